This design comes from an exercise in tuning for small area on the open sky130 flow, not from production work. Where RTL was checked, it was by simulation tests only, not by an equivalence proof against the original. Runs are listed by start time; runs that overlapped did not see each other's results, and the first one shown may already differ from the original design. Some runs may be left out. An edit can pass the tests and still lose a function that they never use. Function not checked in run 1: the RTL went through the layout flow alone. The clock port is modelled as an ideal driver; clocking choices that lean on that would not hold on a real chip. No activity file was given, so power comes from the tool's default toggle rates.

[design.v]
module lfb_queue #(
    parameter W   = 8,
    parameter CAP = 5
) (
    input  wire         clk,
    input  wire         rst,
    input  wire         put_valid,
    input  wire [W-1:0] put_data,
    output wire         put_ok,
    output wire         get_valid,
    output wire [W-1:0] get_data,
    input  wire         get_ready
);
    localparam PW = $clog2(2 * CAP);
    reg [W-1:0]  slot [0:CAP-1];
    reg [PW-1:0] wr;
    reg [PW-1:0] rd;
    wire [PW-1:0] count = (wr >= rd) ? (wr - rd) : (wr + 2 * CAP - rd);
    wire          full  = (count == CAP);
    wire          empty = (count == 0);
    wire [PW-1:0] wr_idx = (wr >= CAP) ? (wr - CAP) : wr;
    wire [PW-1:0] rd_idx = (rd >= CAP) ? (rd - CAP) : rd;
    wire do_put = put_valid && !full;
    wire do_get = get_ready && !empty;
    assign put_ok    = do_put;
    assign get_valid = !empty;
    assign get_data  = slot[rd_idx];
    always @(posedge clk) begin
        if (rst) begin
            wr <= 0;
            rd <= 0;
        end else begin
            if (do_put) begin
                slot[wr_idx] <= put_data;
                wr <= (wr == 2 * CAP - 1) ? 0 : wr + 1;
            end
            if (do_get)
                rd <= (rd == 2 * CAP - 1) ? 0 : rd + 1;
        end
    end
endmodule
module lfb_pool #(
    parameter N_PACKETS = 5,
    parameter HW        = 3
) (
    input  wire                 clk,
    input  wire                 rst,
    input  wire                 alloc_req,
    output reg                  alloc_ok,
    output reg  [HW-1:0]        alloc_h,
    input  wire                 rel_a_valid,
    input  wire [HW-1:0]        rel_a_h,
    input  wire                 rel_b_valid,
    input  wire [HW-1:0]        rel_b_h,
    output wire [N_PACKETS-1:0] free_mask
);
    reg [N_PACKETS-1:0] free;
    integer i;
    assign free_mask = free;
    always @(*) begin
        alloc_ok = 1'b0;
        alloc_h  = 0;
        for (i = N_PACKETS - 1; i >= 0; i = i - 1) begin
            if (free[i]) begin
                alloc_ok = 1'b1;
                alloc_h  = i[HW-1:0];
            end
        end
    end
    always @(posedge clk) begin
        if (rst) begin
            free <= {N_PACKETS{1'b1}};
        end else begin
            for (i = 0; i < N_PACKETS; i = i + 1) begin
                if (alloc_req && alloc_ok && alloc_h == i)
                    free[i] <= 1'b0;
                if ((rel_a_valid && rel_a_h == i) || (rel_b_valid && rel_b_h == i))
                    free[i] <= 1'b1;
            end
        end
    end
endmodule
module lora_frame_block #(
    parameter N_PACKETS   = 5,
    parameter MAX_PAYLOAD = 64,
    parameter PQ_CAP      = 5,
    parameter EQ_CAP      = 5
) (
    input  wire        clk,
    input  wire        rst,
    input  wire        rx_valid,
    input  wire [7:0]  rx_byte,
    input  wire        edge_valid,
    input  wire [15:0] edge_pin,
    input  wire        edge_rising,
    output wire        pq_valid,
    output wire [2:0]  pq_handle,
    input  wire        pq_ready,
    input  wire        rel_valid,
    input  wire [2:0]  rel_handle,
    input  wire [2:0]  rd_handle,
    input  wire [1:0]  rd_sel,       
    input  wire [5:0]  rd_off,
    output reg  [15:0] rd_data,
    output wire        eq_valid,
    output wire [15:0] eq_pin,
    output wire        eq_rising,
    input  wire        eq_ready,
    output wire [4:0]  pool_free
);
    localparam HW = 3;
    localparam CW = $clog2(MAX_PAYLOAD + 1);
    localparam [1:0] S_CMD   = 2'd0,
                     S_LENLO = 2'd1,
                     S_LENHI = 2'd2,
                     S_DATA  = 2'd3;
    reg [7:0]  buf_cmd [0:N_PACKETS-1];
    reg [15:0] buf_len [0:N_PACKETS-1];
    reg [7:0]  buf_pay [0:N_PACKETS*MAX_PAYLOAD-1];
    reg [1:0]    ps;
    reg [HW-1:0] cur;
    reg [CW-1:0] cnt;
    wire        tag_ok  = (rx_byte >= 8'h01) && (rx_byte <= 8'h09);
    wire [15:0] len_new = {rx_byte, buf_len[cur][7:0]};
    wire [CW:0] cnt_inc = cnt + 1'b1;
    wire        alloc_ok;
    wire [HW-1:0] alloc_h;
    wire        pq_put_ok;
    reg  alloc_req;
    reg  emit;
    reg  abort;
    always @(*) begin
        alloc_req = 1'b0;
        emit      = 1'b0;
        abort     = 1'b0;
        if (rx_valid) begin
            case (ps)
                S_CMD:   alloc_req = tag_ok;
                S_LENHI: begin
                    if (len_new > MAX_PAYLOAD)
                        abort = 1'b1;
                    else if (len_new == 0)
                        emit = 1'b1;
                end
                S_DATA:  emit = (cnt_inc == buf_len[cur]);
                default: ;
            endcase
        end
    end
    wire parser_rel = abort || (emit && !pq_put_ok);
    always @(posedge clk) begin
        if (rst) begin
            ps  <= S_CMD;
            cnt <= 0;
        end else if (rx_valid) begin
            case (ps)
                S_CMD: begin
                    if (tag_ok && alloc_ok) begin
                        cur <= alloc_h;
                        buf_cmd[alloc_h] <= rx_byte;
                        ps <= S_LENLO;
                    end
                end
                S_LENLO: begin
                    buf_len[cur] <= {8'h00, rx_byte};
                    ps <= S_LENHI;
                end
                S_LENHI: begin
                    buf_len[cur] <= len_new;
                    if (abort || emit) begin
                        cnt <= 0;
                        ps  <= S_CMD;
                    end else begin
                        cnt <= 0;
                        ps  <= S_DATA;
                    end
                end
                S_DATA: begin
                    buf_pay[cur * MAX_PAYLOAD + cnt] <= rx_byte;
                    if (emit) begin
                        cnt <= 0;
                        ps  <= S_CMD;
                    end else begin
                        cnt <= cnt_inc[CW-1:0];
                    end
                end
            endcase
        end
    end
    lfb_pool #(.N_PACKETS(N_PACKETS), .HW(HW)) u_pool (
        .clk         (clk),
        .rst         (rst),
        .alloc_req   (alloc_req),
        .alloc_ok    (alloc_ok),
        .alloc_h     (alloc_h),
        .rel_a_valid (parser_rel),
        .rel_a_h     (cur),
        .rel_b_valid (rel_valid),
        .rel_b_h     (rel_handle),
        .free_mask   (pool_free)
    );
    lfb_queue #(.W(HW), .CAP(PQ_CAP)) u_pq (
        .clk       (clk),
        .rst       (rst),
        .put_valid (emit),
        .put_data  (cur),
        .put_ok    (pq_put_ok),
        .get_valid (pq_valid),
        .get_data  (pq_handle),
        .get_ready (pq_ready)
    );
    wire eq_put_ok;
    lfb_queue #(.W(17), .CAP(EQ_CAP)) u_eq (
        .clk       (clk),
        .rst       (rst),
        .put_valid (edge_valid),
        .put_data  ({edge_rising, edge_pin}),
        .put_ok    (eq_put_ok),
        .get_valid (eq_valid),
        .get_data  ({eq_rising, eq_pin}),
        .get_ready (eq_ready)
    );
    always @(*) begin
        case (rd_sel)
            2'd0:    rd_data = {8'h00, buf_cmd[rd_handle]};
            2'd1:    rd_data = buf_len[rd_handle];
            default: rd_data = {8'h00, buf_pay[rd_handle * MAX_PAYLOAD + rd_off]};
        endcase
    end
endmodule
[run.sh]
#!/bin/bash
# synth_recipe.tcl (not shown) runs the flow's synth.tcl, then flattens the netlist and writes it again
# the make line also repeats each setting of config.mk as NAME=value (left out here)
make -C /OpenROAD-flow-scripts/flow DESIGN_CONFIG=/design/flow/config.mk WORK_HOME=/design/flow/orfs CLKGATE_MAP_FILE= SYNTH_SCRIPT=/design/flow/synth_recipe.tcl finish
[config.mk]
export PLATFORM = sky130hd
export DESIGN_NAME = lora_frame_block
export DESIGN_NICKNAME = lora_frame_block
export VERILOG_FILES = /design/flow/design.v
export SDC_FILE = /design/flow/constraint.sdc
export NUM_CORES = 4
export LEC_CHECK = 0
export CAP_MARGIN = 20
export CORE_MARGIN = 2
export CORE_UTILIZATION = 40
export SLEW_MARGIN = 20
[constraint.sdc]
create_clock -name core_clock -period 10.0 [get_ports {clk}]
set_input_delay 2.0000 -clock core_clock [delete_from_list [all_inputs] [get_ports {clk}]]
set_output_delay 2.0000 -clock core_clock [all_outputs]
set_load 0.01 [all_outputs]
==> results of run 1 <==
-- tightest hold or removal path, delay by kind of cell (launching register included) --
family,cells,cell delay [ps]
AND/OR/NAND/NOR,1,70
flip-flops,1,360
AO/OA/AOI/OAI,1,60
-- report_power, final --
| group | internal [W] | leakage, nW | switching [W] |
|---|---|---|---|
| Sequential | 0.0130 | 25.4 | 0.0000236 |
| Clock | 0.00595 | 4.41 | 0.00446 |
| Combinational | 0.000650 | 9.07 | 0.000880 |
-- kinds of logic (layout without fill, tap and decap cells) --
family                   count (synthesis)  after routing  share of synthesized area [%]
AO/OA/AOI/OAI                          292            292                           1.81
adder cells (fa/ha/maj)                 46             46                          0.557
other                                    0              7                              0
XOR/XNOR                                20             20                          0.157
flip-flops                            2816           2816                           75.7
buffers and inverters                  333            783                           1.42
multiplexers                           963            963                           17.5
AND/OR/NAND/NOR                        722            722                           2.87
-- metal layers --
metal | global-route usage, % | vias to the layer above
met1 | 28.3 | 28900
met2 | 29.4 | 2297
met3 | 3.71 | 397
met4 | 4.71 | 12
li1 | - | 22200
met5 | 0 | -
-- sequential cells by signal (all words and copies together) (netlist names), named ones only --
| signal | flops |
|---|---|
| buf_cmd | 40 |
| ps | 2 |
| buf_pay | 2560 |
| u_pq.wr | 4 |
| u_eq.wr | 4 |
| cur | 3 |
| u_eq.rd | 4 |
| cnt | 7 |
| u_pool.free | 5 |
| u_eq.slot | 85 |
| u_pq.rd | 4 |
| buf_len | 80 |
| u_pq.slot | 15 |
-- cells in the mapped netlist, drive strengths merged, types with 8 or more instances --
library cell	instances	share of area, %
o22ai	25	0.14
ha	40	0.45
nor2	424	1.4
o221ai	11	0.092
edfxtp	2783	75
nand3	29	0.13
a31oi	10	0.056
nor4	23	0.13
nand2	105	0.35
nand2b	20	0.11
a22oi	30	0.21
xnor2	15	0.12
dfxtp	33	0.59
a21oi	54	0.24
a2111oi	14	0.12
nand4	8	0.045
a211oi	15	0.10
o211ai	10	0.067
mux4	786	16
nor2b	29	0.16
mux2i	144	1.3
inv	41	0.14
buf	157	0.82
nor3	27	0.12
o21ai	58	0.26
and3	25	0.14
clkbuf	135	0.46
o2bb2ai	21	0.17
mux2	33	0.33
-- final cells by class --
class	count	area, um2
antenna	7	17.5
clock buffer	359	7810
clock inverter	152	1190
fill	23100	151000
inverter	41	154
multi-input combinational	2043	25700
sequential	2816	84200
tap	3705	4640
timing repair buffer	231	2280
-- stage by stage --
step	setup slack, ps	cell area [um2]	power, W	hold WS (ps)	util [%]
floorplan	3430	111000	0.0141	475	-
global placement	1010	117000	0.0148	513	42.2
detailed placement	1120	117000	0.0148	523	42.3
CTS	1080	126000	0.0251	540	45.5
global route	889	126000	0.0257	564	45.5
finish	1010	126000	0.0249	533	45.5
-- path summary, 6_finish.rpt --
path                                  from              end  cells past startpoint
worst max-delay path             rd_off[0]       rd_data[3]                     11
worst min-delay path            u_eq.wr[0]       u_eq.wr[0]                      2
worst max register to register      cur[0]  buf_pay[116][2]                      7
worst min register to register  u_eq.wr[0]       u_eq.wr[0]                      2
==> results.txt, run 1 <==
The flow ran to the end and the layout has no timing, DRC or antenna violations. The mean number of vias per cell works out to 5.76. The worst setup path is captured at an output pin. The logs give 398000 um for the global-route wire length before repair and 19.2% for the global-route usage over all layers. For this run, the number of Yosys warnings is 4. The worst endpoint required time was 8000 ps; the starting density of the core was 40.2%.

The library cells used most frequently in the layout, excluding fill and tap cells, are 2783 x sky130_fd_sc_hd__edfxtp_1, 786 x sky130_fd_sc_hd__mux4_2, 422 x sky130_fd_sc_hd__nor2_1. In this run the post-CTS setup repair buffer count came out at 0. The slowest stage of the critical path belongs to the cell sky130_fd_sc_hd__a2111oi_0. The most common cell after layout, fill and taps aside is sky130_fd_sc_hd__edfxtp_1. The mean post-synth cell area came out at 21.4 um2.

The power per cell area was 198 nW/um2; the minimum clock period was 8990 ps. The final layout contains 5518 nets. Entering global routing, the biggest net connects 208 pins.

TritonCTS built the clock tree. The fraction of final layout cells sized beyond drive strength 1 was 25.3%. The number of H-tree levels is 5, and the die width is 532 um.

The height of the chip works out to 532 um. Input and output buffers added on the ports amount to 88. The synthesized netlist contains 75 unique library cells.

The CTS buffer count was 293. Clock-pin slew was measured on the worst setup and hold paths at 60 ps. The tools report the detailed-routing wirelength on met1 as 117000 um.

Grouping stages by cell kind, the critical path spends the most delay in buffers and inverters. The core region is 277000 um2. For this block, the routed nets add up to 274000 um of wire. Type of the tightest min-delay check: reg2reg. The routed layout has 53800 vias.

Proportion of synthesized flip-flops having asynchronous set or reset: 0%. Routability-driven placement finished with a final weighted congestion of 0.823. Setup repair after global routing left no endpoint under its margin. The number of global-route vias before repair is 54000. The post-synthesis to final-layout area growth came out at 13.2%. The maximum buffer depth of the clock tree is 4. At the pin with the least slew margin, the transition time is 1190 ps. Clock skew on the completed layout was measured at 59.2 ps. Across all register-to-register paths, the minimum setup slack is 5250 ps. IR analysis of the VDD net gives a maximum drop of 133 uV. The number of enable flip-flop cells after synthesis was 2783. The run gives 6874 as the number of DRC violations after detailed-routing iteration 0. Setup violations remaining at the end of the flow were counted as 0. In this run, post-CTS hold repair placed 0 buffers.

The average detailed-routed wire length per instance came out at 29.3 um. The peak per-stage delay on the critical path works out to 810 ps. The top layer reached by signal wires is met5. For the sequential-to-total area share from yosys stat, the log shows 75.7%. The number of buffers and inverters on the critical path is 5. STA puts the critical path data arrival time at 6990 ps. Path type of the worst setup path: in2out.

The count of max-cap constraint violations was 0; the overall die area was 283000 um2. The logs give 23200 um for the routed wire length on met3 and 128000 um for the total met2 wirelength after detailed routing. The main flop type after synthesis was sky130_fd_sc_hd__edfxtp_1.

The biggest fanout along the worst timing path is 46, and the number of top-level design ports is 89. Number of instances resized during post-cts repair: 0. Synthesis inferred 2816 register bits. After technology mapping, the gate count stands at 5192. For the number of sinks handled by clock tree synthesis, the log shows 2816. The number of optimization iterations in the first detailed-route pass is 5, and the ratio of final minimum period to clock period is 89.9%. The number of antenna violations at the first check in global routing was 17; the final non-filler cell total was 9354. CTS root buffer: sky130_fd_sc_hd__clkbuf_16. The count of standard-cell rows is 193. Derived from the worst setup path, the maximum achievable clock frequency is 111 MHz.

The final routed DRC violation total was 0. Counting tap cells, the placed design contains a total of 8835 instances. In this run the remaining antenna-violating nets after routing total 0.

After routing, the total negative slack on setup checks comes to 0 ps. The headroom to the max-slew limit is 20.2%. STA classifies the critical path startpoint as a primary input. The tools report the hold violation total from the final report as 0. For the number of pins with negative max-slew slack in the final report, the log shows 0. At the later pin of the worst-skew pair, clock insertion delay measures 890 ps. The critical path goes through buf_8 > buf_12 > buf_4 > mux4_2 > mux4_2 > a2111oi_0 > nor3_1 > buf_4 > a31oi_1 > a21oi_1 > clkdlybuf4s50_1. Summed over all nets, the half-perimeter wirelength after detailed placement is 166000 um. The combined area of all synthesized cells was 111000 um2; the leakage power summed over all cells was 38.9 nW.

For the sum of overflow across all layers after global routing, the log shows 0.
==> run 2, diff against run 1 <==
--- a/design.v
+++ b/design.v
@@ -11,31 +11,38 @@
     output wire [W-1:0] get_data,
     input  wire         get_ready
 );
-    localparam PW = $clog2(2 * CAP);
-    reg [W-1:0]  slot [0:CAP-1];
-    reg [PW-1:0] wr;
-    reg [PW-1:0] rd;
-    wire [PW-1:0] count = (wr >= rd) ? (wr - rd) : (wr + 2 * CAP - rd);
-    wire          full  = (count == CAP);
-    wire          empty = (count == 0);
-    wire [PW-1:0] wr_idx = (wr >= CAP) ? (wr - CAP) : wr;
-    wire [PW-1:0] rd_idx = (rd >= CAP) ? (rd - CAP) : rd;
+    reg [W-1:0] slot0, slot1, slot2, slot3, slot4;
+    reg [2:0]   rd;
+    reg [2:0]   wr;
+    reg         full;
+    wire [2:0] rd_nxt = {rd[1], rd[0], ~(rd[2] | rd[1])};
+    wire [2:0] wr_nxt = {wr[1], wr[0], ~(wr[2] | wr[1])};
+    wire [4:0] rd_oh = {rd[2] & ~rd[1], rd[2] & rd[1], rd[1] & rd[0],
+                        rd[0] & ~rd[1], ~rd[2] & ~rd[0]};
+    wire [4:0] wr_oh = {wr[2] & ~wr[1], wr[2] & wr[1], wr[1] & wr[0],
+                        wr[0] & ~wr[1], ~wr[2] & ~wr[0]};
+    wire empty  = (rd == wr) && !full;
     wire do_put = put_valid && !full;
     wire do_get = get_ready && !empty;
     assign put_ok    = do_put;
     assign get_valid = !empty;
-    assign get_data  = slot[rd_idx];
+    assign get_data  = ({W{rd_oh[0]}} & slot0) | ({W{rd_oh[1]}} & slot1) |
+                       ({W{rd_oh[2]}} & slot2) | ({W{rd_oh[3]}} & slot3) |
+                       ({W{rd_oh[4]}} & slot4);
     always @(posedge clk) begin
+        if (do_put && wr_oh[0]) slot0 <= put_data;
+        if (do_put && wr_oh[1]) slot1 <= put_data;
+        if (do_put && wr_oh[2]) slot2 <= put_data;
+        if (do_put && wr_oh[3]) slot3 <= put_data;
+        if (do_put && wr_oh[4]) slot4 <= put_data;
         if (rst) begin
-            wr <= 0;
-            rd <= 0;
+            rd   <= 3'b000;
+            wr   <= 3'b000;
+            full <= 1'b0;
         end else begin
-            if (do_put) begin
-                slot[wr_idx] <= put_data;
-                wr <= (wr == 2 * CAP - 1) ? 0 : wr + 1;
-            end
-            if (do_get)
-                rd <= (rd == 2 * CAP - 1) ? 0 : rd + 1;
+            if (do_get) rd <= rd_nxt;
+            if (do_put) wr <= wr_nxt;
+            full <= !do_get && (full || (do_put && wr_nxt == rd));
         end
     end
 endmodule
@@ -72,7 +79,7 @@
             free <= {N_PACKETS{1'b1}};
         end else begin
             for (i = 0; i < N_PACKETS; i = i + 1) begin
-                if (alloc_req && alloc_ok && alloc_h == i)
+                if (alloc_req && alloc_h == i)
                     free[i] <= 1'b0;
                 if ((rel_a_valid && rel_a_h == i) || (rel_b_valid && rel_b_h == i))
                     free[i] <= 1'b1;
@@ -109,23 +116,28 @@
     output wire [4:0]  pool_free
 );
     localparam HW = 3;
-    localparam CW = $clog2(MAX_PAYLOAD + 1);
+    localparam LW = 7;     
+    localparam OW = 6;     
     localparam [1:0] S_CMD   = 2'd0,
                      S_LENLO = 2'd1,
                      S_LENHI = 2'd2,
                      S_DATA  = 2'd3;
-    reg [7:0]  buf_cmd [0:N_PACKETS-1];
-    reg [15:0] buf_len [0:N_PACKETS-1];
-    reg [7:0]  buf_pay [0:N_PACKETS*MAX_PAYLOAD-1];
+    reg [3:0]    buf_cmd [0:N_PACKETS-1];
+    reg [LW-1:0] buf_len [0:N_PACKETS-1];
+    reg [8*MAX_PAYLOAD-1:0] buf_pay0, buf_pay1, buf_pay2, buf_pay3, buf_pay4;
+    wire [8*MAX_PAYLOAD-1:0] buf_pay [0:N_PACKETS-1];
+    assign buf_pay[0] = buf_pay0;
+    assign buf_pay[1] = buf_pay1;
+    assign buf_pay[2] = buf_pay2;
+    assign buf_pay[3] = buf_pay3;
+    assign buf_pay[4] = buf_pay4;
     reg [1:0]    ps;
     reg [HW-1:0] cur;
-    reg [CW-1:0] cnt;
-    wire        tag_ok  = (rx_byte >= 8'h01) && (rx_byte <= 8'h09);
-    wire [15:0] len_new = {rx_byte, buf_len[cur][7:0]};
-    wire [CW:0] cnt_inc = cnt + 1'b1;
-    wire        alloc_ok;
+    reg [LW-1:0] rem;      
+    wire tag_ok = (rx_byte >= 8'h01) && (rx_byte <= 8'h09);
+    wire          alloc_ok;
     wire [HW-1:0] alloc_h;
-    wire        pq_put_ok;
+    wire          pq_put_ok;
     reg  alloc_req;
     reg  emit;
     reg  abort;
@@ -137,12 +149,12 @@
             case (ps)
                 S_CMD:   alloc_req = tag_ok;
                 S_LENHI: begin
-                    if (len_new > MAX_PAYLOAD)
+                    if (rx_byte != 8'h00 || rem > MAX_PAYLOAD)
                         abort = 1'b1;
-                    else if (len_new == 0)
+                    else if (rem == 0)
                         emit = 1'b1;
                 end
-                S_DATA:  emit = (cnt_inc == buf_len[cur]);
+                S_DATA:  emit = (rem == 1);
                 default: ;
             endcase
         end
@@ -150,42 +162,39 @@
     wire parser_rel = abort || (emit && !pq_put_ok);
     always @(posedge clk) begin
         if (rst) begin
-            ps  <= S_CMD;
-            cnt <= 0;
+            ps <= S_CMD;
         end else if (rx_valid) begin
             case (ps)
                 S_CMD: begin
                     if (tag_ok && alloc_ok) begin
                         cur <= alloc_h;
-                        buf_cmd[alloc_h] <= rx_byte;
+                        buf_cmd[alloc_h] <= rx_byte[3:0];
                         ps <= S_LENLO;
                     end
                 end
                 S_LENLO: begin
-                    buf_len[cur] <= {8'h00, rx_byte};
-                    ps <= S_LENHI;
+                    rem <= rx_byte[7] ? {LW{1'b1}} : rx_byte[LW-1:0];
+                    ps  <= S_LENHI;
                 end
                 S_LENHI: begin
-                    buf_len[cur] <= len_new;
-                    if (abort || emit) begin
-                        cnt <= 0;
-                        ps  <= S_CMD;
-                    end else begin
-                        cnt <= 0;
-                        ps  <= S_DATA;
-                    end
+                    buf_len[cur] <= rem;
+                    ps <= (abort || emit) ? S_CMD : S_DATA;
                 end
                 S_DATA: begin
-                    buf_pay[cur * MAX_PAYLOAD + cnt] <= rx_byte;
-                    if (emit) begin
-                        cnt <= 0;
-                        ps  <= S_CMD;
-                    end else begin
-                        cnt <= cnt_inc[CW-1:0];
-                    end
+                    rem <= rem - 1'b1;
+                    if (emit)
+                        ps <= S_CMD;
                 end
             endcase
         end
+    end
+    wire pay_shift = rx_valid && (ps == S_DATA);
+    always @(posedge clk) begin
+        if (pay_shift && cur == 3'd0) buf_pay0 <= {buf_pay0[8*MAX_PAYLOAD-9:0], rx_byte};
+        if (pay_shift && cur == 3'd1) buf_pay1 <= {buf_pay1[8*MAX_PAYLOAD-9:0], rx_byte};
+        if (pay_shift && cur == 3'd2) buf_pay2 <= {buf_pay2[8*MAX_PAYLOAD-9:0], rx_byte};
+        if (pay_shift && cur == 3'd3) buf_pay3 <= {buf_pay3[8*MAX_PAYLOAD-9:0], rx_byte};
+        if (pay_shift && cur == 3'd4) buf_pay4 <= {buf_pay4[8*MAX_PAYLOAD-9:0], rx_byte};
     end
     lfb_pool #(.N_PACKETS(N_PACKETS), .HW(HW)) u_pool (
         .clk         (clk),
@@ -220,11 +229,93 @@
         .get_data  ({eq_rising, eq_pin}),
         .get_ready (eq_ready)
     );
+    wire [LW-1:0]           rd_len = buf_len[rd_handle];
+    wire [OW-1:0]           rd_pos = rd_len[OW-1:0] + ~rd_off;    
+    wire [N_PACKETS-1:0] hsel = {{(N_PACKETS-1){1'b0}}, 1'b1} << rd_handle;
+    wire [15:0]          sl [0:N_PACKETS-1];
+    wire [7:0]           rd_byte;
+    genvar gh, gb;
+    generate
+        for (gh = 0; gh < N_PACKETS; gh = gh + 1) begin : g_slice
+            lfb_rdslice u_slice (.d(buf_pay[gh]), .pos(rd_pos), .hs(hsel[gh]),
+                                 .y_n(sl[gh]));
+        end
+        for (gb = 0; gb < 8; gb = gb + 1) begin : g_bit
+            assign rd_byte[gb] = ~(sl[0][2*gb] & sl[0][2*gb+1] &
+                                   sl[1][2*gb] & sl[1][2*gb+1] &
+                                   sl[2][2*gb] & sl[2][2*gb+1] &
+                                   sl[3][2*gb] & sl[3][2*gb+1] &
+                                   sl[4][2*gb] & sl[4][2*gb+1]);
+        end
+    endgenerate
     always @(*) begin
         case (rd_sel)
-            2'd0:    rd_data = {8'h00, buf_cmd[rd_handle]};
-            2'd1:    rd_data = buf_len[rd_handle];
-            default: rd_data = {8'h00, buf_pay[rd_handle * MAX_PAYLOAD + rd_off]};
+            2'd0:    rd_data = {12'h000, buf_cmd[rd_handle]};
+            2'd1:    rd_data = {9'h000, rd_len};
+            default: rd_data = {8'h00, rd_byte};
         endcase
     end
 endmodule
+module lfb_rdslice (
+    input  wire [511:0] d,
+    input  wire [5:0]   pos,
+    input  wire         hs,
+    output wire [15:0]  y_n
+);
+    wire [63:0] sel;
+    lfb_dec64 u_dec (.pos(pos), .hs(hs), .sel(sel));
+    genvar gb, gg;
+    generate
+        for (gb = 0; gb < 8; gb = gb + 1) begin : g_bit
+            wire [21:0] l1;          
+            wire [5:0]  l2;          
+            for (gg = 0; gg < 21; gg = gg + 1) begin : g_l1
+                lfb_aoi222 u (.a0(d[8*(3*gg)+gb]),   .s0(sel[3*gg]),
+                              .a1(d[8*(3*gg+1)+gb]), .s1(sel[3*gg+1]),
+                              .a2(d[8*(3*gg+2)+gb]), .s2(sel[3*gg+2]),
+                              .y(l1[gg]));
+            end
+            lfb_nand2 u_l1 (.a(d[8*63+gb]), .b(sel[63]), .y(l1[21]));
+            for (gg = 0; gg < 4; gg = gg + 1) begin : g_l2
+                lfb_nand4 u (.a(l1[4*gg]), .b(l1[4*gg+1]), .c(l1[4*gg+2]),
+                             .d(l1[4*gg+3]), .y(l2[gg]));
+            end
+            lfb_nand3 u_l2a (.a(l1[16]), .b(l1[17]), .c(l1[18]), .y(l2[4]));
+            lfb_nand3 u_l2b (.a(l1[19]), .b(l1[20]), .c(l1[21]), .y(l2[5]));
+            lfb_nor4 u_l3a (.a(l2[0]), .b(l2[1]), .c(l2[2]), .d(l2[3]), .y(y_n[2*gb]));
+            lfb_nor2 u_l3b (.a(l2[4]), .b(l2[5]), .y(y_n[2*gb+1]));
+        end
+    endgenerate
+endmodule
+module lfb_dec64 (
+    input  wire [5:0]  pos,
+    input  wire        hs,
+    output wire [63:0] sel
+);
+    wire [7:0] lo = 8'h01 << pos[2:0];
+    wire [7:0] hi = {7'h00, hs} << pos[5:3];
+    genvar g;
+    generate
+        for (g = 0; g < 64; g = g + 1) begin : g_sel
+            assign sel[g] = lo[g % 8] & hi[g / 8];
+        end
+    endgenerate
+endmodule
+module lfb_aoi222 (input wire a0, s0, a1, s1, a2, s2, output wire y);
+    assign y = ~((a0 & s0) | (a1 & s1) | (a2 & s2));
+endmodule
+module lfb_nand3 (input wire a, b, c, output wire y);
+    assign y = ~(a & b & c);
+endmodule
+module lfb_nor4 (input wire a, b, c, d, output wire y);
+    assign y = ~(a | b | c | d);
+endmodule
+module lfb_nor2 (input wire a, b, output wire y);
+    assign y = ~(a | b);
+endmodule
+module lfb_nand4 (input wire a, b, c, d, output wire y);
+    assign y = ~(a & b & c & d);
+endmodule
+module lfb_nand2 (input wire a, b, output wire y);
+    assign y = ~(a & b);
+endmodule
==> flow/run.sh (new file) <==
#!/bin/bash
# Own layout flow: the standard flow (bash standard.sh), with two changes:
#  - clock tree synthesis without dummy loads, on larger sink clusters;
#  - after floorplan, cells that synthesis sized up are sized back down to
#    their smallest variant and synthesis buffers are removed; the resizer's
#    repair_design after placement then sizes and buffers what the placed
#    design needs.
set -euo pipefail
HERE=$(pwd)
export CTS_ARGS="-sink_clustering_enable -repair_clock_nets -sink_clustering_size 24 -sink_clustering_max_diameter 80 -buf_list sky130_fd_sc_hd__clkbuf_16 -dont_use_dummy_load"
export POST_FLOORPLAN_TCL="$HERE/flow/downsize.tcl"
bash standard.sh > "$HERE/standard_flow.log" 2>&1
==> flow/downsize.tcl (new file) <==
# Size every non-register cell that synthesis sized up back to its smallest
# drive strength, and remove synthesis buffers.
remove_buffers
set db [ord::get_db]
set block [ord::get_db_block]
set n 0
foreach inst [$block getInsts] {
  set m [[$inst getMaster] getName]
  if {![regexp {^(sky130_fd_sc_hd__[a-z0-9]+)_([0-9]+)$} $m -> base sz]} { continue }
  if {$sz <= 1} { continue }
  if {[regexp {df|dl|clk|conb|tap|fill|decap|ha|fa} $base]} { continue }
  set new [$db findMaster ${base}_1]
  if {$new eq "NULL"} { continue }
  set old [$inst getMaster]
  if {[$new getWidth] >= [$old getWidth]} { continue }
  $inst swapMaster $new
  incr n
}
puts "downsize: replaced $n cells"
==> standard.sh (new file) <==
#!/bin/bash
# synth_recipe.tcl (not shown) runs the flow's synth.tcl, then flattens the netlist and writes it again
# the make line also repeats each setting of config.mk as NAME=value (left out here)
make -C /OpenROAD-flow-scripts/flow DESIGN_CONFIG=/design/flow/config.mk WORK_HOME=/design/flow/orfs CLKGATE_MAP_FILE= SYNTH_SCRIPT=/design/flow/synth_recipe.tcl "${@:-finish}"
--- a/config.mk
+++ b/config.mk
@@ -8,4 +8,8 @@
 export CAP_MARGIN = 20
 export CORE_MARGIN = 2
 export CORE_UTILIZATION = 40
+export GPL_TIMING_DRIVEN = 0
+export SETUP_SLACK_MARGIN = 0.1
 export SLEW_MARGIN = 20
+export SYNTH_HIERARCHICAL = 1
+export SYNTH_MINIMUM_KEEP_SIZE = 0
removed: run.sh
==> run 2 against run 1 <==
Effect of this change: wire length fell by 21%; die area fell by 12%; clock power fell by 44%; flip-flop and latch count fell by 70; power fell by 23%; first-iteration DRC count rose by 42%.
==> results.txt, run 2 <==
The worst slack after detailed placement came out at -1370 ps (-2490 ps). Sorting the synthesized cells by area gives the leading types as sky130_fd_sc_hd__edfxtp_1 83%, sky130_fd_sc_hd__a222oi_1 8.5%, sky130_fd_sc_hd__nor2_1 1.5%. The number of sinks handled by clock tree synthesis came out at 2746 (-2.5%). The logs give 174 uV (+30%) for the largest vdd supply drop and 31.2 nW (-20%) for the leakage power summed over all cells. The transition time at the pin with the least slew margin is 1110 ps (-80.0 ps), and the height of the chip is 500 um (-6.0%).

The number of DRC violations after detailed-routing iteration 0 is 9788 (+42%), and the mean post-synth cell area is 20.3 um2 (-5.5%). The number of register bits inferred by synthesis was 2746 (-2.5%). The mean number of vias per cell came out at 6.23 (+8.2%). The logs give 82.5 ps (+23.3 ps) for the worst clock skew and 182 (-5.7%) for the count of standard-cell rows.

The tools report the count of max-cap constraint violations as 0 (unchanged). The final RePlAce weighted congestion came out at 0.822 (about the same). The tools report the number of antenna violations at the first check in global routing as 12 (-5).

The hold violation total from the final report was 0 (unchanged). The final core area utilization was 44.7% (-0.85 points); the ratio of final minimum period to clock period was 98.7% (+8.8 points). Number of port buffers: 80 (-9.1%). The type of the tightest min-delay check is reg2reg. Timing-limited maximum frequency: 101 MHz (-9.0%).

The worst setup path is launched from a primary input. The logs give 52100 (-3.2%) for the vias after detailed routing and 0 (unchanged) for the sum of overflow across all layers after global routing. The number of H-tree levels was 4 (-1); the layout net count was 5212 (-5.5%).

The post-synthesis cell count came out at 4854 (-6.5%). Compared with the post-synthesis result, the final layout area differs by 11.4%. The number of global-route vias before repair was 50700 (-6.2%). The flow ran to the end and the layout has no timing, DRC or antenna violations. The tools report the final routed DRC violation total as 0 (unchanged). Cell type contributing the most total cell area after synthesis: sky130_fd_sc_hd__edfxtp_1. Among all cell types in the netlist, the one instantiated most often is sky130_fd_sc_hd__edfxtp_1. The tools report the setup-violating endpoint count in the final report as 0 (unchanged). Leaving out fill and tap cells, the most frequent cell in the layout is sky130_fd_sc_hd__edfxtp_1.

The sequential-to-total area share from yosys stat was 83.6% (+8.0 points). The arrival time reported for the critical path endpoint is 7870 ps (+880 ps). The logs give 325000 um (-18%) for the global-route wire length before repair and 146000 um (-12%) for the estimated wirelength of the detail-placed design. The worst setup path is captured at an output pin. The tools report the count of yosys warnings during synthesis as 10 (+6). The post-detailed-route count of antenna-violating nets is 0 (unchanged). The number of enable flip-flop cells after synthesis was 2725 (-2.1%); the area inside the core boundary was 245000 um2 (-11%). Main flop type after synthesis: sky130_fd_sc_hd__edfxtp_1.

The average detailed-routed wire length per instance came out at 26.0 um (-11%). The final setup slack of the worst path is 128 ps (-884 ps). The logs give 25.5% (+5.3 points) for the headroom to the max-slew limit and 40.1% (-0.13 points) for the starting density of the core. The biggest fanout along the worst timing path is 16 (-65%), and the post-detailed-routing wire length is 218000 um (-21%). TritonCTS built the clock tree. The overall power consumption came out at 0.0191 W (-23%). Leaving out fill and tap cells, the most frequent cells in the layout are 2725 x sky130_fd_sc_hd__edfxtp_1, 840 x sky130_fd_sc_hd__a222oi_1, 340 x sky130_fd_sc_hd__nor2_1.

The minimum clock period was 9870 ps (+884 ps); the number of pins with negative max-slew slack in the final report was 0 (unchanged). The overall die area was 250000 um2 (-12%). The global-route usage over all layers is 16.8% (-2.4 points), and the clock-pin slew of the registers on the worst-case setup and hold paths is 90 ps (+30 ps).

The worst setup path is of the in2out kind. Setup repair after global routing could not meet its margin everywhere. The root buffer cell chosen for the clock tree is sky130_fd_sc_hd__clkbuf_16. The logs give 8000 ps (about the same) for the worst endpoint required time and 8375 (-10%) for the final non-filler cell total. The tools report the number of distinct library cells after synthesis as 73 (-2.7%). The proportion of netlist area held by the largest area contributor was 83.2% (+8.1 points); the largest net degree at the start of global routing was 41 (-80%). The clock insertion delay at the later pin of the skew report is 810 ps (-80 ps), and the maximum buffer depth of the clock tree is 3 (-1). The run gives 20500 (-11%) as the filler cell count in the final layout. By count the netlist is led by 2725 x sky130_fd_sc_hd__edfxtp_1, 840 x sky130_fd_sc_hd__a222oi_1, 387 x sky130_fd_sc_hd__nor2_1.

The quantity of hold-fixing buffers added after cts is 0 (unchanged), and the combined area of all synthesized cells is 98300 um2 (-12%). The die width is 500 um (-6.0%), and the proportion of synthesized flip-flops having asynchronous set or reset is 0% (unchanged). For the CTS buffer count, the log shows 138 (-53%).

The number of top-level design ports was 89 (unchanged). The tools report the number of optimization iterations in the first detailed-route pass as 14 (+9). The power per cell area came out at 174 nW/um2 (-12%). The number of placed instances with taps included was 8209 (-7.1%); the fraction of final layout cells sized beyond drive strength 1 was 10.1% (-15 points).
[run 2: routing by layer]
| metal | global-route usage [%] | up-vias | wire, um |
|---|---|---|---|
| met3 | 3.02 | 256 | 18600 |
| li1 | - | 22300 | - |
| met2 | 25.8 | 2460 | 101000 |
| met5 | 0 | - | 13 |
| met1 | 24.7 | 27200 | 93100 |
| met4 | 4.47 | 2 | 5010 |
[run 2: kinds of logic (layout without fill, tap and decap cells)]
kind of cell / Yosys count / after routing / synth area share (%)
xor gates and xnor gates: 19 / 19 / 0.219
other: 1 / 13 / 0.00381
buffers and inverters: 132 / 421 / 0.698
muxes: 46 / 46 / 0.645
DFF: 2746 / 2746 / 83.6
and+or+nand+nor: 948 / 948 / 5.24
AOI/OAI and AO/OA: 948 / 948 / 9.38
adders and majority gates: 14 / 14 / 0.186
[run 2: area by class of cell]
type | count | area (um2) | area share, %
timing repair buffer | 263 | 3680 | 3.36
tap | 3220 | 4030 | 3.68
clock buffer | 138 | 3450 | 3.15
sequential | 2746 | 82300 | 75.1
antenna | 5 | 12.5 | 0.0114
inverter | 20 | 75.1 | 0.0685
multi-input combinational | 1983 | 16100 | 14.7
[run 2: metrics by stage]
step                      hold WS, ps   TNS, ps  instance area (um2)
after CTS                         408         0               109000
final                             407         0               110000
after detailed placement          432     -8560               105000
after global routing              413         0               110000
after global placement            430         -               102000
after floorplan                   426  -3361320                98400
[run 2: modules after synthesis, one instance, submodules excluded, excerpt]
module,flip-flops and latches,area (um2),cells inside,copies in the design
lfb_nand4,0,6.26,1,160
lora_frame_block,2627,80500,2846,1
lfb_nand3,0,5.00,1,80
lfb_nor4,0,12.5,1,40
lfb_aoi222,0,10.0,1,840
lfb_nor2,0,3.75,1,40
lfb_nand2,0,3.75,1,40
lfb_dec64,0,460,95,5
[run 2: worst paths after layout]
kind | start | cells past startpoint | endpoint | slack (ps)
min | buf_pay4[57] | 0 | buf_pay4[65] | 410
min reg2reg | buf_pay4[57] | 0 | buf_pay4[65] | 410
max | rd_handle[0] | 19 | rd_data[5] | 130
max reg2reg | ps[1] | 16 | buf_pay0[327] | 5040
[run 2: critical path, stage by stage]
cell                              delay (ps)
sky130_fd_sc_hd__buf_2                   100
sky130_fd_sc_hd__buf_12                  170
sky130_fd_sc_hd__mux4_2                  520
sky130_fd_sc_hd__mux2_2                  320
sky130_fd_sc_hd__ha_2                    200
sky130_fd_sc_hd__fa_2                    390
sky130_fd_sc_hd__a21o_1                  240
sky130_fd_sc_hd__a21oi_4                 230
sky130_fd_sc_hd__xnor2_4                 180
sky130_fd_sc_hd__buf_4                   220
sky130_fd_sc_hd__nand4bb_1               320
sky130_fd_sc_hd__nor2_1                  290
sky130_fd_sc_hd__a222oi_1                440
sky130_fd_sc_hd__nand4_1                 290
sky130_fd_sc_hd__nor4_2                  470
sky130_fd_sc_hd__nand4_1                 330
sky130_fd_sc_hd__o31ai_1                 360
sky130_fd_sc_hd__o21ai_2                 210
sky130_fd_sc_hd__clkdlybuf4s50_1         530
[run 2: power by group]
group	total (W)	internal (W)	switching, W
clock	0.00585	0.00247	0.00338
sequential	0.0125	0.0125	0.0000146
combinational	0.000769	0.000266	0.000503
total	0.0191	0.0152	0.00390
[run 2: what timing repair did]
item / in CTS / in global routing
setup buffers: 15 / 8
pin swaps: 45 / 56
setup endpoints to repair: 8 / 8
hold endpoints to repair: 0 / 0
gates resized for setup: 125 / 45
==> run 3, diff against run 2 <==
==> run.sh (new file) <==
#!/bin/bash
# synth_recipe.tcl (not shown) runs the flow's synth.tcl, then flattens the netlist and writes it again
# the make line also repeats each setting of config.mk as NAME=value (left out here)
make -C /OpenROAD-flow-scripts/flow DESIGN_CONFIG=/design/flow/config.mk WORK_HOME=/design/flow/orfs CLKGATE_MAP_FILE= SYNTH_SCRIPT=/design/flow/synth_recipe.tcl finish
--- a/config.mk
+++ b/config.mk
@@ -8,6 +8,9 @@
 export CAP_MARGIN = 20
 export CORE_MARGIN = 2
 export CORE_UTILIZATION = 40
+export CTS_BUF_LIST = sky130_fd_sc_hd__clkbuf_16
+export CTS_CLUSTER_DIAMETER = 80
+export CTS_CLUSTER_SIZE = 24
 export GPL_TIMING_DRIVEN = 0
 export SETUP_SLACK_MARGIN = 0.1
 export SLEW_MARGIN = 20
removed: flow/run.sh
removed: flow/downsize.tcl
removed: standard.sh
==> run 3 against run 2 <==
Effect of this change: still clean; clock skew shrank 43 ps; global-route usage shrank 0.069 points; power is 0.98% higher; die area is the same; core utilization rose by 0.31 points; flip-flop and latch count did not move; hold slack improved by 24 ps; worst setup slack gained 130 ps; final area is 0.69% higher; largest cell class unchanged; largest power group unchanged.
==> results.txt, run 3 <==
For the estimated wirelength of the detail-placed design, the log shows 146000 um (-0.39%). The multiplexer share of the synthesized area is 0.645% (unchanged). For the headroom to the max-slew limit, the log shows 23.3% (-2.2 points). The area inside the core boundary was 245000 um2 (unchanged).

The routed wire length on met3 was 17400 um (-6.3%); the detailed-routing wirelength on met1 was 93000 um (about the same). The final routed DRC violation total was 0 (unchanged); the count of standard-cell rows was 182 (unchanged). Number of DRC violations after detailed-routing iteration 0: 9488 (-3.1%).

TritonCTS built the clock tree. The destination of the worst hold path is buf_pay1[64]. The proportion of netlist area held by the largest area contributor came out at 83.2% (unchanged). The flow ran to the end and the layout has no timing, DRC or antenna violations.

The fraction of final layout cells sized beyond drive strength 1 is 10.9% (+0.83 points). The cell area after placement is 106000 um2 (+0.84%), and the number of global-route vias before repair is 50600 (-0.081%). The tools report the worst endpoint required time as 8000 ps (about the same).

The logs give 0 (unchanged) for the hold violation total from the final report and 89 (unchanged) for the number of top-level design ports. The ratio of final minimum period to clock period is 97.4% (-1.3 points). The number of register bits inferred by synthesis was 2746 (unchanged). The proportion of synthesized flip-flops having asynchronous set or reset is 0% (unchanged). In this run the critical register-to-register path is captured at buf_pay1[265]. The tools report the number of optimization iterations in the first detailed-route pass as 13 (-1). The slowest stage of the critical path belongs to the cell sky130_fd_sc_hd__nor4_4.

The maximum buffer depth of the clock tree was 3 (unchanged); the total met2 wirelength after detailed routing was 101000 um (-0.26%). Basic-gate share of the synthesized area counting and, or, nand and nor cells: 5.24% (unchanged). In the post-synthesis netlist, the biggest area contributors are sky130_fd_sc_hd__edfxtp_1 83%, sky130_fd_sc_hd__a222oi_1 8.5%, sky130_fd_sc_hd__nor2_1 1.5%.

The logs give 830 ps (+20 ps) for the clock insertion delay at the later pin of the skew report and 83.6% (unchanged) for the sequential-to-total area share from yosys stat. The final RePlAce weighted congestion is 0.829 (+0.88%). In the synthesized netlist the dominant register cell turns out to be sky130_fd_sc_hd__edfxtp_1.

The worst hold path belongs to the class reg2reg. The average detailed-routed wire length per instance came out at 25.6 um (-1.6%). For the layout net count, the log shows 5258 (+0.88%). CTS placed an instance of sky130_fd_sc_hd__clkbuf_16 at the clock tree root. The combined area of all synthesized cells is 98300 um2 (unchanged). The number of distinct library cells after synthesis was 73 (unchanged); the global-route usage over all layers was 16.7% (-0.069 points). The clock-pin slew of the registers on the worst-case setup and hold paths came out at 90 ps (about the same). The power per cell area is 175 nW/um2 (+0.29%), and the quantity of hold-fixing buffers added after cts is 0 (unchanged).

The minimum clock period was 9740 ps (-132 ps); the post-detailed-routing wire length was 217000 um (-0.43%). The peak per-stage delay on the critical path was 650 ps (+120 ps); the post-detailed-route count of antenna-violating nets was 0 (unchanged). Adder-cell share of the synthesized area: 0.186% (unchanged). The dominant combinational cell family by area after synthesis is compound AO/OA/AOI/OAI gates. Largest net degree at the start of global routing: 32 (-22%). The path type of the worst setup path is in2out. For the post-route worst hold slack, the log shows 431 ps (+24.2 ps). The critical path goes through buf_6 > buf_12 > mux4_2 > mux2_2 > ha_2 > fa_2 > a21o_1 > a21oi_4 > xnor2_4 > buf_12 > clkbuf_2 > nand4bb_1 > clkbuf_4 > nor2_1 > a222oi_1 > nand4_1 > nor4_4 > nand4_1 > nor3_2 > nor3_1 > buf_2. The worst register-to-register path begins at ps[1]. STA classifies the critical path endpoint as an output pin.

Leaving out fill and tap cells, the most frequent cells in the layout are 2725 x sky130_fd_sc_hd__edfxtp_1, 840 x sky130_fd_sc_hd__a222oi_1, 352 x sky130_fd_sc_hd__nor2_1. The worst hold path begins at buf_pay1[56]. The total non-filler cell area in the finished layout was 110000 um2 (+0.69%).

The highest metal layer carrying signal wires in the routed design is met5. The leakage power summed over all cells was 31.6 nW (+1.3%); the global-route wire length before repair was 324000 um (-0.24%). The xor-xnor portion of the synthesized cell area was 0.219% (unchanged); the count of yosys warnings during synthesis was 10 (unchanged).

The post-synthesis cell count is 4854 (unchanged). The overall die area came out at 250000 um2 (unchanged). The logs give 6150 ps (+1110 ps) for the setup slack of the most critical reg-to-reg path and 0 (unchanged) for the number of pins with negative max-slew slack in the final report. The tools report the number of sinks handled by clock tree synthesis as 2746 (unchanged).

The cell with the most instances after synthesis was sky130_fd_sc_hd__edfxtp_1. The number of H-tree levels was 4 (unchanged); the cell depth of the worst min-delay path was 0 (unchanged). Leaving out fill and tap cells, the most frequent cell in the layout is sky130_fd_sc_hd__edfxtp_1.

STA classifies the critical path startpoint as a primary input. The synthesized-area fraction occupied by ao, oa, aoi and oai cells was 9.38% (unchanged); the vias after detailed routing was 52400 (+0.41%). Number of antenna violations at the first check in global routing: 15 (+3). The arrival time reported for the critical path endpoint is 7740 ps (-130 ps), and the number of enable flip-flop cells after synthesis is 2725 (unchanged). The post-synthesis to final-layout area growth is 12.2%, and the filler cell count in the final layout is 20600 (+0.15%). The timing-limited maximum frequency is 103 MHz (+1.4%). The mean post-synth cell area was 20.3 um2 (unchanged). The number of placed instances with taps included is 8284 (+0.91%).

The number of port buffers was 77 (-3.8%); the sum of overflow across all layers after global routing was 0 (unchanged). The worst clock skew was 39.2 ps (-43.3 ps); the mean number of vias per cell was 6.18 (-0.77%). The transition time at the pin with the least slew margin works out to 1150 ps (+33.9 ps).

The setup-violating endpoint count in the final report is 0 (unchanged). The commonest cells after synthesis are 2725 x sky130_fd_sc_hd__edfxtp_1, 840 x sky130_fd_sc_hd__a222oi_1, 387 x sky130_fd_sc_hd__nor2_1. Cell type contributing the most total cell area after synthesis: sky130_fd_sc_hd__edfxtp_1. Number of cells on the worst reg-to-reg path: 13 (-3). The tools report the largest vdd supply drop as 161 uV (-7.0%).

The tools report the final non-filler cell total as 8475 (+1.2%). The count of max-cap constraint violations came out at 0 (unchanged). Setup repair after global routing could not meet its margin everywhere.

The starting density of the core was 40.1% (unchanged); the biggest fanout along the worst timing path was 10 (-6). The die width is 500 um (unchanged), and the height of the chip is 500 um (unchanged). The CTS buffer count came out at 136 (-1.4%).
==> run 3: changes by cell type in the layout (fill, tap and decap cells not counted), moves of 11 or more <==
| cell | before | now |
|---|---|---|
| sky130_fd_sc_hd__buf_4 | 67 | 25 |
| sky130_fd_sc_hd__buf_8 | 7 | 36 |
| sky130_fd_sc_hd__buf_2 | 11 | 40 |
| sky130_fd_sc_hd__nor2_1 | 340 | 352 |
| sky130_fd_sc_hd__clkbuf_2 | 0 | 18 |
| sky130_fd_sc_hd__inv_1 | 20 | 40 |
| sky130_fd_sc_hd__nand4bb_1 | 4 | 15 |
==> run 3: worst max-delay path by stage <==
stage                  from       endpoint  slack [ps]  depth (start not counted)
6_report       rd_handle[0]     rd_data[3]         260                         21
5_1_grt        rd_handle[0]     rd_data[1]          70                         21
4_1_cts        rd_handle[0]     rd_data[4]          80                         21
3_5_place_dp   rd_handle[1]     rd_data[4]       -1700                         21
3_3_place_gp       rx_valid  buf_pay0[313]       -8960                          4
2_1_floorplan      rx_valid    buf_pay0[0]       -5030                          4
==> run 3: layer usage <==
| metal | vias to the layer above | GRT usage (%) |
|---|---|---|
| met1 | 27300 | 24.5 |
| met2 | 2420 | 25.9 |
| met3 | 250 | 2.67 |
| li1 | 22400 | - |
| met5 | - | 0 |
| met4 | 2 | 4.93 |
==> run 3: what timing repair did <==
item,in CTS,in global routing
gates resized for setup,112,47
pin swaps,73,44
endpoints found under the setup margin,8,8
setup buffers,8,7
==> run 3: layout make-up <==
cell class              instances  area [um2]  share of cell area (%)
diodes                          9        22.5                  0.0204
plain buffers                  93         641                   0.581
clock buffers                 137        3430                    3.11
clock inverters                49         419                   0.380
inverters                      20        75.1                  0.0681
multi-input cells            1983       16000                    14.5
flip-flops and latches       2746       82200                    74.6
well taps                    3220        4030                    3.65
repair buffers                218        3480                    3.16
==> run 3: kinds of logic after synthesis <==
group                    count (synthesis)
buffers and inverters                  132
flip-flops                            2746
other                                    1
XOR/XNOR                                19
AND/OR/NAND/NOR                        948
AO/OA/AOI/OAI                          948
adder cells (fa/ha/maj)                 14
multiplexers                            46
==> run 3: critical path, delay by kind of cell <==
| kind | cells | cell delay (ps) |
|---|---|---|
| xor+xnor | 1 | 210 |
| compound gates | 3 | 960 |
| mux | 2 | 780 |
| fa+ha+maj | 2 | 570 |
| simple gates | 7 | 2120 |
| buf+inv | 6 | 1050 |
==> run 3: metrics by stage <==
step                      util (%)  total power [W]  TNS (ps)  setup slack (ps)
after global routing          45.0           0.0199         0              70.7
final                         45.0           0.0193         0               260
after detailed placement      43.2           0.0134    -11850             -1700
after global placement        42.1           0.0134         -             -8960
after CTS                     44.9           0.0195         0              80.6
after floorplan                  -           0.0130  -3361320             -5030
==> run 3: per-module statistics from Yosys (local to each module, per instance), excerpt <==
module	flip-flops and latches	cells inside	times used	cell area [um2]
lfb_aoi222	0	1	840	10.0
lora_frame_block	2627	2846	1	80500
lfb_nand4	0	1	160	6.26
lfb_dec64	0	95	5	460
lfb_nand2	0	1	40	3.75
lfb_nand3	0	1	80	5.00
lfb_nor4	0	1	40	12.5
lfb_nor2	0	1	40	3.75
==> run 3: where the power goes <==
part           internal [W]  leakage, nW  total, W  switching, W
Combinational      0.000254         6.84  0.000747      0.000493
Sequential           0.0125         22.8    0.0125    0.00000590
Clock               0.00254         1.95   0.00607       0.00353
Total                0.0153         31.6    0.0193       0.00403
==> run 4, diff against run 3 <==
--- a/design.v
+++ b/design.v
@@ -26,9 +26,17 @@
     wire do_get = get_ready && !empty;
     assign put_ok    = do_put;
     assign get_valid = !empty;
-    assign get_data  = ({W{rd_oh[0]}} & slot0) | ({W{rd_oh[1]}} & slot1) |
-                       ({W{rd_oh[2]}} & slot2) | ({W{rd_oh[3]}} & slot3) |
-                       ({W{rd_oh[4]}} & slot4);
+    genvar gb;
+    generate
+        for (gb = 0; gb < W; gb = gb + 1) begin : g_rd
+            wire y0, y1;
+            lfb_aoi222 u_a (.a0(slot0[gb]), .s0(rd_oh[0]), .a1(slot1[gb]), .s1(rd_oh[1]),
+                            .a2(slot2[gb]), .s2(rd_oh[2]), .y(y0));
+            lfb_aoi22  u_b (.a0(slot3[gb]), .s0(rd_oh[3]), .a1(slot4[gb]), .s1(rd_oh[4]),
+                            .y(y1));
+            lfb_nand2  u_c (.a(y0), .b(y1), .y(get_data[gb]));
+        end
+    endgenerate
     always @(posedge clk) begin
         if (do_put && wr_oh[0]) slot0 <= put_data;
         if (do_put && wr_oh[1]) slot1 <= put_data;
@@ -304,6 +312,9 @@
 module lfb_aoi222 (input wire a0, s0, a1, s1, a2, s2, output wire y);
     assign y = ~((a0 & s0) | (a1 & s1) | (a2 & s2));
 endmodule
+module lfb_aoi22 (input wire a0, s0, a1, s1, output wire y);
+    assign y = ~((a0 & s0) | (a1 & s1));
+endmodule
 module lfb_nand3 (input wire a, b, c, output wire y);
     assign y = ~(a & b & c);
 endmodule
==> flow/run.sh (new file) <==
#!/bin/bash
# Own layout flow: the standard flow (bash standard.sh) with these changes:
#  - after floorplan, cells that synthesis sized up are sized back down to
#    their smallest variant and synthesis buffers are removed; the resizer's
#    repair_design after placement then sizes and buffers what the placed
#    design needs (flow/downsize.tcl);
#  - clock tree synthesis without dummy loads, on larger sink clusters;
#  - after clock tree synthesis, power recovery sizes down cells on paths
#    with slack to spare, followed by repair_design (flow/recover.tcl).
# ORFS writes each step's full log under orfs/logs; make's own output goes to
# standard_flow.log here.
set -euo pipefail
HERE=$(pwd)
export CTS_ARGS="-sink_clustering_enable -repair_clock_nets -sink_clustering_size 28 -sink_clustering_max_diameter 90 -buf_list sky130_fd_sc_hd__clkbuf_16 -dont_use_dummy_load"
export POST_FLOORPLAN_TCL="$HERE/flow/downsize.tcl"
export POST_CTS_TCL="$HERE/flow/recover.tcl"
bash standard.sh > "$HERE/standard_flow.log" 2>&1
==> flow/downsize.tcl (new file) <==
# Size every non-register cell that synthesis sized up back to its smallest
# drive strength, and remove synthesis buffers.
remove_buffers
set db [ord::get_db]
set block [ord::get_db_block]
set n 0
foreach inst [$block getInsts] {
  set m [[$inst getMaster] getName]
  if {![regexp {^(sky130_fd_sc_hd__[a-z0-9]+)_([0-9]+)$} $m -> base sz]} { continue }
  if {$sz <= 1} { continue }
  if {[regexp {df|dl|clk|conb|tap|fill|decap|ha|fa} $base]} { continue }
  set new [$db findMaster ${base}_1]
  if {$new eq "NULL"} { continue }
  set old [$inst getMaster]
  if {[$new getWidth] >= [$old getWidth]} { continue }
  $inst swapMaster $new
  incr n
}
puts "downsize: replaced $n cells"
==> flow/recover.tcl (new file) <==
# After clock tree synthesis: size down cells on paths that keep positive
# slack (power recovery), then repair any slew or capacitance violation this
# leaves and legalize the placement again.
estimate_parasitics -placement
repair_timing -recover_power 100 -setup_margin $::env(SETUP_SLACK_MARGIN) -verbose
repair_design -slew_margin $::env(SLEW_MARGIN) -cap_margin $::env(CAP_MARGIN) -verbose
detailed_placement
check_placement -verbose
estimate_parasitics -placement
report_design_area
==> standard.sh (new file) <==
#!/bin/bash
# synth_recipe.tcl (not shown) runs the flow's synth.tcl, then flattens the netlist and writes it again
# the make line also repeats each setting of config.mk as NAME=value (left out here)
make -C /OpenROAD-flow-scripts/flow DESIGN_CONFIG=/design/flow/config.mk WORK_HOME=/design/flow/orfs CLKGATE_MAP_FILE= SYNTH_SCRIPT=/design/flow/synth_recipe.tcl "${@:-finish}"
--- a/config.mk
+++ b/config.mk
@@ -8,9 +8,6 @@
 export CAP_MARGIN = 20
 export CORE_MARGIN = 2
 export CORE_UTILIZATION = 40
-export CTS_BUF_LIST = sky130_fd_sc_hd__clkbuf_16
-export CTS_CLUSTER_DIAMETER = 80
-export CTS_CLUSTER_SIZE = 24
 export GPL_TIMING_DRIVEN = 0
 export SETUP_SLACK_MARGIN = 0.1
 export SLEW_MARGIN = 20
removed: run.sh
==> run 4 against run 3 <==
Effect of this change: count of clock-buffer cells in the layout decreased by 25; combinational power decreased by 1%; largest power group unchanged; sequential power about the same; maximum frequency decreased by 1.4%; non-clock buffer count decreased by 45; die area about the same; global-route usage decreased by 0.22 points; highest routed layer unchanged.
==> results.txt, run 4 <==
The filler cell count in the final layout was 20800 (+1.2%); the largest net degree at the start of global routing was 41 (+28%). The tools report the final routed DRC violation total as 0 (unchanged). Among all stages on the critical path, the largest delay is contributed by sky130_fd_sc_hd__nand3b_1. The count of yosys warnings during synthesis is 10 (unchanged), and the area inside the core boundary is 244000 um2 (-0.64%). The tools report the post-synthesis cell count as 4823 (-0.64%). For the final core area utilization, the log shows 43.9% (-1.1 points). The path with the worst hold slack has its endpoint at buf_pay2[324]. The total non-filler cell area in the finished layout came out at 107000 um2 (-3.0%). The biggest fanout along the worst timing path is 17 (+7), and the number of optimization iterations in the first detailed-route pass is 13 (unchanged). The mean post-synth cell area is 20.4 um2 (+0.55%).

Relative to the synthesized area, the layout overhead comes to 8.86%. Cell type contributing the most total cell area after synthesis: sky130_fd_sc_hd__edfxtp_1. The ratio of final minimum period to clock period came out at 98.7% (+1.3 points).

Count of max-cap constraint violations: 0 (unchanged). The average detailed-routed wire length per instance was 25.9 um (+1.3%); the worst clock skew was 119 ps (+79.9 ps). Walking the worst path, the cells encountered are buf_2 > buf_12 > mux4_2 > mux2_2 > ha_4 > fa_2 > xor2_4 > buf_12 > nand3b_1 > nor2_1 > a222oi_1 > nand4_1 > nor4_4 > nand4_1 > o31ai_2 > o21ai_2 > clkdlybuf4s50_1.

The number of port buffers works out to 80 (+3.9%). The estimated wirelength of the detail-placed design was 145000 um (-0.50%). The cell with the most instances after synthesis is sky130_fd_sc_hd__edfxtp_1. The tools report the global-route usage over all layers as 16.5% (-0.22 points). For this run, the leading register cell type out of synthesis is sky130_fd_sc_hd__edfxtp_1. The run gives 49500 (-2.3%) as the number of global-route vias before repair. TritonCTS built the clock tree.

The tools report the capture point of the worst reg-to-reg path as buf_pay0[449]. The tools report the global-route wire length before repair as 320000 um (-1.3%). The run gives 30.0 nW (-5.0%) as the leakage power summed over all cells. The height of the chip works out to 500 um (about the same). The setup slack of the most critical reg-to-reg path was 1700 ps (-4450 ps). The transition time at the pin with the least slew margin works out to 1280 ps (+134 ps). The worst endpoint required time is 8000 ps (about the same).

The startpoint identified for the worst hold timing path is buf_pay2[316]. The run gives 385 ps (-46.3 ps) as the post-route worst hold slack. The number of top-level design ports was 89 (unchanged). The fraction of final layout cells sized beyond drive strength 1 came out at 7.53% (-3.4 points).

Number of DRC violations after detailed-routing iteration 0: 10100 (+6.3%). The number of register bits inferred by synthesis was 2746 (unchanged); the mean number of vias per cell was 6.18 (about the same). The run gives 250000 um2 (about the same) as the overall die area. The power per cell area is 173 nW/um2 (-1.2%), and the number of distinct library cells after synthesis is 73 (unchanged).

The cell area after placement was 105000 um2 (-1.0%). Vias after detailed routing: 51400 (-1.8%). For the final RePlAce weighted congestion, the log shows 0.819 (-1.2%). Startpoint type of the worst setup path: a primary input. The proportion of netlist area held by the largest area contributor works out to 83.3% (about the same). The layout net count was 5164 (-1.8%). The number of enable flip-flop cells after synthesis is 2725 (unchanged).

The sequential-to-total area share from yosys stat is 83.7% (about the same), and the combined area of all synthesized cells is 98200 um2 (about the same). The clock-pin slew of the registers on the worst-case setup and hold paths came out at 100 ps (about the same). After synthesis, the most frequently instantiated cells are 2725 x sky130_fd_sc_hd__edfxtp_1, 860 x sky130_fd_sc_hd__a222oi_1, 384 x sky130_fd_sc_hd__nor2_1.

The number of antenna violations at the first check in global routing was 10 (-5); the count of standard-cell rows was 181 (-0.55%). The number of cells on the worst reg-to-reg path was 16 (+3); the setup-violating endpoint count in the final report was 0 (unchanged). The number of pins with negative max-slew slack in the final report is 0 (unchanged). The cell depth of the worst min-delay path was 0 (unchanged).

The minimum clock period came out at 9870 ps (+134 ps). The flow ran to the end and the layout has no timing, DRC or antenna violations. Ranked by total cell area, the synthesized netlist is headed by sky130_fd_sc_hd__edfxtp_1 83%, sky130_fd_sc_hd__a222oi_1 8.8%, sky130_fd_sc_hd__nor2_1 1.5%. The logs give 830 ps (about the same) for the clock insertion delay at the later pin of the skew report and 215000 um (-0.57%) for the post-detailed-routing wire length. Kind of end point of the critical path: an output pin. The die width works out to 500 um (about the same).

The library cell used most frequently in the layout, excluding fill and tap cells, is sky130_fd_sc_hd__edfxtp_1. The timing-limited maximum frequency came out at 101 MHz (-1.4%). The run gives 0 (unchanged) as the post-detailed-route count of antenna-violating nets. The worst register-to-register path begins at ps[1].

The setup TNS after final layout came out at 0 ps (unchanged). The headroom to the max-slew limit was 14.0% (-9.4 points). The proportion of synthesized flip-flops having asynchronous set or reset was 0% (unchanged); the peak per-stage delay on the critical path was 600 ps (-50 ps). Number of sinks handled by clock tree synthesis: 2746 (unchanged). The sum of overflow across all layers after global routing was 0 (unchanged). The tools report the starting density of the core as 40.3% (+0.22 points). The critical path is of the in2out type.

Setup repair after global routing could not meet its margin everywhere. The path class of the tightest hold or removal check is reg2reg. In the layout the commonest cells are 2725 x sky130_fd_sc_hd__edfxtp_1, 860 x sky130_fd_sc_hd__a222oi_1, 348 x sky130_fd_sc_hd__nor2_1. The logs give 7870 ps (+130 ps) for the arrival time reported for the critical path endpoint and 142 uV (-12%) for the largest vdd supply drop. The run gives 0 (unchanged) as the hold violation total from the final report.
## run 4: logic make-up after synthesis
| kind of cell | Yosys count | synth area share, % |
|---|---|---|
| buffers and inverters | 126 | 0.703 |
| AO/OA/AOI/OAI | 944 | 9.52 |
| XOR/XNOR | 19 | 0.219 |
| multiplexers | 22 | 0.371 |
| flip-flops | 2746 | 83.7 |
| AND/OR/NAND/NOR | 951 | 5.29 |
| other | 1 | 0.00382 |
| adder cells (fa/ha/maj) | 14 | 0.186 |
## run 4: area by class of cell
class | instances | area [um2] | share of cell area [%]
Antenna cell | 17 | 42.5 | 0.0398
Clock buffer | 112 | 2800 | 2.62
Inverter | 20 | 75.1 | 0.0702
Multi-Input combinational cell | 1958 | 15600 | 14.6
Sequential cell | 2746 | 82200 | 76.9
Tap cell | 3202 | 4010 | 3.75
Timing Repair Buffer | 266 | 2180 | 2.04
## run 4: worst max-delay path by stage
| stage | from | end | slack [ps] | depth (start not counted) |
|---|---|---|---|---|
| after floorplan | rx_valid | buf_pay0[0] | -5030 | 4 |
| after global placement | rx_valid | buf_pay0[322] | -40320 | 4 |
| after detailed placement | rd_handle[1] | rd_data[5] | -1320 | 18 |
| after global routing | rd_handle[0] | rd_data[6] | -90 | 19 |
| final | rd_handle[0] | rd_data[6] | 130 | 17 |
## run 4: report_power, final
part	internal, W	switching, W
combinational	0.000249	0.000490
clock	0.00201	0.00326
sequential	0.0125	0.00000829
## run 4: Yosys stat by module (local to each module, per instance), a selection
| module | cells inside | flip-flops and latches | cell area, um2 |
|---|---|---|---|
| lfb_aoi22 | 1 | 0 | 12.5 |
| lfb_nor4 | 1 | 0 | 12.5 |
| lfb_nand3 | 1 | 0 | 5.00 |
| lfb_dec64 | 95 | 0 | 460 |
| lfb_nor2 | 1 | 0 | 3.75 |
| lfb_nand2 | 1 | 0 | 3.75 |
| lora_frame_block | 2846 | 2627 | 80500 |
| lfb_nand4 | 1 | 0 | 6.26 |
| lfb_aoi222 | 1 | 0 | 10.0 |
## run 4: through the flow
step / total power [W] / instances / setup WS (ps)
2_1_floorplan: 0.0130 / 4830 / -5030
5_1_grt: 0.0190 / 8306 / -87.7
6_report: 0.0185 / 8321 / 126
3_5_place_dp: 0.0134 / 8166 / -1320
3_3_place_gp: 0.0134 / 8006 / -40320
## run 4: metal layers
metal,vias up,track usage (%),wire (um)
met3,252,2.53,16900
li1,22100,-,-
met5,-,0,92
met4,14,4.27,5900
met2,2339,25.7,99900
met1,26700,24.3,92700
## run 4: critical path: cells and delay by family
kind	cells	cell delay, ps
AO/OA/AOI/OAI	3	1010
XOR/XNOR	1	240
adder cells (fa/ha/maj)	2	550
buffers and inverters	4	990
multiplexers	2	850
AND/OR/NAND/NOR	5	2150
==> run 5, diff against run 4 <==
--- a/flow/run.sh
+++ b/flow/run.sh
@@ -11,7 +11,7 @@
 # standard_flow.log here.
 set -euo pipefail
 HERE=$(pwd)
-export CTS_ARGS="-sink_clustering_enable -repair_clock_nets -sink_clustering_size 28 -sink_clustering_max_diameter 90 -buf_list sky130_fd_sc_hd__clkbuf_16 -dont_use_dummy_load"
+export CTS_ARGS="-sink_clustering_enable -repair_clock_nets -sink_clustering_size 24 -sink_clustering_max_diameter 80 -buf_list sky130_fd_sc_hd__clkbuf_16 -dont_use_dummy_load"
 export POST_FLOORPLAN_TCL="$HERE/flow/downsize.tcl"
 export POST_CTS_TCL="$HERE/flow/recover.tcl"
 bash standard.sh > "$HERE/standard_flow.log" 2>&1
==> run 5 against run 4 <==
Effect of this change: still clean on timing, DRC and antenna; critical path depth up 4; clock power up 11%; final cell count up 0.47%; global-route usage up 0.15 points; count of clock-buffer cells in the layout up 27; flip-flop and latch count unchanged; via count up 0.51%; non-clock buffer count up 10; synthesized cell count unchanged; worst setup slack better by 1.5 ps; critical path type unchanged; largest cell class unchanged.
==> results.txt, run 5 <==
The run gives 51700 (+0.51%) as the vias after detailed routing. The count of yosys warnings during synthesis is 10 (unchanged), and the number of distinct library cells after synthesis is 73 (unchanged). The transition time at the pin with the least slew margin was 1310 ps (+32.3 ps). The run gives 0.0191 W (+3.4%) as the overall power consumption.

Setup repair after global routing could not meet its margin everywhere. The detailed-routing wirelength on met1 was 93500 um (+0.84%). The destination of the worst hold path is buf_pay4[121].

The number of antenna violations at the first check in global routing is 10 (unchanged). The number of cells on the worst reg-to-reg path works out to 16 (unchanged). The critical path goes through buf_2 > buf_12 > mux4_2 > mux2_2 > ha_4 > fa_2 > a21o_1 > a21oi_4 > xnor2_4 > buf_8 > buf_8 > nand4b_1 > buf_4 > nor2_1 > a222oi_1 > nand4_1 > nor4_4 > nand4_1 > o31ai_1 > o21ai_2 > clkdlybuf4s50_1. For the combined area of all synthesized cells, the log shows 98200 um2 (unchanged). Average detailed-routed wire length per instance: 26.0 um (+0.28%). The die width was 500 um (unchanged).

Mean post-synth cell area: 20.4 um2 (unchanged). The sum of overflow across all layers after global routing is 0 (unchanged). For the global-route usage over all layers, the log shows 16.7% (+0.15 points). The worst setup path is captured at an output pin. The tools report the final non-filler cell total as 8360 (+0.47%). The arrival time reported for the critical path endpoint is 7870 ps (about the same), and the number of enable flip-flop cells after synthesis is 2725 (unchanged). The ratio of final minimum period to clock period is 98.7% (about the same), and the number of port buffers is 80 (unchanged). The critical path in this run is classified as in2out. For the final routed DRC violation total, the log shows 0 (unchanged).

For the largest vdd supply drop, the log shows 145 uV (+2.1%). The largest total area in the synthesized netlist belongs to sky130_fd_sc_hd__edfxtp_1. After detailed routing, no signal wire sits above met5. The clock insertion delay at the later pin of the skew report was 820 ps (about the same). The worst setup path is launched from a primary input.

For the number of DRC violations after detailed-routing iteration 0, the log shows 10200 (+0.71%). The type of the tightest min-delay check was reg2reg. The proportion of synthesized flip-flops having asynchronous set or reset was 0% (unchanged); the sequential-to-total area share from yosys stat was 83.7% (unchanged).

The biggest fanout along the worst timing path came out at 16 (-1). The cell depth of the worst min-delay path was 0 (unchanged). The fraction of final layout cells sized beyond drive strength 1 is 8.87% (+1.3 points). In the post-synthesis netlist, the biggest area contributors are sky130_fd_sc_hd__edfxtp_1 83%, sky130_fd_sc_hd__a222oi_1 8.8%, sky130_fd_sc_hd__nor2_1 1.5%. The global-route wire length before repair came out at 322000 um (+0.62%). The run gives 0 (unchanged) as the hold violation total from the final report. The startpoint identified for the worst register-to-register timing path is ps[1]. The filler cell count in the final layout came out at 20700 (-0.53%). Mean number of vias per cell: 6.18 (about the same).

Among all cell types in the netlist, the one instantiated most often is sky130_fd_sc_hd__edfxtp_1. The worst register-to-register path ends at buf_pay0[427]. The overall die area came out at 250000 um2 (unchanged). The number of register bits inferred by synthesis was 2746 (unchanged); the area used by sequential logic in the layout was 82200 um2 (unchanged). The minimum clock period works out to 9870 ps (-1.52 ps). The proportion of netlist area held by the largest area contributor was 83.3% (unchanged); the number of optimization iterations in the first detailed-route pass was 13 (unchanged). For the largest net degree at the start of global routing, the log shows 41 (unchanged). The most used flip-flop cell after synthesis is sky130_fd_sc_hd__edfxtp_1.

The total met2 wirelength after detailed routing was 101000 um (+1.3%). The number of placed instances with taps included was 8166 (unchanged); the power per cell area was 177 nW/um2 (+2.5%). The clock-pin slew of the registers on the worst-case setup and hold paths was 90 ps (about the same). Area inside the core boundary: 244000 um2 (unchanged). The post-synthesis to final-layout area growth is 9.83%, and the post-synthesis cell count is 4823 (unchanged). The setup slack of the most critical reg-to-reg path came out at 1710 ps (about the same).

Most common cell after layout, fill and taps aside: sky130_fd_sc_hd__edfxtp_1. The tools report the worst clock skew as 109 ps (-10.4 ps). The post-detailed-routing wire length came out at 217000 um (+0.75%). In the synthesized netlist, the cells that appear most often are 2725 x sky130_fd_sc_hd__edfxtp_1, 860 x sky130_fd_sc_hd__a222oi_1, 384 x sky130_fd_sc_hd__nor2_1.

For the layout net count, the log shows 5201 (+0.72%). For the number of global-route vias before repair, the log shows 49800 (+0.76%). The beginning of the worst hold path is buf_pay4[113].

The worst endpoint required time was 8000 ps (about the same). Estimated wirelength of the detail-placed design: 145000 um (unchanged). On the critical path, the stage with the largest delay is an instance of sky130_fd_sc_hd__mux4_2.

The headroom to the max-slew limit was 11.8% (-2.2 points); the height of the chip was 500 um (unchanged). The routed wire length on met3 came out at 17300 um (+2.7%). The logs give 0 (unchanged) for the number of pins with negative max-slew slack in the final report and 2746 (unchanged) for the number of sinks handled by clock tree synthesis. The run gives 89 (unchanged) as the number of top-level design ports. Count of standard-cell rows: 181 (unchanged).

TritonCTS built the clock tree. The logs give 0 (unchanged) for the setup-violating endpoint count in the final report and 40.3% (unchanged) for the starting density of the core. The post-detailed-route count of antenna-violating nets is 0 (unchanged), and the area used by multi-input combinational logic is 15800 um2 (+1.3%). For the timing-limited maximum frequency, the log shows 101 MHz (about the same).

In the layout the commonest cells are 2725 x sky130_fd_sc_hd__edfxtp_1, 860 x sky130_fd_sc_hd__a222oi_1, 323 x sky130_fd_sc_hd__nor2_1. The peak per-stage delay on the critical path was 530 ps (-70 ps); the final RePlAce weighted congestion was 0.819 (unchanged). The flow ran to the end and the layout has no timing, DRC or antenna violations. Count of max-cap constraint violations: 0 (unchanged). The run gives 30.4 nW (+1.5%) as the leakage power summed over all cells.
## run 5: cell families after synthesis
family | share of synthesized area (%)
DFF | 83.7
and+or+nand+nor | 5.29
AOI/OAI and AO/OA | 9.52
buffers and inverters | 0.703
muxes | 0.371
xor gates and xnor gates | 0.219
adders and majority gates | 0.186
other | 0.00382
## run 5: report_power, final
part / switching, W / internal [W]
clock: 0.00338 / 0.00249
combinational: 0.000502 / 0.000263
sequential: 0.00000841 / 0.0125
## run 5: worst max path at each step
stage	endpoint	slack (ps)	depth (start not counted)	startpoint
2_1_floorplan	buf_pay0[0]	-5030	4	rx_valid
3_3_place_gp	buf_pay0[322]	-40320	4	rx_valid
3_5_place_dp	rd_data[5]	-1320	18	rd_handle[1]
5_1_grt	rd_data[6]	-30	21	rd_handle[0]
6_report	rd_data[6]	130	21	rd_handle[0]
## run 5: metrics by stage
step / utilization [%] / area (um2) / setup TNS (ps) / hold WS [ps] / worst slack [ps]
final: 44.3 / 108000 / 0 / 400 / 128
after global routing: 44.3 / 108000 / -28.2 / 408 / -28.2
after detailed placement: 43.0 / 105000 / -7900 / 431 / -1320
after global placement: 41.8 / 102000 / - / 428 / -40320
after floorplan: - / 98300 / -3361320 / 426 / -5030
## run 5: per-module statistics from Yosys, one instance, submodules excluded, a selection
| module | copies in the design | area, um2 |
|---|---|---|
| lfb_aoi22 | 20 | 12.5 |
| lfb_nor4 | 40 | 12.5 |
| lfb_nand4 | 160 | 6.26 |
| lora_frame_block | 1 | 80500 |
| lfb_nand3 | 80 | 5.00 |
| lfb_nor2 | 40 | 3.75 |
| lfb_nand2 | 60 | 3.75 |
| lfb_dec64 | 5 | 460 |
| lfb_aoi222 | 860 | 10.0 |
## run 5: final cells by class
cell class | instances | share of cell area, %
Sequential cell | 2746 | 76.2
Timing Repair Buffer | 276 | 2.10
Clock buffer | 139 | 3.22
Multi-Input combinational cell | 1958 | 14.6
Antenna cell | 19 | 0.0441
Inverter | 20 | 0.0696
Tap cell | 3202 | 3.71
## run 5: critical path: cells and delay by family
kind,cells,cell delay [ps]
mux,2,850
fa+ha+maj,2,580
buf+inv,6,1320
xor+xnor,1,180
compound gates,5,1410
simple gates,5,1440
## run 5: per-layer routing
metal	vias up	global-route usage (%)
li1	22300	-
met1	26700	24.4
met2	2448	25.9
met3	269	2.97
met4	10	4.20
met5	-	0
==> run 6, diff against run 5 <==
--- a/design.v
+++ b/design.v
@@ -300,15 +300,30 @@
     input  wire        hs,
     output wire [63:0] sel
 );
-    wire [7:0] lo = 8'h01 << pos[2:0];
-    wire [7:0] hi = {7'h00, hs} << pos[5:3];
+    wire [5:0] pos_n;
+    wire [7:0] lo_n;         
+    wire [7:0] hi_n;         
     genvar g;
     generate
+        for (g = 0; g < 6; g = g + 1) begin : g_inv
+            lfb_inv u (.a(pos[g]), .y(pos_n[g]));
+        end
+        for (g = 0; g < 8; g = g + 1) begin : g_pre
+            lfb_nand3 u_lo (.a(g & 1 ? pos[0] : pos_n[0]),
+                            .b(g & 2 ? pos[1] : pos_n[1]),
+                            .c(g & 4 ? pos[2] : pos_n[2]), .y(lo_n[g]));
+            lfb_nand4 u_hi (.a(g & 1 ? pos[3] : pos_n[3]),
+                            .b(g & 2 ? pos[4] : pos_n[4]),
+                            .c(g & 4 ? pos[5] : pos_n[5]), .d(hs), .y(hi_n[g]));
+        end
         for (g = 0; g < 64; g = g + 1) begin : g_sel
-            assign sel[g] = lo[g % 8] & hi[g / 8];
+            lfb_nor2 u (.a(lo_n[g % 8]), .b(hi_n[g / 8]), .y(sel[g]));
         end
     endgenerate
 endmodule
+module lfb_inv (input wire a, output wire y);
+    assign y = ~a;
+endmodule
 module lfb_aoi222 (input wire a0, s0, a1, s1, a2, s2, output wire y);
     assign y = ~((a0 & s0) | (a1 & s1) | (a2 & s2));
 endmodule
--- a/flow/run.sh
+++ b/flow/run.sh
@@ -11,7 +11,7 @@
 # standard_flow.log here.
 set -euo pipefail
 HERE=$(pwd)
-export CTS_ARGS="-sink_clustering_enable -repair_clock_nets -sink_clustering_size 24 -sink_clustering_max_diameter 80 -buf_list sky130_fd_sc_hd__clkbuf_16 -dont_use_dummy_load"
+export CTS_ARGS="-sink_clustering_enable -repair_clock_nets -sink_clustering_size 28 -sink_clustering_max_diameter 90 -buf_list sky130_fd_sc_hd__clkbuf_16 -dont_use_dummy_load"
 export POST_FLOORPLAN_TCL="$HERE/flow/downsize.tcl"
 export POST_CTS_TCL="$HERE/flow/recover.tcl"
 bash standard.sh > "$HERE/standard_flow.log" 2>&1
--- a/config.mk
+++ b/config.mk
@@ -5,11 +5,11 @@
 export SDC_FILE = /design/flow/constraint.sdc
 export NUM_CORES = 4
 export LEC_CHECK = 0
-export CAP_MARGIN = 20
+export CAP_MARGIN = 10
 export CORE_MARGIN = 2
 export CORE_UTILIZATION = 40
 export GPL_TIMING_DRIVEN = 0
 export SETUP_SLACK_MARGIN = 0.1
-export SLEW_MARGIN = 20
+export SLEW_MARGIN = 10
 export SYNTH_HIERARCHICAL = 1
 export SYNTH_MINIMUM_KEEP_SIZE = 0
==> run 6 against run 5 <==
Effect of this change: register-to-register slack gained 530 ps; final area decreased by 1.2%; non-clock buffer count down 24; sequential power barely moved; combinational power is 9.5% lower; flip-flop and latch count did not move; sequential share of layout area grew 0.95 points; maximum frequency is 0.28% higher; critical path depth unchanged; global-route usage rose by 0.10 points; clock skew up 24 ps.
==> results.txt, run 6 <==
The minimum clock period was 9840 ps (-27.6 ps); the area inside the core boundary was 243000 um2 (-0.28%). The logs give 29.9 nW (-1.6%) for the leakage power summed over all cells and 12 (-1) for the number of optimization iterations in the first detailed-route pass. The height of the chip works out to 498 um (-0.28%). The cell with the most instances after synthesis was sky130_fd_sc_hd__edfxtp_1.

The net load switching power came out at 0.00375 W (-3.6%). The peak per-stage delay on the critical path is 630 ps (+100 ps). The tools report the number of pins with negative max-slew slack in the final report as 0 (unchanged).

sky130_fd_sc_hd__edfxtp_1 takes more of the synthesized area than any other cell. The switching power share of the total was 20.3% (-0.049 points). The internal power consumption is 0.0147 W (-3.3%). The timing-limited maximum frequency was 102 MHz (+0.28%). The largest vdd supply drop was 145 uV (-0.16%); the average detailed-routed wire length per instance was 26.0 um (+0.32%). Cell area after placement: 104000 um2 (-0.65%).

After synthesis, the largest family of logic cells by area is compound AO/OA/AOI/OAI gates. The biggest fanout along the worst timing path was 16 (unchanged); the global-route met1 utilization was 24.6% (+0.18 points). The global-route wire length before repair came out at 322000 um (about the same). The fraction of final layout cells sized beyond drive strength 1 is 7.15% (-1.7 points), and the estimated wirelength of the detail-placed design is 146000 um (+0.58%). The run gives 8000 ps (about the same) as the worst endpoint required time. The multiplexer share of the synthesized area is 0.373% (+0.0021 points). Counting instances in the post-synthesis netlist gives the leading cell types as 2725 x sky130_fd_sc_hd__edfxtp_1, 860 x sky130_fd_sc_hd__a222oi_1, 388 x sky130_fd_sc_hd__nor2_1. The logs give 70 (-4.1%) for the number of distinct library cells after synthesis and 25.9% (+0.027 points) for the met2 global-route usage.

The type of the tightest min-delay check is reg2reg. The ratio of final minimum period to clock period works out to 98.4% (-0.28 points). The adder-cell share of the synthesized area works out to 0.187% (+0.0011 points).

Final setup slack of the worst path: 155 ps (+27.6 ps). The run gives 97700 um2 (-0.56%) as the combined area of all synthesized cells. TritonCTS built the clock tree. Count of standard-cell rows: 181 (unchanged). Sum of overflow across all layers after global routing: 0 (unchanged). For the power share of the sequential group, the log shows 67.5% (+2.2 points).

The layout net count was 5182 (-0.37%); the post-synthesis cell count was 4777 (-0.95%). The number of enable flip-flop cells after synthesis came out at 2725 (unchanged). Power per cell area: 173 nW/um2 (-2.1%). Number of DRC violations after detailed-routing iteration 0: 9856 (-3.0%). The number of register bits inferred by synthesis came out at 2746 (unchanged). The number of sinks handled by clock tree synthesis is 2746 (unchanged). The worst clock skew was 133 ps (+24.1 ps); the setup-violating endpoint count in the final report was 0 (unchanged). The mean post-synth cell area was 20.5 um2 (+0.40%). Walking the worst path, the cells encountered are buf_8 > mux4_2 > mux2_2 > ha_2 > fa_2 > a21o_1 > a21oi_4 > xnor2_4 > buf_8 > buf_8 > inv_1 > nand4_1 > buf_12 > nor2_1 > a222oi_1 > nand4_1 > nor4_2 > nand3_1 > nor3_1 > nor3_2 > clkdlybuf4s50_1. Final routed DRC violation total: 0 (unchanged). For the vias after detailed routing, the log shows 52000 (+0.55%). The main flop type after synthesis was sky130_fd_sc_hd__edfxtp_1. The area growth from synthesis to layout is 9.10%. Worst slack after detailed placement: -2310 ps (-992 ps). The hold violation total from the final report is 0 (unchanged), and the number of port buffers is 80 (unchanged).

The post-detailed-route count of antenna-violating nets was 0 (unchanged); the sequential-to-total area share from yosys stat was 84.2% (+0.47 points). The most common cell after layout, fill and taps aside is sky130_fd_sc_hd__edfxtp_1. The flow ran to the end and the layout has no timing, DRC or antenna violations. For this design, the slowest cell found on the critical path is sky130_fd_sc_hd__nor4_2. For the clock insertion delay at the later pin of the skew report, the log shows 830 ps (about the same). The proportion of netlist area held by the largest area contributor is 83.8% (+0.47 points), and the synthesized-area fraction occupied by ao, oa, aoi and oai cells is 9.57% (+0.054 points). For the overall die area, the log shows 248000 um2 (-0.56%).

For the fraction of met3 tracks used by global routing, the log shows 2.49% (-0.48 points). The top cell types in the final layout, fill and taps aside, are 2725 x sky130_fd_sc_hd__edfxtp_1, 860 x sky130_fd_sc_hd__a222oi_1, 334 x sky130_fd_sc_hd__nor2_1. The tools report the headroom to the max-slew limit as 19.8% (+8.0 points). The kind of end point of the critical path was an output pin.

For the number of top-level design ports, the log shows 89 (unchanged). Number of global-route vias before repair: 50100 (+0.47%). The post-route worst hold slack is 388 ps (-12.3 ps), and the count of max-cap constraint violations is 0 (unchanged). The run gives 40.2% (-0.11 points) as the starting density of the core. The total non-filler cell area in the finished layout came out at 107000 um2 (-1.2%). Setup repair after global routing could not meet its margin everywhere. The run gives 7840 ps (-30 ps) as the arrival time reported for the critical path endpoint.

Path type of the worst setup path: in2out. The xor-xnor portion of the synthesized cell area came out at 0.220% (+0.0012 points). The worst setup path is launched from a primary input. Most repeated library cell on the critical path: sky130_fd_sc_hd__buf_8. The largest net degree at the start of global routing was 35 (-15%).

The proportion of synthesized flip-flops having asynchronous set or reset came out at 0% (unchanged). Ranked by total cell area, the synthesized netlist is headed by sky130_fd_sc_hd__edfxtp_1 84%, sky130_fd_sc_hd__a222oi_1 8.8%, sky130_fd_sc_hd__nor2_1 1.5%. The layer flagged by global routing as most heavily used is met2. The run gives 3.7% (-0.3 points) as the combinational cell fraction of total power. The basic-gate share of the synthesized area counting and, or, nand and nor cells was 5.04% (-0.25 points); the setup TNS after final layout was 0 ps (unchanged). The mean number of vias per cell works out to 6.24 (+0.86%). The tools report the number of antenna violations at the first check in global routing as 18 (+8). For the overall power consumption, the log shows 0.0185 W (-3.3%).

The clock-pin slew of the registers on the worst-case setup and hold paths was 110 ps (+20 ps); the post-detailed-routing wire length was 217000 um (about the same). The run gives 10 (unchanged) as the count of yosys warnings during synthesis. The logs give 16.8% (+0.10 points) for the global-route usage over all layers and 0.825 (+0.73%) for the final RePlAce weighted congestion. The die width came out at 498 um (-0.28%).

The run gives 28.7% (-2.0 points) as the clock power share. The transition time at the pin with the least slew margin works out to 1200 ps (-113 ps).
## run 6: cell count changes in the layout (fill, tap and decap cells not counted), moves of 11 or more
cell                        change
sky130_fd_sc_hd__nand3_1       +36
sky130_fd_sc_hd__nand4_1       +35
sky130_fd_sc_hd__inv_1         +31
sky130_fd_sc_hd__clkbuf_16     -25
sky130_fd_sc_hd__nand3b_1      -16
sky130_fd_sc_hd__nand4b_1      -15
sky130_fd_sc_hd__nor2_2        -12
sky130_fd_sc_hd__nor2_1        +11
## run 6: final timing paths
kind	slack [ps]	cells past startpoint	endpoint	startpoint
worst min-delay path	390	0	buf_pay4[323]	buf_pay4[315]
worst max register to register	2240	13	buf_pay0[324]	ps[1]
worst min register to register	390	0	buf_pay4[323]	buf_pay4[315]
worst max-delay path	160	21	rd_data[1]	rd_handle[0]
## run 6: modules after synthesis (local to each module, per instance), excerpt
module            cell area, um2  times used
lora_frame_block           80500           1
lfb_aoi22                   12.5          20
lfb_nor4                    12.5          40
lfb_nor2                    3.75         360
lfb_inv                     3.75          30
lfb_nand2                   3.75          60
lfb_aoi222                  10.0         860
lfb_nand3                   5.00         120
lfb_nand4                   6.26         200
## run 6: layout make-up
| type | instances | area, um2 |
|---|---|---|
| Fill cell | 20700 | 136000 |
| Timing Repair Buffer | 252 | 1970 |
| Clock buffer | 114 | 2850 |
| Sequential cell | 2746 | 82200 |
| Multi-Input combinational cell | 1957 | 15300 |
| Antenna cell | 12 | 30.0 |
| Inverter | 51 | 191 |
| Tap cell | 3202 | 4010 |
## run 6: routing by layer
metal,wire length [um],vias to the layer above
li1,-,22200
met5,46,-
met2,100000,2646
met3,19300,299
met4,6290,8
met1,90900,26900
## run 6: cell families (layout without fill, tap and decap cells)
group | Yosys count | after routing
buf+inv | 81 | 417
fa+ha+maj | 14 | 14
simple gates | 950 | 950
flops | 2746 | 2746
other cells | 1 | 20
mux | 22 | 22
compound gates | 944 | 944
xor+xnor | 19 | 19
## run 6: power by group through the flow
stage	combinational, W	clock (W)	sequential (W)
after detailed placement	0.000631	0	0.0127
after floorplan	0.000277	0	0.0127
final	0.000692	0.00530	0.0125
after global routing	0.000715	0.00581	0.0125
after global placement	0.000598	0	0.0127
## run 6: worst max-delay path, delay by kind of cell
| family | cells | cell delay (ps) |
|---|---|---|
| compound gates | 3 | 940 |
| xor+xnor | 1 | 200 |
| fa+ha+maj | 2 | 650 |
| buf+inv | 6 | 1310 |
| mux | 2 | 830 |
| simple gates | 7 | 1870 |
## run 6: metrics by stage
| step | utilization, % | instances |
|---|---|---|
| after floorplan | - | 4784 |
| after global placement | 41.9 | 8036 |
| after detailed placement | 42.8 | 8167 |
| after global routing | 43.9 | 8332 |
| final | 43.9 | 8334 |
==> run 7, diff against run 6 <==
--- a/design.v
+++ b/design.v
@@ -290,8 +290,8 @@
             end
             lfb_nand3 u_l2a (.a(l1[16]), .b(l1[17]), .c(l1[18]), .y(l2[4]));
             lfb_nand3 u_l2b (.a(l1[19]), .b(l1[20]), .c(l1[21]), .y(l2[5]));
-            lfb_nor4 u_l3a (.a(l2[0]), .b(l2[1]), .c(l2[2]), .d(l2[3]), .y(y_n[2*gb]));
-            lfb_nor2 u_l3b (.a(l2[4]), .b(l2[5]), .y(y_n[2*gb+1]));
+            lfb_nor3 u_l3a (.a(l2[0]), .b(l2[1]), .c(l2[2]), .y(y_n[2*gb]));
+            lfb_nor3 u_l3b (.a(l2[3]), .b(l2[4]), .c(l2[5]), .y(y_n[2*gb+1]));
         end
     endgenerate
 endmodule
@@ -333,8 +333,8 @@
 module lfb_nand3 (input wire a, b, c, output wire y);
     assign y = ~(a & b & c);
 endmodule
-module lfb_nor4 (input wire a, b, c, d, output wire y);
-    assign y = ~(a | b | c | d);
+module lfb_nor3 (input wire a, b, c, output wire y);
+    assign y = ~(a | b | c);
 endmodule
 module lfb_nor2 (input wire a, b, output wire y);
     assign y = ~(a | b);
--- a/config.mk
+++ b/config.mk
@@ -9,7 +9,7 @@
 export CORE_MARGIN = 2
 export CORE_UTILIZATION = 40
 export GPL_TIMING_DRIVEN = 0
-export SETUP_SLACK_MARGIN = 0.1
+export SETUP_SLACK_MARGIN = 0.05
 export SLEW_MARGIN = 10
 export SYNTH_HIERARCHICAL = 1
 export SYNTH_MINIMUM_KEEP_SIZE = 0
==> run 7 against run 6 <==
Effect of this change: still clean; final area decreased by 0.26%; combinational power decreased by 3.2%; register-to-register slack got worse by 530 ps; critical path type unchanged; critical endpoint is now rd_data[6].
==> results.txt, run 7 <==
Leaving out fill and tap cells, the most frequent cell in the layout is sky130_fd_sc_hd__edfxtp_1. The net load switching power is 0.00374 W (-0.32%). The tools report the number of antenna violations at the first check in global routing as 10 (-8).

The tools report the final setup slack of the worst path as 158 ps (+3.24 ps). The area used by multi-input combinational logic is 15100 um2 (-0.96%). Overall die area: 249000 um2 (+0.15%). Number of enable flip-flop cells after synthesis: 2725 (unchanged). The tools report the estimated wirelength of the detail-placed design as 143000 um (-2.0%).

The most common cell in the synthesized netlist is sky130_fd_sc_hd__edfxtp_1. Sequential-to-total area share from yosys stat: 84.1% (-0.13 points). The buffers plus inverters on the worst setup path is 4 (-2), and the combined area of all synthesized cells is 97800 um2 (+0.15%). The minimum clock period came out at 9840 ps (-3.24 ps). The tools report the arrival time reported for the critical path endpoint as 7840 ps (about the same). The clock power share came out at 28.7% (about the same). The final RePlAce weighted congestion came out at 0.793 (-3.8%). The clock-pin slew of the registers on the worst-case setup and hold paths was 100 ps (about the same); the number of optimization iterations in the first detailed-route pass was 14 (+2). The vias after detailed routing is 52000 (-0.060%). The tools report the post-route worst hold slack as 389 ps (+1.15 ps).

For the area used by sequential logic in the layout, the log shows 82200 um2 (unchanged). The run gives 106 ps (-26.4 ps) as the worst clock skew. The mean number of vias per cell was 6.25 (+0.16%). The cell type contributing the most total cell area after synthesis is sky130_fd_sc_hd__edfxtp_1. The post-synthesis to final-layout area growth is 8.65%.

For this run, the leading register cell type out of synthesis is sky130_fd_sc_hd__edfxtp_1. The min-delay analysis places its worst path in the category reg2reg. In the layout the commonest cells are 2725 x sky130_fd_sc_hd__edfxtp_1, 860 x sky130_fd_sc_hd__a222oi_1, 300 x sky130_fd_sc_hd__nor2_1.

The power per cell area was 173 nW/um2 (about the same); the number of top-level design ports was 89 (unchanged). The height of the chip works out to 499 um (about the same). The post-detailed-route count of antenna-violating nets came out at 0 (unchanged). The run gives 2746 (unchanged) as the number of sinks handled by clock tree synthesis. After synthesis, the cell types taking the most area are sky130_fd_sc_hd__edfxtp_1 84%, sky130_fd_sc_hd__a222oi_1 8.8%, sky130_fd_sc_hd__nand4_1 1.4%. The layout net count was 5171 (-0.21%); the number of port buffers was 80 (unchanged).

The run gives 70 (unchanged) as the number of distinct library cells after synthesis. TritonCTS built the clock tree. The proportion of netlist area held by the largest area contributor was 83.6% (-0.13 points); the starting density of the core was 40.2% (about the same). Timing-limited maximum frequency: 102 MHz (about the same). The mean post-synth cell area is 20.5 um2 (+0.15%). The slowest cell on the critical path was sky130_fd_sc_hd__nor3_1. The tools report the beginning of the worst hold path as buf_pay4[56].

The largest vdd supply drop came out at 138 uV (-4.4%). The number of register bits inferred by synthesis came out at 2746 (unchanged). The worst setup path is captured at an output pin.

The combinational cell fraction of total power came out at 3.6% (about the same). The proportion of synthesized flip-flops having asynchronous set or reset was 0% (unchanged). The fraction of final layout cells sized beyond drive strength 1 is 6.73% (-0.42 points). Ranked by instance count, the synthesized netlist is headed by 2725 x sky130_fd_sc_hd__edfxtp_1, 860 x sky130_fd_sc_hd__a222oi_1, 348 x sky130_fd_sc_hd__nor2_1.

Broken down by cell family, the worst path's largest delay share belongs to simple AND/OR/NAND/NOR gates. The startpoint identified for the worst register-to-register timing path is ps[1]. The headroom to the max-slew limit came out at 19.6% (-0.21 points). Sum of overflow across all layers after global routing: 0 (unchanged). Path type of the worst setup path: in2out.

The clock insertion delay at the later pin of the skew report was 810 ps (-20 ps); the filler cell count in the final layout was 20900 (+0.74%). The post-detailed-routing wire length came out at 213000 um (-1.9%). Area inside the core boundary: 243000 um2 (about the same). The worst endpoint required time is 8000 ps (about the same). The flow ran to the end and the layout has no timing, DRC or antenna violations. The transition time at the pin with the least slew margin works out to 1200 ps (+5.12 ps). The final routed DRC violation total was 0 (unchanged). For the global-route usage over all layers, the log shows 16.4% (-0.34 points). The biggest fanout along the worst timing path came out at 16 (unchanged). The internal power consumption was 0.0147 W (-0.18%); the worst slack after detailed placement was -1750 ps (+557 ps). Count of standard-cell rows: 181 (unchanged).

The switching power share of the total works out to 20.3% (-0.023 points). The number of DRC violations after detailed-routing iteration 0 was 9391 (-4.7%); the die width was 499 um (about the same). For the hold violation total from the final report, the log shows 0 (unchanged). For the count of max-cap constraint violations, the log shows 0 (unchanged). Setup repair after global routing could not meet its margin everywhere. The setup-violating endpoint count in the final report was 0 (unchanged).

The power share of the sequential group came out at 67.7% (+0.2 points). The number of pins with negative max-slew slack in the final report is 0 (unchanged), and the number of global-route vias before repair is 50200 (+0.24%). The peak per-stage delay on the critical path works out to 610 ps (-20 ps).

The ratio of final minimum period to clock period is 98.4% (about the same). The most critical setup path has its startpoint at rd_handle[0]. Post-synthesis cell count: 4777 (unchanged). The average detailed-routed wire length per instance was 25.6 um (-1.7%); the count of yosys warnings during synthesis was 10 (unchanged). For the leakage power summed over all cells, the log shows 29.8 nW (-0.59%). The global-route wire length before repair was 318000 um (-1.3%); the largest net degree at the start of global routing was 35 (unchanged).

STA classifies the critical path startpoint as a primary input. The critical path goes through buf_8 > mux4_2 > mux2_2 > ha_2 > fa_2 > a21o_1 > a21oi_4 > xnor2_4 > buf_8 > inv_1 > nand4_1 > nor2_1 > a222oi_1 > nand4_1 > nor3_1 > nand2_1 > o31ai_2 > o21ai_2 > clkdlybuf4s50_1.
## run 7: changes by cell type after synthesis, sizes merged
cell  previous run  this run
nor3            30       110
nor2           388       348
nor4            43         3
## run 7: per-layer routing
| layer | wire (um) | part of all wire [%] | up-vias | GRT usage [%] |
|---|---|---|---|---|
| met5 | 0 | 0 | - | 0 |
| met3 | 17100 | 8.0 | 317 | 2.13 |
| met4 | 6470 | 3.0 | 0 | 5.03 |
| li1 | - | - | 22200 | - |
| met1 | 90500 | 42 | 27000 | 24.2 |
| met2 | 98900 | 46 | 2479 | 25.6 |
## run 7: cells by family (layout without fill, tap and decap cells)
family | count (synthesis) | count (layout) | share of synthesized area [%]
other cells | 1 | 13 | 0.00383
fa+ha+maj | 14 | 14 | 0.187
simple gates | 950 | 950 | 5.19
xor+xnor | 19 | 19 | 0.220
buf+inv | 81 | 406 | 0.417
flops | 2746 | 2746 | 84.1
compound gates | 944 | 944 | 9.56
mux | 22 | 22 | 0.372
## run 7: cell type report
cell class | instances | share of cell area [%]
antenna | 5 | 0.0118
tap | 3202 | 3.77
sequential | 2746 | 77.4
timing repair buffer | 242 | 1.77
multi-input combinational | 1957 | 14.2
clock buffer | 113 | 2.66
inverter | 51 | 0.180
## run 7: power groups by stage
stage | Clock (W) | Sequential, W | Combinational, W
final | 0.00529 | 0.0125 | 0.000670
after global routing | 0.00578 | 0.0125 | 0.000694
after detailed placement | 0 | 0.0127 | 0.000628
after global placement | 0 | 0.0127 | 0.000597
after floorplan | 0 | 0.0127 | 0.000281
## run 7: final timing paths
path	end	slack (ps)	depth (start not counted)
max	rd_data[6]	160	19
min	buf_pay4[64]	390	0
max reg2reg	buf_pay0[321]	1710	15
min reg2reg	buf_pay4[64]	390	0
## run 7: Yosys stat by module (local to each module, per instance), a selection
module,cells inside,flops+latches
lfb_aoi222,1,0
lfb_nand2,1,0
lora_frame_block,2845,2627
lfb_nand4,1,0
lfb_inv,1,0
lfb_nand3,1,0
lfb_aoi22,1,0
lfb_nor2,1,0
lfb_nor3,1,0
## run 7: through the flow
stage | util, % | total power (W) | std cells | setup TNS [ps] | cell area [um2]
final | 43.7 | 0.0184 | 8316 | 0 | 106000
after global routing | 43.7 | 0.0189 | 8315 | -90.6 | 106000
after detailed placement | 42.8 | 0.0134 | 8170 | -12160 | 104000
after global placement | 41.8 | 0.0133 | 8036 | - | 102000
after floorplan | - | 0.0130 | 4784 | -3068320 | 97900
==> run 8, diff against run 7 <==
==> flow/recover.tcl (replaced) <==
# After clock tree synthesis: size down cells on paths that keep positive
# slack (power recovery), turn delay-cell port buffers into plain buffers, then repair any slew or capacitance violation this
# leaves and legalize the placement again.
estimate_parasitics -placement
repair_timing -recover_power 100 -setup_margin $::env(SETUP_SLACK_MARGIN) -verbose
# Port buffers left as delay cells (dlygate, clkdlybuf) become plain buf_1;
# repair_design below sizes up any that need more drive.
set db [ord::get_db]
set buf1 [$db findMaster sky130_fd_sc_hd__buf_1]
set n 0
foreach inst [[ord::get_db_block] getInsts] {
  set m [[$inst getMaster] getName]
  if {[string match "sky130_fd_sc_hd__dlygate*" $m] || [string match "sky130_fd_sc_hd__clkdlybuf*" $m]} {
    $inst swapMaster $buf1
    incr n
  }
}
puts "recover: $n delay cells made buf_1"
repair_design -slew_margin $::env(SLEW_MARGIN) -cap_margin $::env(CAP_MARGIN) -verbose
detailed_placement
check_placement -verbose
estimate_parasitics -placement
report_design_area
==> run 8 against run 7 <==
Effect of this change: via count hardly changed; global-route usage hardly changed; sequential share of layout area is 0.49 points higher; non-clock buffer count is 3 lower; first-iteration DRC count is 1.4% higher; critical path type unchanged; largest power group unchanged; synthesized area stayed put; die area stayed put.
==> results.txt, run 8 <==
The flow ran to the end and the layout has no timing, DRC or antenna violations. The transition time at the pin with the least slew margin came out at 1220 ps (+11.6 ps). The biggest fanout along the worst timing path is 16 (unchanged).

Of all cell types, the one taking the most synthesized area is sky130_fd_sc_hd__edfxtp_1. For the largest vdd supply drop, the log shows 138 uV (-0.38%). The mean post-synth cell area was 20.5 um2 (unchanged). The final routed DRC violation total came out at 0 (unchanged). The power per cell area is 174 nW/um2 (+0.38%), and the post-detailed-routing wire length is 213000 um (-0.12%). The number of cells on the worst reg-to-reg path was 15 (unchanged).

The combined area of all synthesized cells was 97800 um2 (unchanged); the leakage power summed over all cells was 29.5 nW (-0.90%). TritonCTS built the clock tree. The number of enable flip-flop cells after synthesis was 2725 (unchanged); the post-synthesis cell count was 4777 (unchanged).

For the number of top-level design ports, the log shows 89 (unchanged). The estimated wirelength of the detail-placed design is 143000 um (unchanged). Ranked by total cell area, the synthesized netlist is headed by sky130_fd_sc_hd__edfxtp_1 84%, sky130_fd_sc_hd__a222oi_1 8.8%, sky130_fd_sc_hd__nand4_1 1.4%.

Beginning of the worst hold path: buf_pay3[354]. Count of standard-cell rows: 181 (unchanged). The number of DRC violations after detailed-routing iteration 0 is 9520 (+1.4%), and the area used by multi-input combinational logic is 15000 um2 (-0.95%). The logs give 98500 um (-0.41%) for the total met2 wirelength after detailed routing and 16.4% (about the same) for the global-route usage over all layers.

The worst setup path is of the in2out kind. Most common cell after layout, fill and taps aside: sky130_fd_sc_hd__edfxtp_1. The worst setup path is launched from a primary input. Height of the chip: 499 um (unchanged).

The number of register bits inferred by synthesis works out to 2746 (unchanged). The average detailed-routed wire length per instance was 25.6 um (about the same). The tools report the net load switching power as 0.00373 W (-0.22%). The hold violation total from the final report came out at 0 (unchanged). The filler cell count in the final layout is 21000 (+0.51%), and the count of yosys warnings during synthesis is 10 (unchanged).

The endpoint identified for the worst register-to-register timing path is buf_pay0[321]. STA classifies the critical path endpoint as an output pin. The clock-pin slew of the registers on the worst-case setup and hold paths was 110 ps (about the same); the total non-filler cell area in the finished layout was 106000 um2 (-0.63%). For the internal power consumption, the log shows 0.0146 W (-0.27%). Detailed-routing wirelength on met1: 90900 um (+0.48%). The post-route worst hold slack was 387 ps (-1.90 ps); the cell area after placement was 104000 um2 (unchanged). The sum of overflow across all layers after global routing is 0 (unchanged). The worst clock skew was 107 ps (+0.748 ps); the post-synthesis to final-layout area growth was 7.96%. Number of antenna violations at the first check in global routing: 11 (+1). Final RePlAce weighted congestion: 0.793 (unchanged). By instance count, the leading cell after synthesis is sky130_fd_sc_hd__edfxtp_1.

The logs give 7690 ps (-150 ps) for the arrival time reported for the critical path endpoint and 40.2% (unchanged) for the starting density of the core. For the area used by sequential logic in the layout, the log shows 82200 um2 (unchanged). The mean number of vias per cell is 6.25 (about the same). The routed wire length on met3 was 16600 um (-3.0%).

The logs give 318000 um (about the same) for the global-route wire length before repair and 67.9% (+0.2 points) for the power share of the sequential group. The tools report the capture point of the worst path as rd_data[2]. The number of port buffers works out to 80 (unchanged). The commonest cells after synthesis are 2725 x sky130_fd_sc_hd__edfxtp_1, 860 x sky130_fd_sc_hd__a222oi_1, 348 x sky130_fd_sc_hd__nor2_1. The logs give 52000 (+0.048%) for the vias after detailed routing and 5168 (-0.058%) for the layout net count. The setup slack of the most critical reg-to-reg path came out at 1390 ps (-320 ps).

The minimum clock period is 9690 ps (-152 ps), and the clock insertion delay at the later pin of the skew report is 810 ps (about the same). The number of sinks handled by clock tree synthesis came out at 2746 (unchanged). The combinational cell fraction of total power is 3.4% (-0.2 points).

Tracing the worst setup path back leads to its startpoint at rd_handle[0]. The proportion of synthesized flip-flops having asynchronous set or reset was 0% (unchanged); the sequential-to-total area share from yosys stat was 84.1% (unchanged). The most used flip-flop cell after synthesis is sky130_fd_sc_hd__edfxtp_1. The fraction of final layout cells sized beyond drive strength 1 was 6.25% (-0.49 points); the die width was 499 um (unchanged). Setup repair after global routing left no endpoint under its margin.

The number of optimization iterations in the first detailed-route pass is 14 (unchanged). The worst endpoint required time is 8000 ps (about the same), and the post-detailed-route count of antenna-violating nets is 0 (unchanged). The ratio of final minimum period to clock period was 96.9% (-1.5 points). The switching power share of the total was 20.3% (about the same).

The overall die area came out at 249000 um2 (unchanged). In this run the critical register-to-register path is launched from ps[1]. The number of pins with negative max-slew slack in the final report came out at 0 (unchanged). Signal routing reaches up to met4.

The type of the tightest min-delay check is reg2reg. In the layout the commonest cells are 2725 x sky130_fd_sc_hd__edfxtp_1, 860 x sky130_fd_sc_hd__a222oi_1, 310 x sky130_fd_sc_hd__nor2_1. The timing-limited maximum frequency was 103 MHz (+1.6%).

The number of distinct library cells after synthesis was 70 (unchanged); the headroom to the max-slew limit was 18.3% (-1.4 points). Clock power share: 28.7% (about the same). The setup-violating endpoint count in the final report came out at 0 (unchanged). The largest net degree at the start of global routing is 35 (unchanged), and the count of max-cap constraint violations is 0 (unchanged).

The area inside the core boundary was 243000 um2 (unchanged); the proportion of netlist area held by the largest area contributor was 83.6% (unchanged). The run gives 50200 (-0.044%) as the number of global-route vias before repair.
==> run 8: cell counts after synthesis <==
No cell type changed its count.
==> run 8: final cells by class <==
class	instances	share of cell area, %
Sequential cell	2746	77.9
Multi-Input combinational cell	1957	14.2
Tap cell	3202	3.79
Clock buffer	113	2.68
Timing Repair Buffer	239	1.28
Inverter	51	0.181
Antenna cell	4	0.00948
==> run 8: cells by family (layout without fill, tap and decap cells) <==
family,count (synthesis),count (layout),synth area share [%]
AO/OA/AOI/OAI,944,944,9.56
XOR/XNOR,19,19,0.220
adder cells (fa/ha/maj),14,14,0.187
buffers and inverters,81,403,0.417
flip-flops,2746,2746,84.1
multiplexers,22,22,0.372
other,1,12,0.00383
AND/OR/NAND/NOR,950,950,5.19
==> run 8: Yosys stat by module, one instance, submodules excluded, excerpt <==
| module | flip-flops and latches | area (um2) | cells inside | copies in the design |
|---|---|---|---|---|
| lfb_inv | 0 | 3.75 | 1 | 30 |
| lfb_aoi222 | 0 | 10.0 | 1 | 860 |
| lfb_aoi22 | 0 | 12.5 | 1 | 20 |
| lfb_nor2 | 0 | 3.75 | 1 | 320 |
| lora_frame_block | 2627 | 80500 | 2845 | 1 |
| lfb_nand2 | 0 | 3.75 | 1 | 60 |
| lfb_nand3 | 0 | 5.00 | 1 | 120 |
| lfb_nor3 | 0 | 10.0 | 1 | 80 |
| lfb_nand4 | 0 | 6.26 | 1 | 200 |
==> run 8: power groups by stage <==
stage | combinational, W | clock, W | sequential (W)
floorplan | 0.000281 | 0 | 0.0127
global placement | 0.000597 | 0 | 0.0127
detailed placement | 0.000628 | 0 | 0.0127
global route | 0.000649 | 0.00578 | 0.0125
finish | 0.000625 | 0.00528 | 0.0125
==> run 8: worst max-delay path: stages <==
cell and delay, ps:
sky130_fd_sc_hd__buf_6 230, sky130_fd_sc_hd__mux4_2 540, sky130_fd_sc_hd__mux2_2 300, sky130_fd_sc_hd__ha_2 200
sky130_fd_sc_hd__fa_2 410, sky130_fd_sc_hd__a21o_1 210, sky130_fd_sc_hd__a21oi_2 240, sky130_fd_sc_hd__xnor2_4 240
sky130_fd_sc_hd__buf_8 210, sky130_fd_sc_hd__inv_1 100, sky130_fd_sc_hd__nand4_1 390, sky130_fd_sc_hd__nor2_2 210
sky130_fd_sc_hd__a222oi_1 530, sky130_fd_sc_hd__nand4_1 330, sky130_fd_sc_hd__nor3_4 390, sky130_fd_sc_hd__nand4_1 290
sky130_fd_sc_hd__nor3_1 460, sky130_fd_sc_hd__nor3_4 160, sky130_fd_sc_hd__buf_1 190
==> run 8: per-stage QoR <==
stage	utilization [%]	total power, W	setup TNS, ps	instances	setup slack (ps)
after global routing	43.4	0.0189	0	8312	68.7
final	43.4	0.0184	0	8312	310
after detailed placement	42.8	0.0134	-12160	8170	-1750
after global placement	41.8	0.0133	-	8036	-40190
after floorplan	-	0.0130	-3068320	4784	-4920
==> run 8: worst min-delay path by stage <==
stage | endpoint | slack, ps | depth (start not counted)
6_report | buf_pay3[362] | 390 | 0
5_1_grt | buf_pay4[88] | 390 | 0
3_5_place_dp | buf_pay1[11] | 430 | 0
3_3_place_gp | buf_pay1[272] | 430 | 0
2_1_floorplan | buf_pay0[104] | 430 | 0
==> run 8: routing by layer <==
metal | vias to the layer above | global-route usage [%]
met1 | 27000 | 24.2
met3 | 332 | 2.09
li1 | 22100 | -
met5 | - | 0
met4 | 0 | 5.03
met2 | 2463 | 25.6
==> run 9, diff against run 8 <==
--- a/flow/run.sh
+++ b/flow/run.sh
@@ -11,7 +11,7 @@
 # standard_flow.log here.
 set -euo pipefail
 HERE=$(pwd)
-export CTS_ARGS="-sink_clustering_enable -repair_clock_nets -sink_clustering_size 28 -sink_clustering_max_diameter 90 -buf_list sky130_fd_sc_hd__clkbuf_16 -dont_use_dummy_load"
+export CTS_ARGS="-sink_clustering_enable -repair_clock_nets -sink_clustering_size 30 -sink_clustering_max_diameter 90 -buf_list sky130_fd_sc_hd__clkbuf_16 -dont_use_dummy_load"
 export POST_FLOORPLAN_TCL="$HERE/flow/downsize.tcl"
 export POST_CTS_TCL="$HERE/flow/recover.tcl"
 bash standard.sh > "$HERE/standard_flow.log" 2>&1
--- a/config.mk
+++ b/config.mk
@@ -5,11 +5,11 @@
 export SDC_FILE = /design/flow/constraint.sdc
 export NUM_CORES = 4
 export LEC_CHECK = 0
-export CAP_MARGIN = 10
+export CAP_MARGIN = 5
 export CORE_MARGIN = 2
 export CORE_UTILIZATION = 40
 export GPL_TIMING_DRIVEN = 0
 export SETUP_SLACK_MARGIN = 0.05
-export SLEW_MARGIN = 10
+export SLEW_MARGIN = 5
 export SYNTH_HIERARCHICAL = 1
 export SYNTH_MINIMUM_KEEP_SIZE = 0
==> run 9 against run 8 <==
Effect of this change: still clean on timing, DRC and antenna; sequential power about the same; worst setup slack improved by 30 ps; via count decreased by 0.54%; final area decreased by 0.14%; combinational power decreased by 1%; hold slack improved by 3.3 ps; wire length about the same; count of clock-buffer cells in the layout decreased by 4; core utilization decreased by 0.061 points; critical path type unchanged; largest cell class unchanged; highest routed layer unchanged.
==> results.txt, run 9 <==
The biggest area contributor in the post-synthesis netlist is sky130_fd_sc_hd__edfxtp_1. For the number of DRC violations after detailed-routing iteration 0, the log shows 9441 (-0.83%). The height of the chip was 499 um (unchanged); the number of antenna violations at the first check in global routing was 11 (unchanged). The top cell types in the final layout, fill and taps aside, are 2725 x sky130_fd_sc_hd__edfxtp_1, 860 x sky130_fd_sc_hd__a222oi_1, 318 x sky130_fd_sc_hd__nor2_1. The biggest fanout along the worst timing path was 16 (unchanged); the final non-filler cell total was 8288 (-0.29%). The minimum clock period is 9660 ps (-30.3 ps), and the proportion of netlist area held by the largest area contributor is 83.6% (unchanged).

The post-route worst hold slack is 390 ps (+3.26 ps). The number of sinks handled by clock tree synthesis is 2746 (unchanged). The synthesized-area fraction occupied by ao, oa, aoi and oai cells is 9.56% (unchanged).

The number of enable flip-flop cells after synthesis was 2725 (unchanged). The commonest cells after synthesis are 2725 x sky130_fd_sc_hd__edfxtp_1, 860 x sky130_fd_sc_hd__a222oi_1, 348 x sky130_fd_sc_hd__nor2_1. The number of optimization iterations in the first detailed-route pass was 12 (-2); the sequential-to-total area share from yosys stat was 84.1% (unchanged).

The adder-cell share of the synthesized area is 0.187% (unchanged). The count of max-cap constraint violations is 0 (unchanged), and the clock-pin slew of the registers on the worst-case setup and hold paths is 110 ps (about the same). The run gives 318000 um (about the same) as the global-route wire length before repair.

The post-synthesis cell count came out at 4777 (unchanged). The power per cell area is 173 nW/um2 (-0.43%). The run gives 8000 ps (about the same) as the worst endpoint required time. Cell with the most instances after synthesis: sky130_fd_sc_hd__edfxtp_1. Number of distinct library cells after synthesis: 70 (unchanged). The power share of the sequential group was 68.2% (+0.3 points); the proportion of synthesized flip-flops having asynchronous set or reset was 0% (unchanged). The path type of the worst setup path was in2out. The run finished with no timing, DRC or antenna violations. For the clock power share, the log shows 28.4% (-0.3 points). The run gives 21000 (+0.14%) as the filler cell count in the final layout. The final routed DRC violation total is 0 (unchanged), and the die width is 499 um (unchanged). TritonCTS built the clock tree. The average detailed-routed wire length per instance was 25.7 um (+0.29%). The run gives 129 uV (-6.4%) as the largest vdd supply drop. Counting stages on the worst path, the most repeated cell is sky130_fd_sc_hd__nand4_1. The global-route usage over all layers came out at 16.4% (about the same). The number of placed instances with taps included came out at 8158 (-0.15%). The signal on the critical path passes through buf_6 > mux4_2 > mux2_2 > ha_2 > fa_2 > a21o_1 > a21oi_2 > xnor2_4 > buf_6 > inv_1 > nand4_1 > buf_12 > nor2_1 > a222oi_1 > nand4_1 > nor3_1 > nand4_1 > o31a_1 > buf_1. The transition time at the pin with the least slew margin works out to 1370 ps (+153 ps).

The slowest cell on the critical path is sky130_fd_sc_hd__mux4_2. The overall power consumption was 0.0183 W (-0.57%); the hold violation total from the final report was 0 (unchanged). The setup-violating endpoint count in the final report came out at 0 (unchanged). Timing-limited maximum frequency: 104 MHz (+0.31%).

The logs give 7660 ps (-30 ps) for the arrival time reported for the critical path endpoint and 10 (unchanged) for the count of yosys warnings during synthesis. The logs give 89 (unchanged) for the number of top-level design ports and 37 (+5.7%) for the largest net degree at the start of global routing. The kind of end point of the critical path is an output pin. The ratio of final minimum period to clock period works out to 96.6% (-0.30 points). The final core area utilization came out at 43.4% (-0.061 points). The run gives 0.0146 W (-0.50%) as the internal power consumption. Setup repair after global routing left no endpoint under its margin.

The tools report the overall die area as 249000 um2 (unchanged). The number of pins with negative max-slew slack in the final report came out at 0 (unchanged). Peak per-stage delay on the critical path: 540 ps (about the same). The clock insertion delay at the later pin of the skew report was 800 ps (about the same); the setup TNS after final layout was 0 ps (unchanged). The fraction of final layout cells sized beyond drive strength 1 came out at 6.02% (-0.23 points). The logs give 0 (unchanged) for the sum of overflow across all layers after global routing and 29.4 nW (-0.30%) for the leakage power summed over all cells. The final RePlAce weighted congestion came out at 0.793 (unchanged). The area used by sequential logic in the layout came out at 82200 um2 (unchanged). The estimated wirelength of the detail-placed design was 143000 um (about the same).

The starting density of the core was 40.2% (unchanged). Dominant combinational cell family by area after synthesis: compound AO/OA/AOI/OAI gates. The library cell used most frequently in the layout, excluding fill and tap cells, is sky130_fd_sc_hd__edfxtp_1. The worst clock skew was 107 ps (+0.391 ps); the post-synthesis to final-layout area growth was 7.81%. The area inside the core boundary was 243000 um2 (unchanged). The combinational cell fraction of total power is 3.4% (about the same), and the layout net count is 5145 (-0.45%). Main flop type after synthesis: sky130_fd_sc_hd__edfxtp_1. The multiplexer share of the synthesized area was 0.372% (unchanged). The number of register bits inferred by synthesis came out at 2746 (unchanged). For the net load switching power, the log shows 0.00370 W (-0.84%).

The mean post-synth cell area was 20.5 um2 (unchanged). For the post-detailed-routing wire length, the log shows 213000 um (about the same). The headroom to the max-slew limit came out at 8.66% (-9.6 points). The vias after detailed routing was 51700 (-0.54%); the switching power share of the total was 20.2% (-0.056 points). The basic-gate share of the synthesized area counting and, or, nand and nor cells was 5.19% (unchanged).

The worst setup path is launched from a primary input. The post-detailed-route count of antenna-violating nets is 0 (unchanged), and the number of port buffers is 80 (unchanged). The tools report the count of standard-cell rows as 181 (unchanged). Number of global-route vias before repair: 50000 (-0.35%). The xor-xnor portion of the synthesized cell area is 0.220% (unchanged), and the combined area of all synthesized cells is 97800 um2 (unchanged). Mean number of vias per cell: 6.24 (-0.25%). Sorting the synthesized cells by area gives the leading types as sky130_fd_sc_hd__edfxtp_1 84%, sky130_fd_sc_hd__a222oi_1 8.8%, sky130_fd_sc_hd__nand4_1 1.4%.

The run gives 15000 um2 (about the same) as the area used by multi-input combinational logic. The min-delay analysis places its worst path in the category reg2reg.
-- run 9: metal layers --
metal	global-route usage [%]	share of wire, %	wire [um]
met1	24.1	42	90100
met2	25.8	47	99300
met3	2.35	8.2	17400
met4	4.52	2.8	5860
met5	0	0	0
-- run 9: power groups by stage --
stage	Combinational (W)	Clock, W	Sequential (W)
after floorplan	0.000281	0	0.0127
after global placement	0.000597	0	0.0127
after detailed placement	0.000626	0	0.0127
after global routing	0.000642	0.00568	0.0125
final	0.000618	0.00519	0.0125
-- run 9: area by class of cell --
class	instances	area share, %
Antenna cell	3	0.00712
Clock buffer	109	2.59
Inverter	51	0.181
Multi-Input combinational cell	1957	14.2
Sequential cell	2746	78.0
Tap cell	3202	3.80
Timing Repair Buffer	220	1.24
-- run 9: worst paths after layout --
| path | slack [ps] | cells after the start | endpoint | start |
|---|---|---|---|---|
| max | 340 | 19 | rd_data[7] | rd_handle[0] |
| min | 390 | 0 | buf_pay3[377] | buf_pay3[369] |
| max reg2reg | 1240 | 16 | buf_pay0[335] | ps[1] |
| min reg2reg | 390 | 0 | buf_pay3[377] | buf_pay3[369] |
-- run 9: modules after synthesis, one instance, submodules excluded, excerpt --
module,times used,cells,area [um2],flip-flops and latches
lfb_aoi222,860,1,10.0,0
lora_frame_block,1,2845,80500,2627
lfb_aoi22,20,1,12.5,0
lfb_nand2,60,1,3.75,0
lfb_nand4,200,1,6.26,0
lfb_nor3,80,1,10.0,0
lfb_inv,30,1,3.75,0
lfb_nand3,120,1,5.00,0
lfb_nor2,320,1,3.75,0
-- run 9: cells by family after synthesis --
family                   count (synthesis)
flip-flops                            2746
AND/OR/NAND/NOR                        950
AO/OA/AOI/OAI                          944
buffers and inverters                   81
multiplexers                            22
XOR/XNOR                                19
adder cells (fa/ha/maj)                 14
other                                    1
-- run 9: through the flow --
step,area (um2),worst slack [ps]
6_report,105000,340
5_1_grt,105000,51.2
3_5_place_dp,104000,-2450
2_1_floorplan,97900,-4920
3_3_place_gp,102000,-40190
-- run 9: critical path, delay by kind of cell --
| kind | cells | cell delay, ps |
|---|---|---|
| AO/OA/AOI/OAI | 4 | 1480 |
| XOR/XNOR | 1 | 250 |
| adder cells (fa/ha/maj) | 2 | 620 |
| buffers and inverters | 5 | 880 |
| multiplexers | 2 | 830 |
| AND/OR/NAND/NOR | 5 | 1530 |

==> port drivers added, routing unchanged <==
In the flow no input, the clock included, has a driving cell. The finished layouts below were timed again as built, in two steps.
Step 1 (the two cells are an assumption about what drives the block):
set clk [get_ports {clk}]
set_driving_cell -lib_cell sky130_fd_sc_hd__clkbuf_16 $clk
set_driving_cell -lib_cell sky130_fd_sc_hd__buf_2 [delete_from_list [all_inputs] $clk]
Step 2, shift: input delay + t, output delay - t, t = (earliest + latest rising clock arrival at the registers) / 2. This alone moves slack from input paths to output paths.
Three values: ideal, step 1, step 2; two values: the first two.
run | shift t [ns] | slack for setup (ns) | worst setup path at the end
run 1 | 0.953 | 1.011 / 0.964 / 0.964 | input to output
run 2 | 0.863 | 0.128 / 0.103 / 0.103 | input to output
run 3 | 0.902 | 0.260 / 0.104 / 0.104 | input to output
run 4 | 0.855 | 0.126 / 0.104 / -0.083 | input to register
run 5 | 0.858 | 0.128 / 0.106 / -0.034 | input to register
run 6 | 0.862 | 0.155 / 0.037 / 0.037 | input to output
run 7 | 0.858 | 0.158 / 0.106 / -0.047 | input to register
run 8 | 0.857 | 0.310 / 0.271 / 0.036 | input to register
run 9 | 0.838 | 0.340 / 0.301 / -0.093 | input to register
Met with ideal ports but missed after step 2: setup timing in run 4, run 5, run 7 and run 9. The setup slack of run 9, which loses most, moves by -0.039 ns with the drivers and by -0.433 ns with both steps.
